Context: an optimization exercise on an open-source flow, tuned for small area, a short achievable clock period and few clock cycles. The choices shown serve that exercise and are no tape-out recipe. Function was checked by simulation only, so behaviour that the tests miss may differ from the original. Order is by start time. A run may have started before the one above it ended, and the first run may already hold edits. Not every run is shown, and edits may drop behaviour that the tests do not exercise. Power is estimated from default activity; no workload was simulated.

$ cat flow/constraint.sdc
create_clock -name core_clock -period 12.0 [get_ports {clk}]
set_input_delay 2.4000 -clock core_clock [delete_from_list [all_inputs] [get_ports {clk}]]
set_output_delay 2.4000 -clock core_clock [all_outputs]
set_load 0.01 [all_outputs]
$ cat flow/run.sh
#!/bin/bash
# synth_recipe.tcl (not shown) runs the flow's synth.tcl, then flattens the netlist and writes it again
# the make line also repeats each setting of config.mk as NAME=value (left out here)
make -C /OpenROAD-flow-scripts/flow DESIGN_CONFIG=/design/flow/config.mk WORK_HOME=/design/flow/orfs CLKGATE_MAP_FILE= SYNTH_SCRIPT=/design/flow/synth_recipe.tcl finish
$ cat flow/config.mk
export PLATFORM = sky130hd
export DESIGN_NAME = cipher_core
export DESIGN_NICKNAME = cipher_core
export VERILOG_FILES = /design/flow/design.v
export SDC_FILE = /design/flow/constraint.sdc
export NUM_CORES = 4
export LEC_CHECK = 0
export CAP_MARGIN = 20
export CORE_MARGIN = 2
export CORE_UTILIZATION = 30
export PLACE_DENSITY = 0.45
export SETUP_SLACK_MARGIN = 4
export SLEW_MARGIN = 20
$ cat flow/design.v
module des_ip (
    input  wire [63:0] x,
    output wire [63:0] y
);
    assign y = {x[6], x[14], x[22], x[30], x[38], x[46], x[54], x[62], x[4], x[12], x[20], x[28], x[36], x[44], x[52], x[60], x[2], x[10], x[18], x[26], x[34], x[42], x[50], x[58], x[0], x[8], x[16], x[24], x[32], x[40], x[48], x[56], x[7], x[15], x[23], x[31], x[39], x[47], x[55], x[63], x[5], x[13], x[21], x[29], x[37], x[45], x[53], x[61], x[3], x[11], x[19], x[27], x[35], x[43], x[51], x[59], x[1], x[9], x[17], x[25], x[33], x[41], x[49], x[57]};
endmodule
module des_fp (
    input  wire [63:0] x,
    output wire [63:0] y
);
    assign y = {x[24], x[56], x[16], x[48], x[8], x[40], x[0], x[32], x[25], x[57], x[17], x[49], x[9], x[41], x[1], x[33], x[26], x[58], x[18], x[50], x[10], x[42], x[2], x[34], x[27], x[59], x[19], x[51], x[11], x[43], x[3], x[35], x[28], x[60], x[20], x[52], x[12], x[44], x[4], x[36], x[29], x[61], x[21], x[53], x[13], x[45], x[5], x[37], x[30], x[62], x[22], x[54], x[14], x[46], x[6], x[38], x[31], x[63], x[23], x[55], x[15], x[47], x[7], x[39]};
endmodule
module des_e (
    input  wire [31:0] x,
    output wire [47:0] y
);
    assign y = {x[0], x[31], x[30], x[29], x[28], x[27], x[28], x[27], x[26], x[25], x[24], x[23], x[24], x[23], x[22], x[21], x[20], x[19], x[20], x[19], x[18], x[17], x[16], x[15], x[16], x[15], x[14], x[13], x[12], x[11], x[12], x[11], x[10], x[9], x[8], x[7], x[8], x[7], x[6], x[5], x[4], x[3], x[4], x[3], x[2], x[1], x[0], x[31]};
endmodule
module des_p (
    input  wire [31:0] x,
    output wire [31:0] y
);
    assign y = {x[16], x[25], x[12], x[11], x[3], x[20], x[4], x[15], x[31], x[17], x[9], x[6], x[27], x[14], x[1], x[22], x[30], x[24], x[8], x[18], x[0], x[5], x[29], x[23], x[13], x[19], x[2], x[26], x[10], x[21], x[28], x[7]};
endmodule
module des_pc1 (
    input  wire [63:0] x,
    output wire [55:0] y
);
    assign y = {x[7], x[15], x[23], x[31], x[39], x[47], x[55], x[63], x[6], x[14], x[22], x[30], x[38], x[46], x[54], x[62], x[5], x[13], x[21], x[29], x[37], x[45], x[53], x[61], x[4], x[12], x[20], x[28], x[1], x[9], x[17], x[25], x[33], x[41], x[49], x[57], x[2], x[10], x[18], x[26], x[34], x[42], x[50], x[58], x[3], x[11], x[19], x[27], x[35], x[43], x[51], x[59], x[36], x[44], x[52], x[60]};
endmodule
module des_pc2 (
    input  wire [55:0] x,
    output wire [47:0] y
);
    assign y = {x[42], x[39], x[45], x[32], x[55], x[51], x[53], x[28], x[41], x[50], x[35], x[46], x[33], x[37], x[44], x[52], x[30], x[48], x[40], x[49], x[29], x[36], x[43], x[54], x[15], x[4], x[25], x[19], x[9], x[1], x[26], x[16], x[5], x[11], x[23], x[8], x[12], x[7], x[17], x[0], x[22], x[3], x[10], x[14], x[6], x[20], x[27], x[24]};
endmodule
module des_sbox (
    input  wire [2:0] sel,
    input  wire [5:0] x,
    output reg  [3:0] y
);
    wire [1:0] row = {x[5], x[0]};
    wire [3:0] col = x[4:1];
    always @(*) begin
        case ({sel, row, col})
            9'd0: y = 4'd14;
            9'd1: y = 4'd4;
            9'd2: y = 4'd13;
            9'd3: y = 4'd1;
            9'd4: y = 4'd2;
            9'd5: y = 4'd15;
            9'd6: y = 4'd11;
            9'd7: y = 4'd8;
            9'd8: y = 4'd3;
            9'd9: y = 4'd10;
            9'd10: y = 4'd6;
            9'd11: y = 4'd12;
            9'd12: y = 4'd5;
            9'd13: y = 4'd9;
            9'd14: y = 4'd0;
            9'd15: y = 4'd7;
            9'd16: y = 4'd0;
            9'd17: y = 4'd15;
            9'd18: y = 4'd7;
            9'd19: y = 4'd4;
            9'd20: y = 4'd14;
            9'd21: y = 4'd2;
            9'd22: y = 4'd13;
            9'd23: y = 4'd1;
            9'd24: y = 4'd10;
            9'd25: y = 4'd6;
            9'd26: y = 4'd12;
            9'd27: y = 4'd11;
            9'd28: y = 4'd9;
            9'd29: y = 4'd5;
            9'd30: y = 4'd3;
            9'd31: y = 4'd8;
            9'd32: y = 4'd4;
            9'd33: y = 4'd1;
            9'd34: y = 4'd14;
            9'd35: y = 4'd8;
            9'd36: y = 4'd13;
            9'd37: y = 4'd6;
            9'd38: y = 4'd2;
            9'd39: y = 4'd11;
            9'd40: y = 4'd15;
            9'd41: y = 4'd12;
            9'd42: y = 4'd9;
            9'd43: y = 4'd7;
            9'd44: y = 4'd3;
            9'd45: y = 4'd10;
            9'd46: y = 4'd5;
            9'd47: y = 4'd0;
            9'd48: y = 4'd15;
            9'd49: y = 4'd12;
            9'd50: y = 4'd8;
            9'd51: y = 4'd2;
            9'd52: y = 4'd4;
            9'd53: y = 4'd9;
            9'd54: y = 4'd1;
            9'd55: y = 4'd7;
            9'd56: y = 4'd5;
            9'd57: y = 4'd11;
            9'd58: y = 4'd3;
            9'd59: y = 4'd14;
            9'd60: y = 4'd10;
            9'd61: y = 4'd0;
            9'd62: y = 4'd6;
            9'd63: y = 4'd13;
            9'd64: y = 4'd15;
            9'd65: y = 4'd1;
            9'd66: y = 4'd8;
            9'd67: y = 4'd14;
            9'd68: y = 4'd6;
            9'd69: y = 4'd11;
            9'd70: y = 4'd3;
            9'd71: y = 4'd4;
            9'd72: y = 4'd9;
            9'd73: y = 4'd7;
            9'd74: y = 4'd2;
            9'd75: y = 4'd13;
            9'd76: y = 4'd12;
            9'd77: y = 4'd0;
            9'd78: y = 4'd5;
            9'd79: y = 4'd10;
            9'd80: y = 4'd3;
            9'd81: y = 4'd13;
            9'd82: y = 4'd4;
            9'd83: y = 4'd7;
            9'd84: y = 4'd15;
            9'd85: y = 4'd2;
            9'd86: y = 4'd8;
            9'd87: y = 4'd14;
            9'd88: y = 4'd12;
            9'd89: y = 4'd0;
            9'd90: y = 4'd1;
            9'd91: y = 4'd10;
            9'd92: y = 4'd6;
            9'd93: y = 4'd9;
            9'd94: y = 4'd11;
            9'd95: y = 4'd5;
            9'd96: y = 4'd0;
            9'd97: y = 4'd14;
            9'd98: y = 4'd7;
            9'd99: y = 4'd11;
            9'd100: y = 4'd10;
            9'd101: y = 4'd4;
            9'd102: y = 4'd13;
            9'd103: y = 4'd1;
            9'd104: y = 4'd5;
            9'd105: y = 4'd8;
            9'd106: y = 4'd12;
            9'd107: y = 4'd6;
            9'd108: y = 4'd9;
            9'd109: y = 4'd3;
            9'd110: y = 4'd2;
            9'd111: y = 4'd15;
            9'd112: y = 4'd13;
            9'd113: y = 4'd8;
            9'd114: y = 4'd10;
            9'd115: y = 4'd1;
            9'd116: y = 4'd3;
            9'd117: y = 4'd15;
            9'd118: y = 4'd4;
            9'd119: y = 4'd2;
            9'd120: y = 4'd11;
            9'd121: y = 4'd6;
            9'd122: y = 4'd7;
            9'd123: y = 4'd12;
            9'd124: y = 4'd0;
            9'd125: y = 4'd5;
            9'd126: y = 4'd14;
            9'd127: y = 4'd9;
            9'd128: y = 4'd10;
            9'd129: y = 4'd0;
            9'd130: y = 4'd9;
            9'd131: y = 4'd14;
            9'd132: y = 4'd6;
            9'd133: y = 4'd3;
            9'd134: y = 4'd15;
            9'd135: y = 4'd5;
            9'd136: y = 4'd1;
            9'd137: y = 4'd13;
            9'd138: y = 4'd12;
            9'd139: y = 4'd7;
            9'd140: y = 4'd11;
            9'd141: y = 4'd4;
            9'd142: y = 4'd2;
            9'd143: y = 4'd8;
            9'd144: y = 4'd13;
            9'd145: y = 4'd7;
            9'd146: y = 4'd0;
            9'd147: y = 4'd9;
            9'd148: y = 4'd3;
            9'd149: y = 4'd4;
            9'd150: y = 4'd6;
            9'd151: y = 4'd10;
            9'd152: y = 4'd2;
            9'd153: y = 4'd8;
            9'd154: y = 4'd5;
            9'd155: y = 4'd14;
            9'd156: y = 4'd12;
            9'd157: y = 4'd11;
            9'd158: y = 4'd15;
            9'd159: y = 4'd1;
            9'd160: y = 4'd13;
            9'd161: y = 4'd6;
            9'd162: y = 4'd4;
            9'd163: y = 4'd9;
            9'd164: y = 4'd8;
            9'd165: y = 4'd15;
            9'd166: y = 4'd3;
            9'd167: y = 4'd0;
            9'd168: y = 4'd11;
            9'd169: y = 4'd1;
            9'd170: y = 4'd2;
            9'd171: y = 4'd12;
            9'd172: y = 4'd5;
            9'd173: y = 4'd10;
            9'd174: y = 4'd14;
            9'd175: y = 4'd7;
            9'd176: y = 4'd1;
            9'd177: y = 4'd10;
            9'd178: y = 4'd13;
            9'd179: y = 4'd0;
            9'd180: y = 4'd6;
            9'd181: y = 4'd9;
            9'd182: y = 4'd8;
            9'd183: y = 4'd7;
            9'd184: y = 4'd4;
            9'd185: y = 4'd15;
            9'd186: y = 4'd14;
            9'd187: y = 4'd3;
            9'd188: y = 4'd11;
            9'd189: y = 4'd5;
            9'd190: y = 4'd2;
            9'd191: y = 4'd12;
            9'd192: y = 4'd7;
            9'd193: y = 4'd13;
            9'd194: y = 4'd14;
            9'd195: y = 4'd3;
            9'd196: y = 4'd0;
            9'd197: y = 4'd6;
            9'd198: y = 4'd9;
            9'd199: y = 4'd10;
            9'd200: y = 4'd1;
            9'd201: y = 4'd2;
            9'd202: y = 4'd8;
            9'd203: y = 4'd5;
            9'd204: y = 4'd11;
            9'd205: y = 4'd12;
            9'd206: y = 4'd4;
            9'd207: y = 4'd15;
            9'd208: y = 4'd13;
            9'd209: y = 4'd8;
            9'd210: y = 4'd11;
            9'd211: y = 4'd5;
            9'd212: y = 4'd6;
            9'd213: y = 4'd15;
            9'd214: y = 4'd0;
            9'd215: y = 4'd3;
            9'd216: y = 4'd4;
            9'd217: y = 4'd7;
            9'd218: y = 4'd2;
            9'd219: y = 4'd12;
            9'd220: y = 4'd1;
            9'd221: y = 4'd10;
            9'd222: y = 4'd14;
            9'd223: y = 4'd9;
            9'd224: y = 4'd10;
            9'd225: y = 4'd6;
            9'd226: y = 4'd9;
            9'd227: y = 4'd0;
            9'd228: y = 4'd12;
            9'd229: y = 4'd11;
            9'd230: y = 4'd7;
            9'd231: y = 4'd13;
            9'd232: y = 4'd15;
            9'd233: y = 4'd1;
            9'd234: y = 4'd3;
            9'd235: y = 4'd14;
            9'd236: y = 4'd5;
            9'd237: y = 4'd2;
            9'd238: y = 4'd8;
            9'd239: y = 4'd4;
            9'd240: y = 4'd3;
            9'd241: y = 4'd15;
            9'd242: y = 4'd0;
            9'd243: y = 4'd6;
            9'd244: y = 4'd10;
            9'd245: y = 4'd1;
            9'd246: y = 4'd13;
            9'd247: y = 4'd8;
            9'd248: y = 4'd9;
            9'd249: y = 4'd4;
            9'd250: y = 4'd5;
            9'd251: y = 4'd11;
            9'd252: y = 4'd12;
            9'd253: y = 4'd7;
            9'd254: y = 4'd2;
            9'd255: y = 4'd14;
            9'd256: y = 4'd2;
            9'd257: y = 4'd12;
            9'd258: y = 4'd4;
            9'd259: y = 4'd1;
            9'd260: y = 4'd7;
            9'd261: y = 4'd10;
            9'd262: y = 4'd11;
            9'd263: y = 4'd6;
            9'd264: y = 4'd8;
            9'd265: y = 4'd5;
            9'd266: y = 4'd3;
            9'd267: y = 4'd15;
            9'd268: y = 4'd13;
            9'd269: y = 4'd0;
            9'd270: y = 4'd14;
            9'd271: y = 4'd9;
            9'd272: y = 4'd14;
            9'd273: y = 4'd11;
            9'd274: y = 4'd2;
            9'd275: y = 4'd12;
            9'd276: y = 4'd4;
            9'd277: y = 4'd7;
            9'd278: y = 4'd13;
            9'd279: y = 4'd1;
            9'd280: y = 4'd5;
            9'd281: y = 4'd0;
            9'd282: y = 4'd15;
            9'd283: y = 4'd10;
            9'd284: y = 4'd3;
            9'd285: y = 4'd9;
            9'd286: y = 4'd8;
            9'd287: y = 4'd6;
            9'd288: y = 4'd4;
            9'd289: y = 4'd2;
            9'd290: y = 4'd1;
            9'd291: y = 4'd11;
            9'd292: y = 4'd10;
            9'd293: y = 4'd13;
            9'd294: y = 4'd7;
            9'd295: y = 4'd8;
            9'd296: y = 4'd15;
            9'd297: y = 4'd9;
            9'd298: y = 4'd12;
            9'd299: y = 4'd5;
            9'd300: y = 4'd6;
            9'd301: y = 4'd3;
            9'd302: y = 4'd0;
            9'd303: y = 4'd14;
            9'd304: y = 4'd11;
            9'd305: y = 4'd8;
            9'd306: y = 4'd12;
            9'd307: y = 4'd7;
            9'd308: y = 4'd1;
            9'd309: y = 4'd14;
            9'd310: y = 4'd2;
            9'd311: y = 4'd13;
            9'd312: y = 4'd6;
            9'd313: y = 4'd15;
            9'd314: y = 4'd0;
            9'd315: y = 4'd9;
            9'd316: y = 4'd10;
            9'd317: y = 4'd4;
            9'd318: y = 4'd5;
            9'd319: y = 4'd3;
            9'd320: y = 4'd12;
            9'd321: y = 4'd1;
            9'd322: y = 4'd10;
            9'd323: y = 4'd15;
            9'd324: y = 4'd9;
            9'd325: y = 4'd2;
            9'd326: y = 4'd6;
            9'd327: y = 4'd8;
            9'd328: y = 4'd0;
            9'd329: y = 4'd13;
            9'd330: y = 4'd3;
            9'd331: y = 4'd4;
            9'd332: y = 4'd14;
            9'd333: y = 4'd7;
            9'd334: y = 4'd5;
            9'd335: y = 4'd11;
            9'd336: y = 4'd10;
            9'd337: y = 4'd15;
            9'd338: y = 4'd4;
            9'd339: y = 4'd2;
            9'd340: y = 4'd7;
            9'd341: y = 4'd12;
            9'd342: y = 4'd9;
            9'd343: y = 4'd5;
            9'd344: y = 4'd6;
            9'd345: y = 4'd1;
            9'd346: y = 4'd13;
            9'd347: y = 4'd14;
            9'd348: y = 4'd0;
            9'd349: y = 4'd11;
            9'd350: y = 4'd3;
            9'd351: y = 4'd8;
            9'd352: y = 4'd9;
            9'd353: y = 4'd14;
            9'd354: y = 4'd15;
            9'd355: y = 4'd5;
            9'd356: y = 4'd2;
            9'd357: y = 4'd8;
            9'd358: y = 4'd12;
            9'd359: y = 4'd3;
            9'd360: y = 4'd7;
            9'd361: y = 4'd0;
            9'd362: y = 4'd4;
            9'd363: y = 4'd10;
            9'd364: y = 4'd1;
            9'd365: y = 4'd13;
            9'd366: y = 4'd11;
            9'd367: y = 4'd6;
            9'd368: y = 4'd4;
            9'd369: y = 4'd3;
            9'd370: y = 4'd2;
            9'd371: y = 4'd12;
            9'd372: y = 4'd9;
            9'd373: y = 4'd5;
            9'd374: y = 4'd15;
            9'd375: y = 4'd10;
            9'd376: y = 4'd11;
            9'd377: y = 4'd14;
            9'd378: y = 4'd1;
            9'd379: y = 4'd7;
            9'd380: y = 4'd6;
            9'd381: y = 4'd0;
            9'd382: y = 4'd8;
            9'd383: y = 4'd13;
            9'd384: y = 4'd4;
            9'd385: y = 4'd11;
            9'd386: y = 4'd2;
            9'd387: y = 4'd14;
            9'd388: y = 4'd15;
            9'd389: y = 4'd0;
            9'd390: y = 4'd8;
            9'd391: y = 4'd13;
            9'd392: y = 4'd3;
            9'd393: y = 4'd12;
            9'd394: y = 4'd9;
            9'd395: y = 4'd7;
            9'd396: y = 4'd5;
            9'd397: y = 4'd10;
            9'd398: y = 4'd6;
            9'd399: y = 4'd1;
            9'd400: y = 4'd13;
            9'd401: y = 4'd0;
            9'd402: y = 4'd11;
            9'd403: y = 4'd7;
            9'd404: y = 4'd4;
            9'd405: y = 4'd9;
            9'd406: y = 4'd1;
            9'd407: y = 4'd10;
            9'd408: y = 4'd14;
            9'd409: y = 4'd3;
            9'd410: y = 4'd5;
            9'd411: y = 4'd12;
            9'd412: y = 4'd2;
            9'd413: y = 4'd15;
            9'd414: y = 4'd8;
            9'd415: y = 4'd6;
            9'd416: y = 4'd1;
            9'd417: y = 4'd4;
            9'd418: y = 4'd11;
            9'd419: y = 4'd13;
            9'd420: y = 4'd12;
            9'd421: y = 4'd3;
            9'd422: y = 4'd7;
            9'd423: y = 4'd14;
            9'd424: y = 4'd10;
            9'd425: y = 4'd15;
            9'd426: y = 4'd6;
            9'd427: y = 4'd8;
            9'd428: y = 4'd0;
            9'd429: y = 4'd5;
            9'd430: y = 4'd9;
            9'd431: y = 4'd2;
            9'd432: y = 4'd6;
            9'd433: y = 4'd11;
            9'd434: y = 4'd13;
            9'd435: y = 4'd8;
            9'd436: y = 4'd1;
            9'd437: y = 4'd4;
            9'd438: y = 4'd10;
            9'd439: y = 4'd7;
            9'd440: y = 4'd9;
            9'd441: y = 4'd5;
            9'd442: y = 4'd0;
            9'd443: y = 4'd15;
            9'd444: y = 4'd14;
            9'd445: y = 4'd2;
            9'd446: y = 4'd3;
            9'd447: y = 4'd12;
            9'd448: y = 4'd13;
            9'd449: y = 4'd2;
            9'd450: y = 4'd8;
            9'd451: y = 4'd4;
            9'd452: y = 4'd6;
            9'd453: y = 4'd15;
            9'd454: y = 4'd11;
            9'd455: y = 4'd1;
            9'd456: y = 4'd10;
            9'd457: y = 4'd9;
            9'd458: y = 4'd3;
            9'd459: y = 4'd14;
            9'd460: y = 4'd5;
            9'd461: y = 4'd0;
            9'd462: y = 4'd12;
            9'd463: y = 4'd7;
            9'd464: y = 4'd1;
            9'd465: y = 4'd15;
            9'd466: y = 4'd13;
            9'd467: y = 4'd8;
            9'd468: y = 4'd10;
            9'd469: y = 4'd3;
            9'd470: y = 4'd7;
            9'd471: y = 4'd4;
            9'd472: y = 4'd12;
            9'd473: y = 4'd5;
            9'd474: y = 4'd6;
            9'd475: y = 4'd11;
            9'd476: y = 4'd0;
            9'd477: y = 4'd14;
            9'd478: y = 4'd9;
            9'd479: y = 4'd2;
            9'd480: y = 4'd7;
            9'd481: y = 4'd11;
            9'd482: y = 4'd4;
            9'd483: y = 4'd1;
            9'd484: y = 4'd9;
            9'd485: y = 4'd12;
            9'd486: y = 4'd14;
            9'd487: y = 4'd2;
            9'd488: y = 4'd0;
            9'd489: y = 4'd6;
            9'd490: y = 4'd10;
            9'd491: y = 4'd13;
            9'd492: y = 4'd15;
            9'd493: y = 4'd3;
            9'd494: y = 4'd5;
            9'd495: y = 4'd8;
            9'd496: y = 4'd2;
            9'd497: y = 4'd1;
            9'd498: y = 4'd14;
            9'd499: y = 4'd7;
            9'd500: y = 4'd4;
            9'd501: y = 4'd10;
            9'd502: y = 4'd8;
            9'd503: y = 4'd13;
            9'd504: y = 4'd15;
            9'd505: y = 4'd12;
            9'd506: y = 4'd9;
            9'd507: y = 4'd0;
            9'd508: y = 4'd3;
            9'd509: y = 4'd5;
            9'd510: y = 4'd6;
            9'd511: y = 4'd11;
            default: y = 4'd0;
        endcase
    end
endmodule
module gf16_mul (
    input  wire [3:0] a,
    input  wire [3:0] b,
    output wire [3:0] y
);
    wire [6:0] p;
    assign p[0] = a[0] & b[0];
    assign p[1] = (a[1] & b[0]) ^ (a[0] & b[1]);
    assign p[2] = (a[2] & b[0]) ^ (a[1] & b[1]) ^ (a[0] & b[2]);
    assign p[3] = (a[3] & b[0]) ^ (a[2] & b[1]) ^ (a[1] & b[2]) ^ (a[0] & b[3]);
    assign p[4] = (a[3] & b[1]) ^ (a[2] & b[2]) ^ (a[1] & b[3]);
    assign p[5] = (a[3] & b[2]) ^ (a[2] & b[3]);
    assign p[6] = a[3] & b[3];
    assign y = {p[3] ^ p[6], p[2] ^ p[6] ^ p[5], p[1] ^ p[5] ^ p[4], p[0] ^ p[4]};
endmodule
module gf16_inv (
    input  wire [3:0] x,
    output reg  [3:0] y
);
    always @(*) begin
        case (x)
            4'd0: y = 4'd0;
            4'd1: y = 4'd1;
            4'd2: y = 4'd9;
            4'd3: y = 4'd14;
            4'd4: y = 4'd13;
            4'd5: y = 4'd11;
            4'd6: y = 4'd7;
            4'd7: y = 4'd6;
            4'd8: y = 4'd15;
            4'd9: y = 4'd2;
            4'd10: y = 4'd12;
            4'd11: y = 4'd5;
            4'd12: y = 4'd10;
            4'd13: y = 4'd4;
            4'd14: y = 4'd3;
            4'd15: y = 4'd8;
            default: y = 4'd0;
        endcase
    end
endmodule
module aes_sbox_shared (
    input  wire       dec,
    input  wire [7:0] x,
    output wire [7:0] y
);
    wire [7:0] ue, ud, u, v, ye, yd;
    assign ue[0] = x[0] ^ x[5] ^ x[7];
    assign ue[1] = x[2];
    assign ue[2] = x[2] ^ x[3] ^ x[4] ^ x[5] ^ x[6] ^ x[7];
    assign ue[3] = x[3] ^ x[4];
    assign ue[4] = x[4] ^ x[5] ^ x[6];
    assign ue[5] = x[1] ^ x[4] ^ x[6] ^ x[7];
    assign ue[6] = x[2] ^ x[3] ^ x[5] ^ x[7];
    assign ue[7] = x[5] ^ x[7];
    assign ud[0] = ~(x[1] ^ x[5] ^ x[6]);
    assign ud[1] = ~(x[1] ^ x[4] ^ x[7]);
    assign ud[2] = ~(x[1] ^ x[4]);
    assign ud[3] = x[0] ^ x[1] ^ x[2] ^ x[3] ^ x[5] ^ x[6];
    assign ud[4] = x[0] ^ x[1] ^ x[2] ^ x[4] ^ x[5] ^ x[6] ^ x[7];
    assign ud[5] = x[3] ^ x[4] ^ x[5] ^ x[6];
    assign ud[6] = ~(x[0] ^ x[4] ^ x[5] ^ x[6]);
    assign ud[7] = x[1] ^ x[2] ^ x[6] ^ x[7];
    assign u = dec ? ud : ue;
    aes_tinv u_inv (.m(u), .y(v));
    assign ye[0] = ~(v[0] ^ v[2] ^ v[6]);
    assign ye[1] = ~(v[0] ^ v[1] ^ v[2] ^ v[3] ^ v[4] ^ v[5]);
    assign ye[2] = v[0] ^ v[3] ^ v[5] ^ v[6];
    assign ye[3] = v[0] ^ v[2] ^ v[5];
    assign ye[4] = v[0] ^ v[1] ^ v[3] ^ v[4] ^ v[5];
    assign ye[5] = ~(v[1] ^ v[2] ^ v[3] ^ v[5] ^ v[6] ^ v[7]);
    assign ye[6] = ~(v[4] ^ v[6] ^ v[7]);
    assign ye[7] = v[1] ^ v[2];
    assign yd[0] = v[0] ^ v[7];
    assign yd[1] = v[4] ^ v[5] ^ v[7];
    assign yd[2] = v[1];
    assign yd[3] = v[1] ^ v[6] ^ v[7];
    assign yd[4] = v[1] ^ v[3] ^ v[6] ^ v[7];
    assign yd[5] = v[2] ^ v[4] ^ v[6];
    assign yd[6] = v[1] ^ v[2] ^ v[3] ^ v[7];
    assign yd[7] = v[2] ^ v[4] ^ v[6] ^ v[7];
    assign y = dec ? yd : ye;
endmodule
module aes_sbox_fwd (
    input  wire [7:0] x,
    output wire [7:0] y
);
    wire [7:0] u, v;
    assign u[0] = x[0] ^ x[5] ^ x[7];
    assign u[1] = x[2];
    assign u[2] = x[2] ^ x[3] ^ x[4] ^ x[5] ^ x[6] ^ x[7];
    assign u[3] = x[3] ^ x[4];
    assign u[4] = x[4] ^ x[5] ^ x[6];
    assign u[5] = x[1] ^ x[4] ^ x[6] ^ x[7];
    assign u[6] = x[2] ^ x[3] ^ x[5] ^ x[7];
    assign u[7] = x[5] ^ x[7];
    aes_tinv u_inv (.m(u), .y(v));
    assign y[0] = ~(v[0] ^ v[2] ^ v[6]);
    assign y[1] = ~(v[0] ^ v[1] ^ v[2] ^ v[3] ^ v[4] ^ v[5]);
    assign y[2] = v[0] ^ v[3] ^ v[5] ^ v[6];
    assign y[3] = v[0] ^ v[2] ^ v[5];
    assign y[4] = v[0] ^ v[1] ^ v[3] ^ v[4] ^ v[5];
    assign y[5] = ~(v[1] ^ v[2] ^ v[3] ^ v[5] ^ v[6] ^ v[7]);
    assign y[6] = ~(v[4] ^ v[6] ^ v[7]);
    assign y[7] = v[1] ^ v[2];
endmodule
module aes_tinv (
    input  wire [7:0] m,
    output wire [7:0] y
);
    wire [3:0] a = m[7:4];
    wire [3:0] b = m[3:0];
    wire [3:0] ab, d_inv, hi, lo;
    wire [3:0] a2l = {a[0] ^ a[2] ^ a[3], a[1], a[1] ^ a[2] ^ a[3], a[2]};
    wire [3:0] b2  = {b[3], b[1] ^ b[3], b[2], b[0] ^ b[2]};
    gf16_mul u_ab (.a(a), .b(b), .y(ab));
    gf16_inv u_di (.x(a2l ^ ab ^ b2), .y(d_inv));
    gf16_mul u_hi (.a(a), .b(d_inv), .y(hi));
    gf16_mul u_lo (.a(a ^ b), .b(d_inv), .y(lo));
    assign y = {hi, lo};
endmodule
module aes_mixcol (
    input  wire [31:0] a,
    output wire [31:0] y
);
    wire [7:0] a0 = a[31:24], a1 = a[23:16], a2 = a[15:8], a3 = a[7:0];
    wire [7:0] d0 = {a0[6:0], 1'b0} ^ (a0[7] ? 8'h1b : 8'h00);
    wire [7:0] d1 = {a1[6:0], 1'b0} ^ (a1[7] ? 8'h1b : 8'h00);
    wire [7:0] d2 = {a2[6:0], 1'b0} ^ (a2[7] ? 8'h1b : 8'h00);
    wire [7:0] d3 = {a3[6:0], 1'b0} ^ (a3[7] ? 8'h1b : 8'h00);
    assign y[31:24] = d0 ^ d1 ^ a1 ^ a2 ^ a3;
    assign y[23:16] = a0 ^ d1 ^ d2 ^ a2 ^ a3;
    assign y[15:8]  = a0 ^ a1 ^ d2 ^ d3 ^ a3;
    assign y[7:0]   = d0 ^ a0 ^ a1 ^ a2 ^ d3;
endmodule
module aes_imc_pre (
    input  wire [31:0] a,
    output wire [31:0] y
);
    wire [7:0] a0 = a[31:24], a1 = a[23:16], a2 = a[15:8], a3 = a[7:0];
    wire [7:0] e = a0 ^ a2, f = a1 ^ a3;
    wire [7:0] e2 = {e[6:0], 1'b0} ^ (e[7] ? 8'h1b : 8'h00);
    wire [7:0] e4 = {e2[6:0], 1'b0} ^ (e2[7] ? 8'h1b : 8'h00);
    wire [7:0] f2 = {f[6:0], 1'b0} ^ (f[7] ? 8'h1b : 8'h00);
    wire [7:0] f4 = {f2[6:0], 1'b0} ^ (f2[7] ? 8'h1b : 8'h00);
    assign y = {a0 ^ e4, a1 ^ f4, a2 ^ e4, a3 ^ f4};
endmodule
module aes_round (
    input  wire [127:0] st,
    input  wire [127:0] rk,
    input  wire         dec,
    input  wire         last,
    output wire [127:0] y
);
    wire [127:0] sb, sr, isr, sh, shk, pre, mci, mco;
    genvar i, r, c;
    generate
        for (i = 0; i < 16; i = i + 1) begin : g_sub
            aes_sbox_shared u_sbox (.dec(dec), .x(st[127-8*i -: 8]), .y(sb[127-8*i -: 8]));
        end
        for (c = 0; c < 4; c = c + 1) begin : g_col
            for (r = 0; r < 4; r = r + 1) begin : g_row
                assign sr[127-8*(r+4*c) -: 8]  = sb[127-8*(r+4*((c+r)%4)) -: 8];
                assign isr[127-8*(r+4*c) -: 8] = sb[127-8*(r+4*((c+4-r)%4)) -: 8];
            end
            aes_imc_pre u_pre (.a(shk[127-32*c -: 32]), .y(pre[127-32*c -: 32]));
            aes_mixcol  u_mc  (.a(mci[127-32*c -: 32]), .y(mco[127-32*c -: 32]));
        end
    endgenerate
    assign sh  = dec ? isr : sr;
    assign shk = sh ^ rk;
    assign mci = dec ? pre : sh;
    assign y = last ? shk : dec ? mco : (mco ^ rk);
endmodule
module aes_kstep (
    input  wire [255:0] w,
    input  wire [1:0]   variant,    
    input  wire [3:0]   r,
    input  wire         bwd,
    input  wire [7:0]   rc_in,
    output wire [255:0] y,
    output wire [7:0]   rc_out
);
    wire [31:0] w0 = w[255:224], w1 = w[223:192], w2 = w[191:160], w3 = w[159:128];
    wire [31:0] w4 = w[127:96],  w5 = w[95:64],   w6 = w[63:32],   w7 = w[31:0];
    wire nk4 = (variant == 2'd1);
    wire nk6 = (variant == 2'd2);
    wire nk8 = !nk4 && !nk6;
    reg [1:0] r3;                        
    always @(*) begin
        case (r)
            4'd0, 4'd3, 4'd6, 4'd9, 4'd12, 4'd15: r3 = 2'd0;
            4'd1, 4'd4, 4'd7, 4'd10, 4'd13:       r3 = 2'd1;
            default:                              r3 = 2'd2;
        endcase
    end
    reg        use_sub, pos2, rot;
    reg [31:0] sin;
    always @(*) begin
        use_sub = 1'b1; pos2 = 1'b0; rot = 1'b1; sin = w3;
        if (!bwd) begin
            if (nk4) begin
                sin = w3;
            end else if (nk6) begin
                use_sub = (r3 != 2'd2);
                pos2    = (r3 == 2'd1);
                sin     = (r3 == 2'd1) ? (w0 ^ w1 ^ w5) : w5;
            end else begin
                sin = w7;
                rot = !r[0];
            end
        end else begin
            if (nk4) begin
                sin = w3 ^ w2;
            end else if (nk6) begin
                use_sub = (r3 != 2'd0);
                pos2    = (r3 == 2'd2);
                sin     = (r3 == 2'd2) ? w3 : w1;
            end else begin
                sin = w3;
                rot = r[0];
            end
        end
    end
    wire [7:0] rc_x = {rc_in[6:0], 1'b0} ^ (rc_in[7] ? 8'h1b : 8'h00);
    wire [7:0] rc_i = rc_in[0] ? ({1'b1, 7'd0} | ((rc_in ^ 8'h1b) >> 1)) : (rc_in >> 1);
    wire [7:0] rc_use = bwd ? rc_i : rc_in;
    assign rc_out = (use_sub && rot) ? (bwd ? rc_i : rc_x) : rc_in;
    wire [31:0] s_in = rot ? {sin[23:0], sin[31:24]} : sin;
    wire [31:0] s_out;
    genvar b;
    generate
        for (b = 0; b < 4; b = b + 1) begin : g_ks
            aes_sbox_fwd u_s (.x(s_in[31-8*b -: 8]), .y(s_out[31-8*b -: 8]));
        end
    endgenerate
    wire [31:0] t = s_out ^ (rot ? {rc_use, 24'd0} : 32'd0);
    wire inc0 = use_sub && !pos2;                    
    wire inc2 = use_sub;                             
    wire [31:0] fprev = (nk6 && r3 != 2'd0) ? w5 : 32'd0;    
    wire [31:0] c0 = w0;
    wire [31:0] c1 = w0 ^ w1;
    wire [31:0] c2 = c1 ^ w2;
    wire [31:0] c3 = c2 ^ w3;
    wire [31:0] fl0 = c0 ^ fprev;
    wire [31:0] fl1 = c1 ^ fprev;
    wire [31:0] fl2 = pos2 ? w2 : (c2 ^ fprev);
    wire [31:0] fl3 = pos2 ? (w2 ^ w3) : (c3 ^ fprev);
    wire        fi0 = inc0, fi1 = inc0, fi2 = inc2, fi3 = inc2;
    wire [31:0] h0 = nk4 ? w0 : nk6 ? w2 : w4;
    wire [31:0] h1 = nk4 ? w1 : nk6 ? w3 : w5;
    wire [31:0] h2 = nk4 ? w2 : nk6 ? w4 : w6;
    wire [31:0] h3 = nk4 ? w3 : nk6 ? w5 : w7;
    wire [31:0] l0 = nk6 ? w1 : w3;
    wire [31:0] l1 = nk4 ? w0 : nk6 ? w2 : w4;
    wire [31:0] l2 = nk4 ? w1 : nk6 ? w3 : w5;
    wire [31:0] l3 = nk4 ? w2 : nk6 ? w4 : w6;
    wire        bs0 = use_sub && !pos2;
    wire        bs2 = use_sub && pos2;
    wire [31:0] bl0 = bs0 ? h0 : (h0 ^ l0);
    wire [31:0] bl1 = h1 ^ l1;
    wire [31:0] bl2 = bs2 ? h2 : (h2 ^ l2);
    wire [31:0] bl3 = h3 ^ l3;
    reg [31:0] y0, y1, y2, y3, y4, y5, y6, y7;
    reg        i0, i1, i2, i3, i4, i5, i6, i7;
    always @(*) begin
        {i0, i1, i2, i3, i4, i5, i6, i7} = 8'd0;
        if (!bwd) begin
            if (nk4) begin
                {y0, y1, y2, y3, y4, y5, y6, y7} = {fl0, fl1, fl2, fl3, w4, w5, w6, w7};
                {i0, i1, i2, i3} = {fi0, fi1, fi2, fi3};
            end else if (nk6) begin
                {y0, y1, y2, y3, y4, y5, y6, y7} = {w4, w5, fl0, fl1, fl2, fl3, w6, w7};
                {i2, i3, i4, i5} = {fi0, fi1, fi2, fi3};
            end else begin
                {y0, y1, y2, y3, y4, y5, y6, y7} = {w4, w5, w6, w7, fl0, fl1, fl2, fl3};
                {i4, i5, i6, i7} = {fi0, fi1, fi2, fi3};
            end
        end else begin
            {i0, i1, i2, i3} = {bs0, 1'b0, bs2, 1'b0};
            if (nk4)      {y0, y1, y2, y3, y4, y5, y6, y7} = {bl0, bl1, bl2, bl3, w4, w5, w6, w7};
            else if (nk6) {y0, y1, y2, y3, y4, y5, y6, y7} = {bl0, bl1, bl2, bl3, w0, w1, w6, w7};
            else          {y0, y1, y2, y3, y4, y5, y6, y7} = {bl0, bl1, bl2, bl3, w0, w1, w2, w3};
        end
    end
    assign y = {y0 ^ (i0 ? t : 32'd0), y1 ^ (i1 ? t : 32'd0), y2 ^ (i2 ? t : 32'd0), y3 ^ (i3 ? t : 32'd0),
                y4 ^ (i4 ? t : 32'd0), y5 ^ (i5 ? t : 32'd0), y6 ^ (i6 ? t : 32'd0), y7 ^ (i7 ? t : 32'd0)};
endmodule
module des_f (
    input  wire [31:0] r,
    input  wire [47:0] k,
    output wire [31:0] y
);
    wire [47:0] e;
    wire [47:0] x;
    wire [31:0] s;
    des_e u_e (.x(r), .y(e));
    assign x = e ^ k;
    genvar j;
    generate
        for (j = 0; j < 8; j = j + 1) begin : g_s
            des_sbox u_s (.sel(j[2:0]), .x(x[47-6*j -: 6]), .y(s[31-4*j -: 4]));
        end
    endgenerate
    des_p u_p (.x(s), .y(y));
endmodule
module des_round (
    input  wire [63:0] lr,
    input  wire [55:0] cd,
    input  wire        dec,
    input  wire        two,      
    output wire [63:0] lr_o,
    output wire [55:0] cd_o
);
    wire [27:0] c = cd[55:28];
    wire [27:0] d = cd[27:0];
    wire [27:0] cl = two ? {c[25:0], c[27:26]} : {c[26:0], c[27]};
    wire [27:0] dl = two ? {d[25:0], d[27:26]} : {d[26:0], d[27]};
    wire [27:0] cr = two ? {c[1:0], c[27:2]} : {c[0], c[27:1]};
    wire [27:0] dr = two ? {d[1:0], d[27:2]} : {d[0], d[27:1]};
    assign cd_o = dec ? {cr, dr} : {cl, dl};
    wire [47:0] k;
    des_pc2 u_pc2 (.x(cd_o), .y(k));
    wire [31:0] fo;
    des_f u_f (.r(lr[31:0]), .k(k), .y(fo));
    assign lr_o = {lr[31:0], lr[63:32] ^ fo};
endmodule
module cipher_core (
    input  wire        clk,
    input  wire        rst,
    input  wire        bus_valid,
    input  wire        bus_we,
    input  wire [5:0]  bus_addr,
    input  wire [31:0] bus_wdata,
    output wire        bus_ready,
    output reg         rd_valid,
    output reg  [31:0] rd_data
);
    localparam DES_RPC = 2;              
    localparam [3:0] DES_LAST = 16 / DES_RPC - 1;
    localparam [2:0] ERR_OK     = 3'd0;
    localparam [2:0] ERR_CONFIG = 3'd1;
    localparam [2:0] ERR_LENGTH = 3'd2;
    localparam [2:0] ERR_CMD    = 3'd4;
    localparam [1:0] J_ENC = 2'd0;       
    localparam [1:0] J_DEC = 2'd1;       
    localparam [1:0] J_KS  = 2'd2;       
    localparam [1:0] J_KX  = 2'd3;       
    reg  [31:0]  key_w  [0:7];
    reg  [31:0]  din_w  [0:3];
    reg  [31:0]  dout_w [0:3];
    reg  [2:0]   err;
    reg          ctx_valid;
    reg  [1:0]   variant;
    reg          ofb_active;
    reg  [127:0] s_reg;                  
    reg          rdy;
    reg  [1:0]   qn;
    reg          q0_we, q1_we;
    reg  [5:0]   q0_a, q1_a;
    reg  [31:0]  q0_d, q1_d;
    reg  [5:0]   q0_c, q1_c;             
    assign bus_ready = rdy;
    wire [31:0] bw = bus_wdata;
    wire [5:0] bus_c = {(bw & 32'hFFFEFFC0) == 32'h01000000,
                        (bw & 32'hFFFFFFC0) == 32'h02000000,
                        (bw & 32'hFFFFFFC0) == 32'h03000000,
                        (bw & 32'hFFFFFFC0) == 32'h04000000,
                        (bw & 32'hFFFFFFC0) == 32'h05000000,
                        bw == 32'h06000000};
    wire acc   = bus_valid && rdy;
    wire q0_v  = (qn != 2'd0);
    wire q_ex;                           
    wire [1:0] qn_after = qn - {1'b0, q_ex};
    wire [1:0] qn_nx    = qn_after + {1'b0, acc};
    always @(posedge clk) begin
        if (rst) begin
            qn  <= 2'd0;
            rdy <= 1'b1;
        end else begin
            qn  <= qn_nx;
            rdy <= (qn_nx != 2'd2);
        end
    end
    always @(posedge clk) begin
        if (acc && qn_after == 2'd0) begin
            q0_we <= bus_we; q0_a <= bus_addr; q0_d <= bus_wdata; q0_c <= bus_c;
        end else if (q_ex && qn == 2'd2) begin
            q0_we <= q1_we; q0_a <= q1_a; q0_d <= q1_d; q0_c <= q1_c;
        end
        if (acc && qn_after != 2'd0) begin
            q1_we <= bus_we; q1_a <= bus_addr; q1_d <= bus_wdata; q1_c <= bus_c;
        end
    end
    wire h_wr   = q0_v && q0_we;
    wire h_rd   = q0_v && !q0_we;
    wire a_cmd  = (q0_a == 6'h00);
    wire a_stat = (q0_a == 6'h01);
    wire a_key  = (q0_a[5:3] == 3'b001);
    wire a_din  = (q0_a[5:2] == 4'h4);
    wire a_dout = (q0_a[5:2] == 4'h5);
    wire [31:0] c = q0_d;
    wire [5:0]  c_len = c[5:0];
    wire is_keyld = q0_c[5];
    wire is_enc   = q0_c[4];
    wire is_dec   = q0_c[3];
    wire is_ofbiv = q0_c[2];
    wire is_ofbx  = q0_c[1];
    wire is_clear = q0_c[0];
    wire kl_des    = !c[16] && (c_len == 6'd8);
    wire kl_aes128 =  c[16] && (c_len == 6'd16);
    wire kl_aes192 =  c[16] && (c_len == 6'd24);
    wire kl_aes256 =  c[16] && (c_len == 6'd32);
    wire kl_ok     = kl_des || kl_aes128 || kl_aes192 || kl_aes256;
    wire [1:0] kl_variant = kl_aes128 ? 2'd1 : kl_aes192 ? 2'd2 : kl_aes256 ? 2'd3 : 2'd0;
    wire       is_des_ctx = (variant == 2'd0);
    wire [5:0] blk_bytes  = is_des_ctx ? 6'd8 : 6'd16;
    wire [3:0] nr         = (variant == 2'd1) ? 4'd10 : (variant == 2'd2) ? 4'd12 : 4'd14;
    reg [2:0] cmd_err;
    always @(*) begin
        if (is_keyld)
            cmd_err = kl_ok ? ERR_OK : ERR_CONFIG;
        else if (is_enc || is_dec || is_ofbiv)
            cmd_err = !ctx_valid ? ERR_CMD : (c_len != blk_bytes) ? ERR_LENGTH : ERR_OK;
        else if (is_ofbx)
            cmd_err = (!ctx_valid || !ofb_active) ? ERR_CMD :
                      (c_len == 6'd0 || c_len > blk_bytes) ? ERR_LENGTH : ERR_OK;
        else if (is_clear)
            cmd_err = ERR_OK;
        else
            cmd_err = ERR_CMD;
    end
    wire cmd_ok = (cmd_err == ERR_OK);
    reg          busy;
    reg  [1:0]   job;
    reg  [3:0]   cnt;
    reg  [127:0] st;                     
    reg  [255:0] kw;                     
    reg  [63:0]  dlr;                    
    reg  [55:0]  dcd;                    
    reg  [255:0] kx;                     
    reg  [7:0]   rc;                     
    reg          xs;                     
    reg          wv;                     
    reg          ks_valid;               
    wire abortable = (job == J_KS) || (job == J_KX);
    wire dout_pend = busy && !abortable;
    reg  [2:0]   rq_n;
    reg  [1:0]   rq_k [0:3];
    reg          rq_v [0:3];             
    reg  [6:0]   rq_p [0:3];
    reg          dver;                   
    wire rq_head_ok = (rq_n != 3'd0) && ((rq_k[0] != 2'd0) || (rq_v[0] == dver));
    wire rq_old = ((rq_n > 3'd0) && rq_k[0] == 2'd0 && rq_v[0] == dver) ||
                  ((rq_n > 3'd1) && rq_k[1] == 2'd0 && rq_v[1] == dver) ||
                  ((rq_n > 3'd2) && rq_k[2] == 2'd0 && rq_v[2] == dver) ||
                  ((rq_n > 3'd3) && rq_k[3] == 2'd0 && rq_v[3] == dver);
    wire [6:0] status_p = {err, variant, ofb_active, ctx_valid};
    function [31:0] status_word(input [6:0] p);
        status_word = {21'd0, p[6:4], 2'd0, p[3:2], 2'd0, p[1], p[0]};
    endfunction
    wire rd_direct_ok = (rq_n == 3'd0) && !(a_dout && dout_pend);
    wire rd_can_q     = (rq_n != 3'd4) && !a_din;
    wire rd_ex        = h_rd && (rd_direct_ok || rd_can_q);
    wire rd_enq       = rd_ex && !rd_direct_ok;
    wire rd_dir       = rd_ex && rd_direct_ok;
    wire aes_dec_ready = is_des_ctx || !xs || wv;
    reg  cmd_go;
    always @(*) begin
        cmd_go = 1'b1;
        if (cmd_ok) begin
            if (is_keyld)              cmd_go = !busy || abortable;
            else if (is_enc)           cmd_go = !busy;
            else if (is_dec)           cmd_go = !busy && aes_dec_ready;
            else if (is_ofbx)          cmd_go = ks_valid && (rq_n == 3'd0);
            else if (is_clear)         cmd_go = !dout_pend && (rq_n == 3'd0);
        end
    end
    wire cmd_ex = h_wr && a_cmd && cmd_go;
    wire wr_ex  = h_wr && !a_cmd;
    assign q_ex = rd_ex || cmd_ex || wr_ex;
    wire x_keyld = cmd_ex && cmd_ok && is_keyld;
    wire x_enc   = cmd_ex && cmd_ok && is_enc;
    wire x_dec   = cmd_ex && cmd_ok && is_dec;
    wire x_ofbiv = cmd_ex && cmd_ok && is_ofbiv;
    wire x_ofbx  = cmd_ex && cmd_ok && is_ofbx;
    wire x_clear = cmd_ex && cmd_ok && is_clear;
    wire bg_free = !busy && !cmd_ex;
    wire st_ks   = bg_free && ofb_active && !ks_valid;
    wire st_kx   = bg_free && !st_ks && ctx_valid && !is_des_ctx && xs && !wv;
    wire x_ofbx_full = x_ofbx && (c_len == blk_bytes);
    wire x_ofbiv_go  = x_ofbiv && !busy;
    wire start     = x_enc || x_dec || st_ks || st_kx || x_ofbx_full || x_ofbiv_go;
    wire start_dec = x_dec;
    wire [1:0] start_job = x_enc ? J_ENC : x_dec ? J_DEC : st_kx ? J_KX : J_KS;
    wire [127:0] din_blk = {din_w[0], din_w[1], din_w[2], din_w[3]};
    wire [127:0] ks_blk;
    wire [127:0] in_blk  = st_ks ? s_reg : x_ofbx_full ? ks_blk : din_blk;
    wire         idle_dec = h_wr && a_cmd && is_dec && aes_dec_ready;
    wire         e_dec  = busy ? (job == J_DEC) : idle_dec;
    wire [3:0]   e_r    = busy ? cnt : (idle_dec ? nr : 4'd0);
    wire [255:0] begin_w = (xs ^ idle_dec) ? kx : kw;
    wire [255:0] ks_in  = busy ? kw : begin_w;
    wire [7:0]   rc_beg = !idle_dec ? 8'h01 :
                          (variant == 2'd1) ? 8'h6c : (variant == 2'd2) ? 8'h1b : 8'h80;
    wire [7:0]   ks_rc  = busy ? rc : rc_beg;
    wire [255:0] ks_out;
    wire [7:0]   ks_rco;
    aes_kstep u_kstep (
        .w(ks_in), .variant(variant), .r(e_r), .bwd(e_dec), .rc_in(ks_rc),
        .y(ks_out), .rc_out(ks_rco)
    );
    wire aes_last = (job == J_DEC) ? (cnt == 4'd0) : (cnt == nr);
    wire [127:0] aes_out;
    aes_round u_round (
        .st(st), .rk(kw[255:128]), .dec(job == J_DEC), .last(aes_last), .y(aes_out)
    );
    wire [63:0] des_ip_out;
    des_ip u_ip (.x(in_blk[127:64]), .y(des_ip_out));
    wire [55:0] c0d0 = kx[55:0];
    wire [55:0] c1d1 = {c0d0[54:28], c0d0[55], c0d0[26:0], c0d0[27]};
    wire [63:0] dl [0:DES_RPC];
    wire [55:0] dc [0:DES_RPC];
    assign dl[0] = dlr;
    assign dc[0] = dcd;
    genvar gi;
    generate
        for (gi = 0; gi < DES_RPC; gi = gi + 1) begin : g_des
            wire [3:0] rn = cnt * DES_RPC + gi;
            wire two = !((rn == 4'd0) || (rn == 4'd1) || (rn == 4'd8) || (rn == 4'd15));
            des_round u_dr (
                .lr(dl[gi]), .cd(dc[gi]), .dec(job == J_DEC), .two(two),
                .lr_o(dl[gi+1]), .cd_o(dc[gi+1])
            );
        end
    endgenerate
    wire [63:0] des_res;
    des_fp u_fp (.x({dl[DES_RPC][31:0], dl[DES_RPC][63:32]}), .y(des_res));
    wire e_des   = is_des_ctx;
    wire e_last  = e_des ? (cnt == DES_LAST) : aes_last;
    wire e_wdout = (job == J_ENC) || (job == J_DEC);
    wire h_enc_wait = h_wr && a_cmd && cmd_ok && is_enc;
    wire e_abort = ((x_keyld || x_ofbiv || x_clear) || h_enc_wait) && busy && abortable;
    wire e_done  = busy && e_last && !(e_wdout && rq_old) && !e_abort;
    wire e_hold  = busy && e_last && (e_wdout && rq_old);
    wire [127:0] e_res = e_des ? {des_res, 64'd0} : aes_out;
    assign ks_blk = e_des ? {dlr, 64'd0} : st;
    wire [127:0] len_mask = ~({128{1'b1}} >> {c_len, 3'd0});
    wire [127:0] ofb_out  = (ks_blk ^ din_blk) & len_mask;
    wire [55:0] des_pc1_of_key;
    des_pc1 u_pc1 (.x({key_w[0], key_w[1]}), .y(des_pc1_of_key));
    always @(posedge clk) begin
        if (start) begin
            cnt <= e_des ? 4'd0 : (start_dec ? nr - 4'd1 : 4'd1);
            if (e_des) begin
                dlr <= des_ip_out;
                dcd <= start_dec ? c1d1 : c0d0;
            end else begin
                st <= in_blk ^ begin_w[255:128];
                kw <= ks_out;
                rc <= ks_rco;
                if (!(xs ^ idle_dec))
                    kx <= kw;
            end
        end else if (busy && !e_hold) begin
            if (e_des) begin
                dlr <= e_last ? des_res : dl[DES_RPC];
                dcd <= dc[DES_RPC];
                cnt <= cnt + 4'd1;
            end else begin
                if (job != J_KX)
                    st <= aes_out;
                if (!e_last) begin
                    kw <= ks_out;
                    rc <= ks_rco;
                end
                cnt <= (job == J_DEC) ? cnt - 4'd1 : cnt + 4'd1;
            end
        end
        if (x_keyld)
            kx <= kl_des ? {200'd0, des_pc1_of_key} :
                  {key_w[0], key_w[1], key_w[2], key_w[3], key_w[4], key_w[5], key_w[6], key_w[7]};
    end
    integer k;
    always @(posedge clk) begin
        if (rst) begin
            for (k = 0; k < 8; k = k + 1) key_w[k] <= 32'd0;
            for (k = 0; k < 4; k = k + 1) begin
                din_w[k]  <= 32'd0;
                dout_w[k] <= 32'd0;
            end
            err        <= ERR_OK;
            ctx_valid  <= 1'b0;
            variant    <= 2'd0;
            ofb_active <= 1'b0;
            s_reg      <= 128'd0;
            rd_valid   <= 1'b0;
            rd_data    <= 32'd0;
            busy       <= 1'b0;
            job        <= J_ENC;
            xs         <= 1'b1;
            wv         <= 1'b0;
            ks_valid   <= 1'b0;
            rq_n       <= 3'd0;
            dver       <= 1'b0;
        end else begin
            rd_valid <= rq_head_ok || rd_dir;
            if (rq_head_ok) begin
                case (rq_k[0])
                    2'd0:    rd_data <= dout_w[rq_p[0][1:0]];
                    2'd1:    rd_data <= status_word(rq_p[0]);
                    default: rd_data <= 32'd0;
                endcase
            end else if (rd_dir) begin
                if (a_stat)
                    rd_data <= status_word(status_p);
                else if (a_din)
                    rd_data <= din_w[q0_a[1:0]];
                else if (a_dout)
                    rd_data <= dout_w[q0_a[1:0]];
                else
                    rd_data <= 32'd0;
            end
            begin : rq_upd
                reg [2:0] n;
                n = rq_n;
                if (rq_head_ok) begin
                    for (k = 0; k < 3; k = k + 1) begin
                        rq_k[k] <= rq_k[k+1];
                        rq_v[k] <= rq_v[k+1];
                        rq_p[k] <= rq_p[k+1];
                    end
                    n = n - 3'd1;
                end
                if (rd_enq) begin
                    rq_k[n[1:0]] <= a_dout ? 2'd0 : a_stat ? 2'd1 : 2'd2;
                    rq_v[n[1:0]] <= dver ^ dout_pend;
                    rq_p[n[1:0]] <= a_stat ? status_p : {5'd0, q0_a[1:0]};
                    n = n + 3'd1;
                end
                rq_n <= n;
            end
            if (wr_ex && a_key)
                key_w[q0_a[2:0]] <= q0_d;
            if (wr_ex && a_din)
                din_w[q0_a[1:0]] <= q0_d;
            if (cmd_ex)
                err <= cmd_err;
            if (x_keyld) begin
                ctx_valid  <= 1'b1;
                variant    <= kl_variant;
                ofb_active <= 1'b0;
                xs         <= 1'b1;
                wv         <= 1'b0;
                ks_valid   <= 1'b0;
            end
            if (x_ofbiv) begin
                s_reg      <= is_des_ctx ? {din_blk[127:64], 64'd0} : din_blk;
                ofb_active <= 1'b1;
                ks_valid   <= 1'b0;
            end
            if (x_ofbx) begin
                dout_w[0] <= ofb_out[127:96];
                dout_w[1] <= ofb_out[95:64];
                dout_w[2] <= ofb_out[63:32];
                dout_w[3] <= ofb_out[31:0];
                s_reg     <= ks_blk;
                ks_valid  <= 1'b0;
                if (c_len != blk_bytes)
                    ofb_active <= 1'b0;
            end
            if (x_clear) begin
                for (k = 0; k < 8; k = k + 1) key_w[k] <= 32'd0;
                for (k = 0; k < 4; k = k + 1) begin
                    din_w[k]  <= 32'd0;
                    dout_w[k] <= 32'd0;
                end
                ctx_valid  <= 1'b0;
                variant    <= 2'd0;
                ofb_active <= 1'b0;
                s_reg      <= 128'd0;
                ks_valid   <= 1'b0;
            end
            if (e_abort)
                busy <= 1'b0;
            if (start) begin
                busy <= 1'b1;
                job  <= start_job;
                if (!e_des) begin
                    xs <= !start_dec;
                    wv <= 1'b0;
                end
                if (x_enc || x_dec)
                    ks_valid <= 1'b0;
            end else if (e_done) begin
                busy <= 1'b0;
                wv   <= 1'b1;
                if (job == J_KS)
                    ks_valid <= 1'b1;
                if (e_wdout) begin
                    dout_w[0] <= e_res[127:96];
                    dout_w[1] <= e_res[95:64];
                    dout_w[2] <= e_res[63:32];
                    dout_w[3] <= e_res[31:0];
                    dver      <= !dver;
                end
            end
        end
    end
endmodule
==> results of run 1 <==
-- kinds of logic (layout without fill, tap and decap cells) --
group	count (synthesis)	in the layout	share of synthesized area, %
flip-flops	1597	1597	26.2
XOR/XNOR	3881	3888	23.9
buffers and inverters	1833	3539	4.30
AO/OA/AOI/OAI	4737	4739	17.4
adder cells (fa/ha/maj)	325	325	2.38
other	0	95	0
multiplexers	1361	1364	9.51
AND/OR/NAND/NOR	6174	6178	16.3
-- cells in the mapped netlist, types with 39 or more instances --
cell,number,area share (%)
nor2b_1,148,0.54
or3_1,134,0.49
nand4_1,47,0.17
dfxtp_1,311,3.6
mux2i_1,960,5.6
a21o_1,99,0.43
edfxtp_1,1286,23
nand3_1,270,0.79
clkbuf_1,1116,2.4
nor3b_1,41,0.18
mux2_2,196,1.3
xor3_1,107,1.5
o22ai_1,140,0.51
inv_1,313,0.69
a221oi_1,39,0.20
o221ai_1,41,0.21
nor3_1,410,1.2
o21a_1,45,0.20
nand2_1,2360,5.2
o211ai_1,246,1.1
buf_1,196,0.43
xor2_1,1038,5.3
and2_1,466,1.7
a21oi_1,1551,4.5
mux4_2,185,2.4
ha_1,325,2.4
buf_2,131,0.38
a22oi_1,161,0.71
o21ai_0,1016,3.0
a211oi_1,406,1.8
or2_2,77,0.28
xnor2_1,2334,12
o31ai_1,88,0.39
and3_1,188,0.69
nand2b_1,101,0.37
a31oi_1,273,1.0
nor2_1,1765,3.9
xnor3_1,362,4.8
a222oi_1,55,0.32
-- timing repair --
item,4_1_cts,5_1_grt
setup buffers,295,1608
endpoints found under the setup margin,557,510
hold buffers,0,0
cloned,12,44
gates resized for setup,812,3155
pin swaps,162,1195
-- area by class of cell --
class	instances	area, sq um	area share [%]
multi-input cells	16500	140000	61.2
flip-flops and latches	1597	44900	19.6
repair buffers	2814	26000	11.4
well taps	7533	9430	4.12
clock buffers	273	5680	2.48
clock inverters	115	1390	0.605
inverters	337	1360	0.593
diodes	95	238	0.104
-- path summary, 6_finish.rpt --
kind / endpoint / depth (start not counted)
max reg2reg: kw[221] / 36
min reg2reg: s_reg[0] / 2
min: s_reg[0] / 2
max: kw[221] / 36
-- metrics by stage --
| step | setup WS, ns | instances | util (%) | TNS, ns |
|---|---|---|---|---|
| 6_report | 2.76 | 29300 | 40.3 | 0 |
| 5_1_grt | 2.47 | 29200 | 40.3 | 0 |
| 4_1_cts | 2.61 | 27500 | 34.8 | 0 |
| 3_5_place_dp | 0.0250 | 26800 | 32.2 | 0 |
| 3_3_place_gp | -0.0202 | 26800 | 32.2 | -0.0202 |
| 2_1_floorplan | 1.46 | 19900 | - | 0 |
-- critical path: cells and delay by family (launching register included) --
kind,cells,cell delay [ns]
simple gates,14,3.31
flops,1,0.38
compound gates,5,1.08
mux,1,0.40
fa+ha+maj,2,0.41
buf+inv,7,1.19
xor+xnor,7,2.15
-- layer usage --
layer | up-vias | global-route usage, %
met5 | - | 0
met4 | 50 | 21.6
met3 | 2428 | 9.82
met2 | 10300 | 45.3
met1 | 86500 | 39.8
li1 | 74000 | -
-- where the power goes --
part | switching, mW | leakage [nW] | internal (mW)
clock | 2.92 | 3.45 | 3.88
sequential | 0.367 | 14.6 | 7.90
combinational | 22.4 | 71.0 | 21.1
==> impl_metrics.env, run 1 <==
export IMPL_highest_layer="met5"
export IMPL_final_common_cell="nand2_1"
export IMPL_rsz0062_at_grt="yes"
export IMPL_ctsLongestPathBuffers=4
export IMPL_so_faults="capacitance limit, slew limit"
export IMPL_reg2reg_from="q0_a[1]"
export IMPL_syn2layout_area_growth_pct=33.9
export IMPL_dpl_hpwl_mm=717
export IMPL_die_area_sq_um=576000
export IMPL_grt_first_pass_wirelength_mm=1280
export IMPL_placed_cell_area_sq_um=183000
export IMPL_insertion_delay_ns=1.01
export IMPL_drt_first_pass_iters=8
export IMPL_final_nets=21800
export IMPL_nFillCells=56400
export IMPL_clock_skew_ns=0.0830
export IMPL_wl_met3_mm=118
export IMPL_antenna_found_initial=120
export IMPL_track_usage_pct=31.4
export IMPL_vias=173000
export IMPL_initial_utilization_pct=30.1
export IMPL_critical_path_startpoint="q0_a[1]"
export IMPL_ios=76
export IMPL_drt_iter0_drc=23900
export IMPL_drc=0
export IMPL_slowest_stage="or4_4"
export IMPL_path_class="reg -> reg"
export IMPL_tightest_slew_ns=1.55
export IMPL_yosysSeqAreaShare_pct=26.2
export IMPL_status="failed layout checks"
export IMPL_via_per_inst=5.92
export IMPL_gp_congestion=1.05
export IMPL_layout_drive_gt1_share_pct=29.1
export IMPL_start_kind="flip-flop"
export IMPL_ys_ff_latch=1597
export IMPL_synthDistinctLibCells=134
export IMPL_fin_area_sq_um=229000
export IMPL_cts_tree="built"
export IMPL_core_sq_um=568000
export IMPL_routed_wl_mm=986
export IMPL_die_x_um=759
export IMPL_hold_start="s_reg[0]"
export IMPL_fin_crit_sh_pct=77.0
export IMPL_setup_violations_final=0
export IMPL_powerDensity_nw_per_um2=256
export IMPL_overflow=0
export IMPL_synth_enable_flop_cells=1286
export IMPL_regToRegSetupSlack_ns=2.76
export IMPL_io_buffers=75
export IMPL_grt_max_degree=164
export IMPL_met2_length_mm=405
export IMPL_fmax_ghz=0.108
export IMPL_wl_per_cell_um=33.7
export IMPL_rows=277
export IMPL_ys_flop_type="edfxtp_1"
export IMPL_top_regs="key_w x256, kw x256, kx x256"
export IMPL_first_global_vias=149000
export IMPL_syn_area_per_cell_sq_um=8.59
export IMPL_clock_sinks=1597
export IMPL_postSynthCellCount=19900
export IMPL_slew_violations=8
export IMPL_cap_violations=2
export IMPL_worstPathArrival_ns=9.96
export IMPL_cp_required_ns=12.72
export IMPL_m1WireLength_mm=374
export IMPL_clk_pin_slew_ns=0.06
export IMPL_cp_end_kind="flip-flop"
export IMPL_final_antenna_net_count=0
export IMPL_hold_viol=0
export IMPL_syn_cell_area_sq_um=171000
export IMPL_async_flop_share_pct=0
export IMPL_cts_max_level=4
export IMPL_die_y_um=759
export IMPL_final_cell_mix="nand2_1 (2,235), buf_4 (2,129), xnor2_1 (1,638)"
export IMPL_cp_max_fo=15
export IMPL_ys_warn_count=6
export IMPL_max_slew_margin_pct=-4.25
export IMPL_power_mw=58.6
export IMPL_hold_slack_ns=0.483
export IMPL_min_period_ns=9.24
export IMPL_ir_drop_v=0.00101
export IMPL_synth_nets=20300
export IMPL_hp_class="reg -> reg"
export IMPL_cts_buffers=208
export IMPL_leakagePower_nw=89.0
export IMPL_critPathMaxStageDelay_ns=0.60
export IMPL_root_buffer="clkbuf_16"
Testbench counts, summed over its fixed seeds: cycles 17,301.
==> run 2, diff against run 1 <==
--- a/flow/design.v
+++ b/flow/design.v
@@ -1026,5 +1026,7 @@
     wire rd_enq       = rd_ex && !rd_direct_ok;
     wire rd_dir       = rd_ex && rd_direct_ok;
-    wire aes_dec_ready = is_des_ctx || !xs || wv;
+    wire e_fin;
+    wire eng_free = !busy || e_fin;
+    wire aes_dec_ready = is_des_ctx || !xs || wv || e_fin;
     reg  cmd_go;
     always @(*) begin
@@ -1032,6 +1034,6 @@
         if (cmd_ok) begin
             if (is_keyld)              cmd_go = !busy || abortable;
-            else if (is_enc)           cmd_go = !busy;
-            else if (is_dec)           cmd_go = !busy && aes_dec_ready;
+            else if (is_enc)           cmd_go = eng_free;
+            else if (is_dec)           cmd_go = eng_free && aes_dec_ready;
             else if (is_ofbx)          cmd_go = ks_valid && (rq_n == 3'd0);
             else if (is_clear)         cmd_go = !dout_pend && (rq_n == 3'd0);
@@ -1059,11 +1061,12 @@
     wire [127:0] in_blk  = st_ks ? s_reg : x_ofbx_full ? ks_blk : din_blk;
     wire         idle_dec = h_wr && a_cmd && is_dec && aes_dec_ready;
-    wire         e_dec  = busy ? (job == J_DEC) : idle_dec;
-    wire [3:0]   e_r    = busy ? cnt : (idle_dec ? nr : 4'd0);
+    wire         kbusy  = busy && !e_last;
+    wire         e_dec  = kbusy ? (job == J_DEC) : idle_dec;
+    wire [3:0]   e_r    = kbusy ? cnt : (idle_dec ? nr : 4'd0);
     wire [255:0] begin_w = (xs ^ idle_dec) ? kx : kw;
-    wire [255:0] ks_in  = busy ? kw : begin_w;
+    wire [255:0] ks_in  = kbusy ? kw : begin_w;
     wire [7:0]   rc_beg = !idle_dec ? 8'h01 :
                           (variant == 2'd1) ? 8'h6c : (variant == 2'd2) ? 8'h1b : 8'h80;
-    wire [7:0]   ks_rc  = busy ? rc : rc_beg;
+    wire [7:0]   ks_rc  = kbusy ? rc : rc_beg;
     wire [255:0] ks_out;
     wire [7:0]   ks_rco;
@@ -1105,4 +1108,5 @@
     wire e_done  = busy && e_last && !(e_wdout && rq_old) && !e_abort;
     wire e_hold  = busy && e_last && (e_wdout && rq_old);
+    assign e_fin = busy && e_last && !e_hold && (job != J_KS);
     wire [127:0] e_res = e_des ? {des_res, 64'd0} : aes_out;
     assign ks_blk = e_des ? {dlr, 64'd0} : st;
@@ -1245,14 +1249,5 @@
             if (e_abort)
                 busy <= 1'b0;
-            if (start) begin
-                busy <= 1'b1;
-                job  <= start_job;
-                if (!e_des) begin
-                    xs <= !start_dec;
-                    wv <= 1'b0;
-                end
-                if (x_enc || x_dec)
-                    ks_valid <= 1'b0;
-            end else if (e_done) begin
+            if (e_done) begin
                 busy <= 1'b0;
                 wv   <= 1'b1;
@@ -1267,4 +1262,14 @@
                 end
             end
+            if (start) begin
+                busy <= 1'b1;
+                job  <= start_job;
+                if (!e_des) begin
+                    xs <= !start_dec;
+                    wv <= 1'b0;
+                end
+                if (x_enc || x_dec)
+                    ks_valid <= 1'b0;
+            end
         end
     end
--- a/flow/config.mk
+++ b/flow/config.mk
@@ -6,8 +6,8 @@
 export NUM_CORES = 4
 export LEC_CHECK = 0
-export CAP_MARGIN = 20
+export CAP_MARGIN = 40
 export CORE_MARGIN = 2
 export CORE_UTILIZATION = 30
 export PLACE_DENSITY = 0.45
-export SETUP_SLACK_MARGIN = 4
-export SLEW_MARGIN = 20
+export SETUP_SLACK_MARGIN = 3
+export SLEW_MARGIN = 40
==> run 2 against run 1 <==
  * The run now finishes clean
  * Largest cell class unchanged
  * Utilization down 2.6 points
  * Cell count down 4.0%
  * Critical path type unchanged
  * Highest routed layer unchanged
  * Routed wire length down 3.4%
  * Via count down 5.7%
  * Global-route usage up 0.61 points
==> impl_metrics.env, run 2 <==
export IMPL_die_x_um=751
export IMPL_critical_path_startpoint="cnt[0]"
export IMPL_ios=76
export IMPL_cp_top_family="XOR/XNOR gates"
export IMPL_cp_required_ns=12.69
export IMPL_postSynthCellCount=19500
export IMPL_seq_power_share_pct=11.4
export IMPL_tightest_slew_ns=1.14
export IMPL_clock_sinks=1597
export IMPL_yosysMostFrequentCell="nand2_1"
export IMPL_slew_violations=0
export IMPL_leakagePower_nw=80.8
export IMPL_grt_max_degree=171
export IMPL_ys_flop_type="edfxtp_1"
export IMPL_clockPowerShare_pct=7.6
export IMPL_die_area_sq_um=564000
export IMPL_syn_cell_area_sq_um=167000
export IMPL_max_slew_margin_pct=23.9
export IMPL_power_switching_mw=39.1
export IMPL_final_cell_mix="nand2_1 (2,269), xnor2_1 (1,688), nor2_1 (1,677)"
export IMPL_gp_congestion=1.03
export IMPL_die_y_um=751
export IMPL_drc=0
export IMPL_reg2reg_depth=42
export IMPL_synth_enable_flop_cells=1286
export IMPL_fin_crit_sh_pct=78.2
export IMPL_grt_first_pass_wirelength_mm=1260
export IMPL_hold_viol=0
export IMPL_track_usage_pct=32.0
export IMPL_clk_pin_slew_ns=0.07
export IMPL_status="complete, no violations"
export IMPL_fmax_ghz=0.107
export IMPL_drt_first_pass_iters=8
export IMPL_regToRegSetupSlack_ns=2.62
export IMPL_reg2reg_from="cnt[0]"
export IMPL_root_buffer="clkbuf_16"
export IMPL_synth_common_cells="nand2_1 (2,377), xnor2_1 (2,133), nor2_1 (1,787)"
export IMPL_top_regs="key_w x256, kw x256, kx x256"
export IMPL_place_ws_ns=0.382
export IMPL_numPlacedInstances=26500
export IMPL_setup_violations_final=0
export IMPL_cts_max_level=4
export IMPL_min_period_ns=9.38
export IMPL_final_nets=20700
export IMPL_synth_area_leaders="edfxtp_1 (23%), xnor2_1 (11%), mux2i_1 (6.2%)"
export IMPL_antenna_found_initial=100
export IMPL_ctsHoldBuffers=0
export IMPL_powerDensity_nw_per_um2=406
export IMPL_cap_violations=0
export IMPL_syn_area_per_cell_sq_um=8.60
export IMPL_syn2layout_area_growth_pct=25.1
export IMPL_yosysSeqAreaShare_pct=26.8
export IMPL_routed_wl_mm=952
export IMPL_yosysTopAreaCell="edfxtp_1"
export IMPL_vias=163000
export IMPL_final_common_cell="nand2_1"
export IMPL_ys_ff_latch=1597
export IMPL_via_per_inst=5.81
export IMPL_overflow=0
export IMPL_async_flop_share_pct=0
export IMPL_dpl_hpwl_mm=719
export IMPL_core_sq_um=556000
export IMPL_wl_per_cell_um=33.9
export IMPL_drt_iter0_drc=21000
export IMPL_rsz0062_at_grt="yes"
export IMPL_cp_max_fo=7
export IMPL_ys_warn_count=6
export IMPL_hp_class="reg -> reg"
export IMPL_io_buffers=75
export IMPL_cp_end_kind="flip-flop"
export IMPL_timing_final_ws_setup_ns=2.62
export IMPL_final_antenna_net_count=0
export IMPL_power_internal_mw=46.0
export IMPL_cts_buffers=206
export IMPL_finalNonFillerCells=28100
export IMPL_critical_path_reg2reg_endpoint="kw[5]"
export IMPL_clock_skew_ns=0.103
export IMPL_insertion_delay_ns=1.03
export IMPL_crit_end="kw[5]"
export IMPL_rows=274
export IMPL_layout_drive_gt1_share_pct=22.4
export IMPL_worstPathArrival_ns=10.07
export IMPL_initial_utilization_pct=30.1
export IMPL_critPathBufInv=10
export IMPL_fin_tns_setup_ns=0
export IMPL_yosysTopAreaCellShare_pct=23.1
export IMPL_cts_tree="built"
export IMPL_start_kind="flip-flop"
export IMPL_swShare_pct=45.9
export IMPL_first_global_vias=147000
export IMPL_path_class="reg -> reg"
export IMPL_synth_nets=19800
export IMPL_ir_drop_v=0.00151
export IMPL_slowest_stage="xnor3_2"
export IMPL_ctsLongestPathBuffers=4
export IMPL_critPathMaxStageDelay_ns=0.49
export IMPL_nFillCells=56600
export IMPL_cpMostUsedCell="buf_4"
export IMPL_synthDistinctLibCells=134
export IMPL_comb_power_share_pct=80.9
export IMPL_path_depth=42
-- run 2: power groups by stage --
stage,Sequential (mW),Clock [mW],Combinational (mW)
3_5_place_dp,9.79,0,44.1
4_1_cts,9.71,6.50,54.8
6_report,9.72,6.51,68.9
3_3_place_gp,9.78,0,43.3
2_1_floorplan,9.71,0,28.1
5_1_grt,9.74,6.69,71.1
-- run 2: layer usage --
metal  share of wire, %  vias up  track usage (%)
met5              0.018        -                0
met4                9.0       24             23.2
met3                 11     2108             9.73
met2                 41     9110             46.3
met1                 38    81500             40.3
li1                   -    70600                -
-- run 2: kinds of logic (layout without fill, tap and decap cells) --
kind of cell	after synthesis	count (layout)	share of synthesized area, %
compound gates	4359	4359	16.0
xor+xnor	3817	3817	24.0
fa+ha+maj	329	329	2.45
buf+inv	1723	2783	4.26
flops	1597	1597	26.8
mux	1365	1365	9.68
other cells	0	106	0
simple gates	6288	6289	16.9
-- run 2: what timing repair did --
item,4_1_cts,5_1_grt
endpoints found under the setup margin,485,469
gates cloned,11,7
hold endpoints to repair,0,0
resized for setup,1110,1003
setup buffers,536,561
pin swaps,362,514
-- run 2: cell type report --
cell class / count / area (sq um) / area share [%]
diodes: 106 / 265 / 0.127
clock buffers: 274 / 5560 / 2.65
clock inverters: 105 / 1060 / 0.508
inverters: 331 / 1280 / 0.613
multi-input cells: 16200 / 128000 / 61.2
flip-flops and latches: 1597 / 44900 / 21.4
well taps: 7452 / 9320 / 4.45
repair buffers: 2073 / 18900 / 9.03
-- run 2: worst min-delay path by stage --
| stage | startpoint | end | cells after the start | slack, ns |
|---|---|---|---|---|
| 3_3_place_gp | s_reg[2] | s_reg[2] | 2 | 0.47 |
| 5_1_grt | s_reg[1] | s_reg[1] | 2 | 0.51 |
| 3_5_place_dp | s_reg[40] | s_reg[40] | 2 | 0.48 |
| 2_1_floorplan | s_reg[113] | s_reg[113] | 2 | 0.45 |
| 6_report | s_reg[4] | s_reg[4] | 2 | 0.49 |
| 4_1_cts | s_reg[40] | s_reg[40] | 2 | 0.49 |
-- run 2: tightest hold or removal path, cell delays in order (launching register included) --
cell	delay [ns]
dfxtp_1	0.32
a21oi_1	0.06
nor2_1	0.07
-- run 2: stage by stage --
step / total power [mW] / util [%] / area (sq um) / hold slack, ns
2_1_floorplan: 37.8 / - / 169000 / 0.454
6_report: 85.1 / 37.7 / 210000 / 0.487
4_1_cts: 71.0 / 35.7 / 199000 / 0.488
3_5_place_dp: 53.9 / 32.6 / 181000 / 0.475
3_3_place_gp: 53.0 / 32.3 / 180000 / 0.466
5_1_grt: 87.5 / 37.6 / 209000 / 0.511
Testbench counts for the RTL of run 2, summed over its fixed seeds: cycles 16,960.
==> run 3, diff against run 2 <==
--- a/flow/config.mk
+++ b/flow/config.mk
@@ -10,4 +10,4 @@
 export CORE_UTILIZATION = 30
 export PLACE_DENSITY = 0.45
-export SETUP_SLACK_MARGIN = 3
+export SETUP_SLACK_MARGIN = 0.3
 export SLEW_MARGIN = 40
==> run 3 against run 2 <==
  * Non-clock buffer count is 1138 lower
  * Fmax fell by 18%
  * Combinational power shrank 35%
  * Critical path depth fell by 4
  * Utilization is 3.8 points lower
  * Routed wire length is 2.8% lower
  * Sequential power down 1%
  * Die area stayed put
  * Critical path type unchanged
  * Critical endpoint is now kw[158]
==> impl_metrics.env, run 3 <==
export IMPL_power_switching_mw=31.1
export IMPL_setup_violations_final=0
export IMPL_multi_input_area_sq_um=118000
export IMPL_synthDistinctLibCells=134
export IMPL_drt_iter0_drc=21700
export IMPL_postSynthCellCount=19500
export IMPL_layout_drive_gt1_share_pct=10.7
export IMPL_power_mw=61.3
export IMPL_cts_max_level=4
export IMPL_ys_warn_count=6
export IMPL_cts_tree="built"
export IMPL_synth_enable_flop_cells=1286
export IMPL_synth_common_cells="nand2_1 (2,377), xnor2_1 (2,133), nor2_1 (1,787)"
export IMPL_max_slew_margin_pct=29.1
export IMPL_tightest_slew_ns=1.03
export IMPL_clk_pin_slew_ns=0.06
export IMPL_slowest_stage="mux2i_2"
export IMPL_worstPathArrival_ns=12.26
export IMPL_path_class="reg -> reg"
export IMPL_antenna_found_initial=96
export IMPL_slew_violations=0
export IMPL_ir_drop_v=0.00124
export IMPL_cp_required_ns=12.83
export IMPL_hold_slack_ns=0.489
export IMPL_placed_cell_area_sq_um=181000
export IMPL_insertion_delay_ns=1.01
export IMPL_io_buffers=75
export IMPL_gp_congestion=1.04
export IMPL_die_x_um=751
export IMPL_seq_power_share_pct=15.6
export IMPL_track_usage_pct=31.4
export IMPL_cap_violations=0
export IMPL_routed_wl_mm=925
export IMPL_powerDensity_nw_per_um2=325
export IMPL_start_kind="flip-flop"
export IMPL_critPathMaxStageDelay_ns=0.71
export IMPL_register_area_sq_um=44800
export IMPL_drt_first_pass_iters=7
export IMPL_place_ws_ns=0.484
export IMPL_async_flop_share_pct=0
export IMPL_core_sq_um=556000
export IMPL_clock_sinks=1597
export IMPL_wl_per_cell_um=34.3
export IMPL_leakagePower_nw=71.2
export IMPL_vias=157000
export IMPL_min_period_ns=11.44
export IMPL_die_y_um=751
export IMPL_rsz0062_at_grt="no"
export IMPL_top_regs="key_w x256, kw x256, kx x256"
export IMPL_crit_end="kw[158]"
export IMPL_overflow=0
export IMPL_synth_area_leaders="edfxtp_1 (23%), xnor2_1 (11%), mux2i_1 (6.2%)"
export IMPL_syn_area_per_cell_sq_um=8.60
export IMPL_syn_cell_area_sq_um=167000
export IMPL_fin_area_sq_um=189000
export IMPL_critical_path_reg2reg_endpoint="kw[158]"
export IMPL_ctsHoldBuffers=0
export IMPL_fin_tns_setup_ns=0
export IMPL_cp_end_kind="flip-flop"
export IMPL_swShare_pct=50.8
export IMPL_ios=76
export IMPL_die_area_sq_um=564000
export IMPL_path_depth=38
export IMPL_clockPowerShare_pct=10.8
export IMPL_cp_top_family="compound AO/OA/AOI/OAI gates"
export IMPL_hp_class="reg -> reg"
export IMPL_ys_flop_type="edfxtp_1"
export IMPL_cp_max_fo=35
export IMPL_fin_crit_sh_pct=95.3
export IMPL_syn2layout_area_growth_pct=12.6
export IMPL_yosysTopAreaCellShare_pct=23.1
export IMPL_root_buffer="clkbuf_16"
export IMPL_dpl_hpwl_mm=718
export IMPL_fin_util_pct=33.9
export IMPL_final_nets=19600
export IMPL_final_common_cell="nand2_1"
export IMPL_first_global_vias=143000
export IMPL_reg2reg_depth=38
export IMPL_power_internal_mw=30.1
export IMPL_status="complete, no violations"
export IMPL_finalNonFillerCells=26900
export IMPL_nFillCells=58000
export IMPL_cts_buffers=205
export IMPL_final_antenna_net_count=0
export IMPL_via_per_inst=5.82
export IMPL_ctsLongestPathBuffers=4
export IMPL_rows=274
export IMPL_regToRegSetupSlack_ns=0.56
export IMPL_comb_power_share_pct=73.5
export IMPL_final_cell_mix="nand2_1 (2,367), xnor2_1 (2,068), nor2_1 (1,766)"
export IMPL_yosysTopAreaCell="edfxtp_1"
export IMPL_yosysSeqAreaShare_pct=26.8
export IMPL_fmax_ghz=0.0874
export IMPL_reg2reg_from="variant[0]"
export IMPL_timing_final_ws_setup_ns=0.564
export IMPL_initial_utilization_pct=30.1
export IMPL_drc=0
export IMPL_yosysMostFrequentCell="nand2_1"
export IMPL_critical_path_startpoint="variant[0]"
export IMPL_hold_viol=0
export IMPL_grt_max_degree=191
export IMPL_critPathBufInv=11
export IMPL_grt_first_pass_wirelength_mm=1240
export IMPL_synth_nets=19800
export IMPL_ys_ff_latch=1597
export IMPL_clock_skew_ns=0.0784
export IMPL_numPlacedInstances=26400
[run 3: layout make-up]
cell class,count,area share [%]
antenna,95,0.126
clock buffer,269,2.94
clock inverter,102,0.644
inverter,331,0.664
multi-input combinational,16200,62.5
sequential,1597,23.8
tap,7452,4.94
timing repair buffer,935,4.42
[run 3: repair_timing]
item	CTS	global route
setup buffers	0	13
resized for setup	0	25
endpoints found under the setup margin	0	189
[run 3: routing by layer]
metal  share of wire, %  track usage, %
met2                 41            44.8
met5              0.017               0
met1                 39            40.0
met4                9.2            24.2
met3                 11            8.69
[run 3: kinds of logic (layout without fill, tap and decap cells)]
group	after synthesis	in the layout	synth area share, %
xor gates and xnor gates	3817	3817	24.0
and+or+nand+nor	6288	6288	16.9
AOI/OAI and AO/OA	4359	4359	16.0
buffers and inverters	1723	1637	4.26
DFF	1597	1597	26.8
muxes	1365	1365	9.68
adders and majority gates	329	329	2.45
other	0	95	0
[run 3: how the worst min path moves through the flow]
stage          startpoint         end  slack (ns)  cells after the start
2_1_floorplan  s_reg[113]  s_reg[113]        0.45                      2
3_3_place_gp    s_reg[17]   s_reg[17]        0.47                      2
3_5_place_dp    s_reg[39]   s_reg[39]        0.48                      2
4_1_cts         s_reg[31]   s_reg[31]        0.49                      2
5_1_grt          s_reg[0]    s_reg[0]        0.50                      2
6_report        s_reg[59]   s_reg[59]        0.49                      2
[run 3: power by group through the flow]
stage                     Sequential [mW]  Clock (mW)  Combinational [mW]
final                                9.58        6.62                45.1
after global routing                 9.60        6.81                46.7
after CTS                            9.56        6.61                43.3
after detailed placement             9.68           0                43.1
after global placement               9.68           0                42.8
after floorplan                      9.71           0                28.1
[run 3: worst register-to-register path, delay by kind of cell (launching register included)]
family	cells	cell delay, ns
muxes	3	1.36
buffers and inverters	11	2.35
DFF	1	0.46
xor gates and xnor gates	9	2.62
adders and majority gates	3	0.66
and+or+nand+nor	4	0.84
AOI/OAI and AO/OA	8	3.01
==> run 4, diff against run 3 <==
--- a/flow/design.v
+++ b/flow/design.v
@@ -1013,8 +1013,4 @@
     reg          dver;                   
     wire rq_head_ok = (rq_n != 3'd0) && ((rq_k[0] != 2'd0) || (rq_v[0] == dver));
-    wire rq_old = ((rq_n > 3'd0) && rq_k[0] == 2'd0 && rq_v[0] == dver) ||
-                  ((rq_n > 3'd1) && rq_k[1] == 2'd0 && rq_v[1] == dver) ||
-                  ((rq_n > 3'd2) && rq_k[2] == 2'd0 && rq_v[2] == dver) ||
-                  ((rq_n > 3'd3) && rq_k[3] == 2'd0 && rq_v[3] == dver);
     wire [6:0] status_p = {err, variant, ofb_active, ctx_valid};
     function [31:0] status_word(input [6:0] p);
@@ -1106,6 +1102,6 @@
     wire h_enc_wait = h_wr && a_cmd && cmd_ok && is_enc;
     wire e_abort = ((x_keyld || x_ofbiv || x_clear) || h_enc_wait) && busy && abortable;
-    wire e_done  = busy && e_last && !(e_wdout && rq_old) && !e_abort;
-    wire e_hold  = busy && e_last && (e_wdout && rq_old);
+    wire e_done  = busy && e_last && !e_abort;
+    wire e_hold  = 1'b0;
     assign e_fin = busy && e_last && !e_hold && (job != J_KS);
     wire [127:0] e_res = e_des ? {des_res, 64'd0} : aes_out;
--- a/flow/config.mk
+++ b/flow/config.mk
@@ -10,4 +10,4 @@
 export CORE_UTILIZATION = 30
 export PLACE_DENSITY = 0.45
-export SETUP_SLACK_MARGIN = 0.3
+export SETUP_SLACK_MARGIN = 3
 export SLEW_MARGIN = 40
==> run 4 against run 3 <==
  * Largest power group unchanged
  * Clock-buffer cell count fell by 4
  * Still clean
  * Non-clock buffer count is 840 higher
  * First-iteration DRC count is 1.7% higher
==> impl_metrics.env, run 4 <==
export IMPL_layout_drive_gt1_share_pct=20.9
export IMPL_hold_viol=0
export IMPL_cp_max_fo=10
export IMPL_seq_power_share_pct=16.2
export IMPL_clockPowerShare_pct=12.5
export IMPL_cpMostUsedCell="buf_4"
export IMPL_worstPathArrival_ns=9.85
export IMPL_synth_area_leaders="edfxtp_1 (22%), xnor2_1 (11%), xor2_1 (6.3%)"
export IMPL_top_regs="key_w x256, kw x256, kx x256"
export IMPL_setup_violations_final=0
export IMPL_wl_per_cell_um=33.9
export IMPL_leakagePower_nw=80.6
export IMPL_yosysMostFrequentCell="nand2_1"
export IMPL_cp_end_kind="flip-flop"
export IMPL_first_global_vias=150000
export IMPL_synth_common_cells="nand2_1 (2,632), xnor2_1 (2,207), a21oi_1 (1,624)"
export IMPL_track_usage_pct=31.1
export IMPL_insertion_delay_ns=0.95
export IMPL_drc=0
export IMPL_cts_tree="built"
export IMPL_ctsHoldBuffers=0
export IMPL_max_slew_margin_pct=26.3
export IMPL_hp_class="reg -> reg"
export IMPL_clock_skew_ns=0.0597
export IMPL_comb_power_share_pct=71.3
export IMPL_synthDistinctLibCells=139
export IMPL_die_x_um=763
export IMPL_gp_congestion=1.06
export IMPL_async_flop_share_pct=0
export IMPL_initial_utilization_pct=30.1
export IMPL_ctsLongestPathBuffers=4
export IMPL_fmax_ghz=0.109
export IMPL_syn_cell_area_sq_um=173000
export IMPL_rows=278
export IMPL_rsz0062_at_grt="yes"
export IMPL_reg2reg_depth=44
export IMPL_fin_tns_setup_ns=0
export IMPL_hold_slack_ns=0.489
export IMPL_slowest_stage="o211ai_1"
export IMPL_die_y_um=763
export IMPL_die_area_sq_um=582000
export IMPL_dpl_hpwl_mm=715
export IMPL_clock_sinks=1597
export IMPL_grt_first_pass_wirelength_mm=1280
export IMPL_synth_nets=20400
export IMPL_ys_flop_type="edfxtp_1"
export IMPL_power_switching_mw=23.2
export IMPL_antenna_found_initial=116
export IMPL_io_buffers=75
export IMPL_syn_area_per_cell_sq_um=8.63
export IMPL_postSynthCellCount=20000
export IMPL_ir_drop_v=0.000959
export IMPL_clk_pin_slew_ns=0.06
export IMPL_ios=76
export IMPL_ys_ff_latch=1597
export IMPL_hold_path_depth=2
export IMPL_syn2layout_area_growth_pct=22.1
export IMPL_cts_max_level=4
export IMPL_start_kind="flip-flop"
export IMPL_yosysTopAreaCellShare_pct=22.3
export IMPL_routed_wl_mm=962
export IMPL_yosysTopAreaCell="edfxtp_1"
export IMPL_drt_first_pass_iters=6
export IMPL_cts_buffers=199
export IMPL_via_per_inst=5.92
export IMPL_vias=168000
export IMPL_status="complete, no violations"
export IMPL_min_period_ns=9.20
export IMPL_synth_enable_flop_cells=1286
export IMPL_ys_warn_count=6
export IMPL_finalNonFillerCells=28300
export IMPL_slew_violations=0
export IMPL_power_internal_mw=28.1
export IMPL_cap_violations=0
export IMPL_final_cell_mix="nand2_1 (2,539), xnor2_1 (1,825), nor2_1 (1,543)"
export IMPL_numPlacedInstances=26900
export IMPL_path_class="reg -> reg"
export IMPL_drt_iter0_drc=22100
export IMPL_cp_required_ns=12.65
export IMPL_final_common_cell="nand2_1"
export IMPL_core_sq_um=574000
export IMPL_overflow=0
export IMPL_yosysSeqAreaShare_pct=26.0
export IMPL_root_buffer="clkbuf_16"
export IMPL_final_antenna_net_count=0
export IMPL_powerDensity_nw_per_um2=243
export IMPL_fin_crit_sh_pct=76.6
export IMPL_grt_max_degree=187
export IMPL_final_nets=20900
export IMPL_critPathMaxStageDelay_ns=0.69
export IMPL_swShare_pct=45.3
export IMPL_tightest_slew_ns=1.11
-- run 4: cell types whose count changed after synthesis, moves of 100 or more --
cell | before | now
nor2_1 | 1787 | 1611
a211oi_1 | 289 | 444
a31oi_1 | 189 | 289
nand2_1 | 2377 | 2632
a21oi_1 | 1296 | 1624
mux2i_1 | 1034 | 895
nand3_1 | 410 | 259
o21ai_0 | 1325 | 1096
-- run 4: power by group through the flow --
| stage | registers (mW) | logic [mW] | clock network (mW) |
|---|---|---|---|
| floorplan | 8.28 | 17.0 | 0 |
| global placement | 8.41 | 26.3 | 0 |
| detailed placement | 8.38 | 26.5 | 0 |
| CTS | 8.28 | 28.9 | 6.41 |
| global route | 8.30 | 37.8 | 6.59 |
| finish | 8.29 | 36.6 | 6.42 |
-- run 4: worst paths after layout --
kind	start	to	slack, ns
worst max register to register	variant[1]	kw[213]	2.80
worst min register to register	s_reg[39]	s_reg[39]	0.49
worst min-delay path	s_reg[39]	s_reg[39]	0.49
worst max-delay path	variant[1]	kw[213]	2.80
-- run 4: final cells by class --
type / instances / area [sq um]
Timing Repair Buffer: 1775 / 16600
Antenna cell: 105 / 263
Clock inverter: 104 / 1090
Fill cell: 58600 / 363000
Multi-Input combinational cell: 16600 / 132000
Inverter: 294 / 1160
Clock buffer: 265 / 5420
Sequential cell: 1597 / 44900
Tap cell: 7560 / 9460
-- run 4: per-stage QoR --
stage	utilization (%)	power, mW	setup slack, ns	instance area, sq um
after floorplan	-	25.2	1.03	174000
after global placement	32.1	34.7	0.224	184000
after detailed placement	32.4	34.9	0.197	186000
after CTS	34.9	43.6	2.90	200000
after global routing	36.7	52.7	2.64	211000
final	36.8	51.3	2.80	211000
-- run 4: timing repair --
action                                  4_1_cts  5_1_grt
gates cloned                                  9       20
setup buffers                               364      535
endpoints found under the setup margin      434      416
endpoints found under the hold margin         0        0
pin swaps                                   209      410
resized for setup                           759      935
-- run 4: cell families (layout without fill, tap and decap cells) --
logic type      count (synthesis)  after routing  synth area share, %
compound gates               4798           4802                 17.3
xor+xnor                     3995           3996                 24.3
fa+ha+maj                     325            325                 2.35
buf+inv                      1793           2438                 4.36
flops                        1597           1597                 26.0
mux                          1334           1334                 9.67
other cells                     0            105                    0
simple gates                 6185           6186                 16.1
-- run 4: worst max-delay path, delay by kind of cell (launching register included) --
kind | cells | cell delay, ns
compound gates | 10 | 2.24
xor+xnor | 10 | 2.55
fa+ha+maj | 3 | 0.56
buf+inv | 11 | 1.52
flops | 1 | 0.39
mux | 4 | 0.95
simple gates | 6 | 0.66
-- run 4: layer usage --
metal	wire length (um)	track usage, %	vias up
met5	362	0.0328	-
met4	84900	21.9	54
met3	117000	10.7	2439
met2	393000	44.9	10100
met1	366000	38.7	83400
li1	-	-	71800
Testbench counts for the RTL of run 4, summed over its fixed seeds: cycles 16,960.
==> run 5, diff against run 4 <==
--- a/flow/config.mk
+++ b/flow/config.mk
@@ -10,4 +10,4 @@
 export CORE_UTILIZATION = 30
 export PLACE_DENSITY = 0.45
-export SETUP_SLACK_MARGIN = 3
+export SETUP_SLACK_MARGIN = 5
 export SLEW_MARGIN = 40
==> run 5 against run 4 <==
  * Critical path depth decreased by 9
  * Still clean
  * Register-to-register slack got worse by 0.24 ns
  * Synthesized cell count unchanged
  * Area after synthesis unchanged
  * Clock skew increased by 0.014 ns
  * Largest cell class unchanged
  * Die area unchanged
==> impl_metrics.env, run 5 <==
export IMPL_status="complete, no violations"
export IMPL_yosysTopAreaCell="edfxtp_1"
export IMPL_core_sq_um=574000
export IMPL_cpMostUsedCell="xnor2_2"
export IMPL_yosysTopAreaCellShare_pct=22.3
export IMPL_powerDensity_nw_per_um2=270
export IMPL_ios=76
export IMPL_drt_iter0_drc=22800
export IMPL_syn_cell_area_sq_um=173000
export IMPL_final_cell_mix="nand2_1 (2,428), buf_4 (2,077), nor2_1 (1,479)"
export IMPL_routed_wl_mm=1010
export IMPL_path_class="reg -> reg"
export IMPL_ctsLongestPathBuffers=4
export IMPL_grt_first_pass_wirelength_mm=1340
export IMPL_cp_end_kind="flip-flop"
export IMPL_cts_tree="built"
export IMPL_drt_first_pass_iters=6
export IMPL_synth_common_cells="nand2_1 (2,632), xnor2_1 (2,207), a21oi_1 (1,624)"
export IMPL_final_antenna_net_count=0
export IMPL_fmax_ghz=0.106
export IMPL_rows=278
export IMPL_die_area_sq_um=582000
export IMPL_syn2layout_area_growth_pct=35.8
export IMPL_leakagePower_nw=91.7
export IMPL_via_per_inst=5.89
export IMPL_clock_skew_ns=0.0738
export IMPL_yosysSeqAreaShare_pct=26.0
export IMPL_dpl_hpwl_mm=725
export IMPL_tightest_slew_ns=1.06
export IMPL_ys_flop_type="edfxtp_1"
export IMPL_die_x_um=763
export IMPL_fin_crit_sh_pct=78.6
export IMPL_final_nets=22100
export IMPL_postSynthCellCount=20000
export IMPL_top_regs="key_w x256, kw x256, kx x256"
export IMPL_start_kind="flip-flop"
export IMPL_cts_buffers=211
export IMPL_grt_max_degree=158
export IMPL_rsz0062_at_grt="yes"
export IMPL_vias=174000
export IMPL_ys_warn_count=6
export IMPL_overflow=0
export IMPL_synthDistinctLibCells=139
export IMPL_die_y_um=763
export IMPL_hold_slack_ns=0.493
export IMPL_clk_pin_slew_ns=0.07
export IMPL_fin_tns_setup_ns=0
export IMPL_synth_area_leaders="edfxtp_1 (22%), xnor2_1 (11%), xor2_1 (6.3%)"
export IMPL_wl_per_cell_um=34.0
export IMPL_synth_enable_flop_cells=1286
export IMPL_gp_congestion=1.04
export IMPL_cap_violations=0
export IMPL_setup_violations_final=0
export IMPL_layout_drive_gt1_share_pct=31.0
export IMPL_track_usage_pct=32.8
export IMPL_cp_required_ns=12.69
export IMPL_initial_utilization_pct=30.1
export IMPL_final_common_cell="nand2_1"
export IMPL_critPathMaxStageDelay_ns=0.59
export IMPL_slowest_stage="nand3_1"
export IMPL_slew_violations=0
export IMPL_insertion_delay_ns=1.00
export IMPL_antenna_found_initial=112
export IMPL_worstPathArrival_ns=10.12
export IMPL_ys_ff_latch=1597
export IMPL_drc=0
export IMPL_hp_class="reg -> reg"
export IMPL_clock_sinks=1597
export IMPL_cts_max_level=4
export IMPL_ir_drop_v=0.00101
export IMPL_async_flop_share_pct=0
export IMPL_yosysMostFrequentCell="nand2_1"
export IMPL_max_slew_margin_pct=29.1
export IMPL_min_period_ns=9.43
export IMPL_syn_area_per_cell_sq_um=8.63
export IMPL_root_buffer="clkbuf_16"
export IMPL_synth_nets=20400
export IMPL_power_mw=63.4
export IMPL_hold_viol=0
export IMPL_io_buffers=75
export IMPL_cp_max_fo=74
export IMPL_first_global_vias=159000
run 5: logic make-up after synthesis:
kind of cell / share of synthesized area (%)
adders and majority gates: 2.35
DFF: 26.0
xor gates and xnor gates: 24.3
buffers and inverters: 4.36
and+or+nand+nor: 16.1
muxes: 9.67
AOI/OAI and AO/OA: 17.3
run 5: layout make-up:
type | count | area (sq um)
clock inverter | 121 | 1200
clock buffer | 266 | 5610
multi-input combinational | 16600 | 143000
fill | 55900 | 339000
tap | 7560 | 9460
timing repair buffer | 2976 | 28700
inverter | 294 | 1230
sequential | 1597 | 44900
timing repair inverter | 1 | 5.00
antenna | 98 | 245
run 5: repair_timing:
| item | 4_1_cts | 5_1_grt |
|---|---|---|
| pin swaps | 1252 | 954 |
| endpoints found under the setup margin | 1168 | 565 |
| resized for setup | 3027 | 1155 |
| hold buffers | 0 | 0 |
| cloned | 45 | 4 |
| setup buffers | 1553 | 521 |
run 5: power breakdown:
group / leakage (nW) / switching [mW] / internal [mW]
sequential: 14.6 / 0.328 / 7.99
clock: 3.34 / 2.95 / 3.72
combinational: 73.8 / 24.1 / 24.2
total: 91.7 / 27.4 / 35.9
run 5: worst paths after layout:
path                                  from     end  slack [ns]  cells after the start
worst max register to register  variant[1]  kw[29]        2.57                     35
worst min register to register          wv      wv        0.49                      2
worst max-delay path            variant[1]  kw[29]        2.57                     35
worst min-delay path                    wv      wv        0.49                      2
run 5: per-stage QoR:
stage	setup WS, ns	cell area (sq um)	instances	utilization [%]
floorplan	1.89	174000	20000	-
global placement	0.547	184000	26900	32.1
detailed placement	0.601	186000	26900	32.4
CTS	2.90	224000	28900	39.0
global route	2.47	234000	29500	40.9
finish	2.57	235000	29600	40.9
run 5: critical path: cells and delay by family (launching register included):
family	cells	cell delay (ns)
flip-flops	1	0.35
multiplexers	3	0.99
AO/OA/AOI/OAI	5	1.41
buffers and inverters	5	0.75
AND/OR/NAND/NOR	7	1.91
adder cells (fa/ha/maj)	3	0.53
XOR/XNOR	12	2.89
run 5: metal layers:
| layer | track usage (%) | share of wire, % | vias to the layer above | wire, um |
|---|---|---|---|---|
| li1 | - | - | 74300 | - |
| met4 | 25.2 | 9.4 | 40 | 94700 |
| met3 | 11.4 | 12 | 2758 | 121000 |
| met2 | 47.3 | 41 | 10700 | 415000 |
| met5 | 0 | 0.051 | - | 518 |
| met1 | 39.9 | 37 | 86400 | 375000 |

==> static timing again, ports no longer ideal <==
Ports are ideal in the flow. The routed layouts listed here were re-timed in OpenROAD. Step 1 assumes that a clkbuf_16 drives the clock port and a buf_2 every other input. Step 2 adds t to the input delays and takes it off the output delays; t is the mean of the earliest and latest rising clock arrival at the registers after step 1. Input paths then give back, and output paths get back, about the clock's delay inside the block. Three values: ideal, step 1, step 2; two values: the first two.
run	t, ns	slack for setup (ns)	worst setup path at the end	worst register clock-pin slew, ns	cell pins on the clock port's net
run 1	1.089	2.757 / 2.757 / 2.757	register to register	0.07 / 0.07	1
run 2	1.077	2.621 / 2.621 / 2.621	register to register	0.08 / 0.08	1
run 3	1.093	0.564 / 0.564 / 0.564	register to register	0.07 / 0.07	1
run 4	1.026	2.804 / 2.804 / 2.804	register to register	0.07 / 0.07	1
run 5	1.091	2.567 / 2.567 / 2.567	register to register	0.08 / 0.08	1
